This is an optimization exercise on Yosys and OpenROAD, whose aim is small area, a short achievable clock period and few clock cycles, not a production implementation. At most, simulation tests tie the RTL to the original design; equivalence was not proved. The runs stand in the order in which they began. Some may have run side by side, so a run need not build on the results above it, and the first need not be the original design. The series may have gaps, and a smaller design here may also do less where the tests do not look. Function not checked in run 2: the RTL went through the layout flow alone. Power figures rest on the tool's default switching activity, not on a simulated workload.

[flow/config.mk]
export PLATFORM = sky130hd
export DESIGN_NAME = carry_adder
export DESIGN_NICKNAME = carry_adder
export VERILOG_FILES = /design/flow/design.v
export SDC_FILE = /design/flow/constraint.sdc
export NUM_CORES = 4
export LEC_CHECK = 0
export CAP_MARGIN = 50
export CORE_MARGIN = 2
export CORE_UTILIZATION = 40
export SETUP_SLACK_MARGIN = 0.2
export SLEW_MARGIN = 50
[flow/design.v]
module ca_divider (
    input  wire         clk,
    input  wire         rst,
    input  wire         start,
    input  wire [127:0] dividend,
    input  wire [63:0]  divisor,
    output reg          busy,
    output reg          done,
    output wire [127:0] quotient,
    output wire [63:0]  remainder
);
    reg [127:0] q;       
    reg [63:0]  r;       
    reg [63:0]  d;       
    reg [7:0]   count;   
    wire [64:0] trial = {r, q[127]};
    wire [64:0] diff  = trial - {1'b0, d};
    wire        qbit  = ~diff[64];
    always @(posedge clk) begin
        if (rst) begin
            busy <= 1'b0;
            done <= 1'b0;
        end else begin
            done <= 1'b0;
            if (!busy) begin
                if (start) begin
                    q     <= dividend;
                    r     <= 64'd0;
                    d     <= divisor;
                    count <= 8'd128;
                    busy  <= 1'b1;
                end
            end else begin
                q <= {q[126:0], qbit};
                r <= qbit ? diff[63:0] : trial[63:0];
                count <= count - 8'd1;
                if (count == 8'd1) begin
                    busy <= 1'b0;
                    done <= 1'b1;
                end
            end
        end
    end
    assign quotient  = q;
    assign remainder = r;
endmodule
module carry_adder (
    input  wire        clk,
    input  wire        rst,        
    input  wire        wr_en,
    input  wire [3:0]  wr_addr,
    input  wire [63:0] wr_data,
    output wire        ready,
    output reg  [63:0] rc,
    output reg  [63:0] ru,
    output reg  [63:0] rl,
    output reg  [1:0]  st
);
    localparam [2:0] OP_ADD = 3'd1, OP_NEG = 3'd2, OP_SUB = 3'd3, OP_LSH = 3'd4,
                     OP_RSH = 3'd5, OP_MUL = 3'd6, OP_QUOREM = 3'd7;
    localparam [1:0] ST_OK = 2'd0, ST_DIVZERO = 2'd1, ST_ILLEGAL = 2'd2;
    reg [63:0] au, al, bu, bl;
    wire div_busy;
    wire div_done;
    wire [127:0] div_q;
    wire [63:0]  div_r;
    assign ready = ~(div_busy | div_done);
    wire host_wr = wr_en & ready;
    wire issue   = host_wr & (wr_addr == 4'd4);
    always @(posedge clk) begin
        if (host_wr) begin
            case (wr_addr)
                4'd0: au <= wr_data;
                4'd1: al <= wr_data;
                4'd2: bu <= wr_data;
                4'd3: bl <= wr_data;
                default: ;
            endcase
        end
    end
    wire [2:0]  op    = wr_data[2:0];
    wire [31:0] n     = wr_data[63:32];
    wire        z_bad = |wr_data[31:3];
    wire        n_bad = (op != OP_LSH) && (op != OP_RSH) && (n != 32'd0);
    wire        illegal = z_bad | (op == 3'd0) | n_bad;
    wire [127:0] a = {au, al};
    wire [127:0] b = {bu, bl};
    wire [128:0] sum  = {1'b0, a} + {1'b0, b};
    wire [127:0] neg  = 128'd0 - a;
    wire [127:0] diff = a - b;
    wire [127:0] prod = al * bl;
    wire [191:0] lsh  = {64'd0, a} << n;
    wire [191:0] rsh  = {a, 64'd0} >> n;
    wire div_start = issue & ~illegal & (op == OP_QUOREM) & (bl != 64'd0);
    ca_divider u_div (
        .clk      (clk),
        .rst      (rst),
        .start    (div_start),
        .dividend (a),
        .divisor  (bl),
        .busy     (div_busy),
        .done     (div_done),
        .quotient (div_q),
        .remainder(div_r)
    );
    always @(posedge clk) begin
        if (rst) begin
            st <= ST_OK;
        end else if (div_done) begin
            rc <= div_r;
            ru <= div_q[127:64];
            rl <= div_q[63:0];
            st <= ST_OK;
        end else if (issue) begin
            if (illegal) begin
                st <= ST_ILLEGAL;
            end else begin
                case (op)
                    OP_ADD: begin
                        rc <= {63'd0, sum[128]};
                        {ru, rl} <= sum[127:0];
                        st <= ST_OK;
                    end
                    OP_NEG: begin
                        rc <= 64'd0;
                        {ru, rl} <= neg;
                        st <= ST_OK;
                    end
                    OP_SUB: begin
                        rc <= 64'd0;
                        {ru, rl} <= diff;
                        st <= ST_OK;
                    end
                    OP_LSH: begin
                        {rc, ru, rl} <= lsh;
                        st <= ST_OK;
                    end
                    OP_RSH: begin
                        {ru, rl, rc} <= rsh;
                        st <= ST_OK;
                    end
                    OP_MUL: begin
                        rc <= 64'd0;
                        {ru, rl} <= prod;
                        st <= ST_OK;
                    end
                    OP_QUOREM: begin
                        if (bl == 64'd0)
                            st <= ST_DIVZERO;
                    end
                    default: st <= ST_ILLEGAL;
                endcase
            end
        end
    end
endmodule
[flow/constraint.sdc]
create_clock -name core_clock -period 11.5 [get_ports {clk}]
set_input_delay 2.3000 -clock core_clock [delete_from_list [all_inputs] [get_ports {clk}]]
set_output_delay 2.3000 -clock core_clock [all_outputs]
set_load 0.01 [all_outputs]
[flow/run.sh]
#!/bin/bash
# synth_recipe.tcl (not shown) runs the flow's synth.tcl, then flattens the netlist and writes it again
# the make line also repeats each setting of config.mk as NAME=value (left out here)
make -C /OpenROAD-flow-scripts/flow DESIGN_CONFIG=/design/flow/config.mk WORK_HOME=/design/flow/orfs CLKGATE_MAP_FILE= SYNTH_SCRIPT=/design/flow/synth_recipe.tcl finish
==> summary.md, run 1 <==
| Metric | Value |
|---|---|
| #FFs+latches synth | 716 |
| Setup violations, final | 0 |
| TritonCTS buffer count | 101 |
| Worst r2r src | bl[5] |
| Synth cell types | 99 |
| Vias per inst | 6.103 |
| Max-cap violations | 0 |
| Crit path launch type | register |
| Residual DRC count | 0 |
| Worst EP arrival | 11.76 ns |
| Die area | 518000 um2 |
| First-pass GRT wire length | 1517000 um |
| Share of the synthesized area in the top cell type | 37.50% |
| Most frequent cells in the layout | inv_1, fa_1, nand2_1 |
| Primary FF master, synth | edfxtp_1 |
| R2R depth | 34 |
| Avg Cell Area, Syn | 8.675 um2 |
| Design Area, Final | 224600 um2 |
| Final Hold Vio Count | 0 |
| Final slew viol count | 0 |
| Final core occ | 44.06% |
| CTS tree | built |
| Clk buf depth | 4 |
| Core Footprint | 509800 um2 |
| Fin crit period | 11.21 ns |
| Commonest non-fill, non-tap cell in the layout | inv_1 |
| Net Count, Synth | 28510 |
| Worst Hold Class | reg2reg |
| Area grow syn2layout | 9.598% |
| Sequential area share after synthesis | 10.47% |
| Final Net Count | 28120 |
| Required time of the critical path | 12.05 ns |
| Final worst-path cycle share | 97.52% |
| Worst Path Max Fanout | 26 |
| Ys async rst share | 0% |
| Slew @ Worst Pin | 0.9504 ns |
| Yosys top cell by area | fa_1 |
| HPWL Detailed | 898900 um |
| Max stage delay on crit path | 0.56 ns |
| DR WL/cell | 36.46 um |
| Vias in the first global route | 184600 |
| Initial core utilization | 40.20% |
| Setup crit end | ru[41] |
| Clock skew | 0.1127 ns |
| All-Layer GR Usage | 41.96% |
| Synth warn | 2 |
| IO Pins | 266 |
| DR pass1 iterations | 8 |
| Initial antenna violation count | 146 |
| Met2 Use GR | 61.56% |
| Worst setup path start | bl[5] |
| Crit. End Element | register |
| FP Rows | 262 |
| DP Area | 220400 um2 |
| Vias | 184200 |
| Hold Path Stages | 1 |
| Final Wtd Congestion | 1.100 |
| Reg2reg end | ru[41] |
| Chip width | 719.7 um |
| Met1 usage in global routing | 53.81% |
| Rel. slew slack | 36.21% |
| Initial detailed-routing violation count | 22830 |
| Ratio of cells with drive above 1 in the final layout | 8.803% |
| GR peak layer | met2 |
| Routed wire length | 1100000 um |
| Fmax achieved | 89.17 MHz |
| Met3 usage in global routing | 11.09% |
| H-Tree Level Count | 3 |
| Outcome | complete, no violations |
| Largest net degree at the start of global routing | 109 |
| Top cells by area, synth | fa_1, edfxtp_1, inv_1 |
| Cells after Synth | 23620 |
| IO Port Bufs | 265 |
| CP max-delay cell | fa_1 |
| Most used cell, CP | fa_1 |
| EDFF count, synth | 712 |
| RSZ-0062 raised after global routing | true |
| Reg2Reg Setup Slack | 0.29 ns |
| Mapped Area | 204900 um2 |
| Grt ovf | 0 |
| CTS Hold Bufs | 0 |
| Routed Antenna Nets | 0 |
| Clk root buf | clkbuf_16 |
| DIE HEIGHT | 719.7 um |
| CTS Sinks | 716 |
| Worst skew pair latency | 0.92 ns |
| Worst-path clk slew | 0.07 ns |
| Crit path kind | reg2reg |
## kinds of logic after synthesis
| group | Yosys count | share of synthesized area (%) |
|---|---|---|
| simple gates | 7531 | 17.31 |
| buf+inv | 5788 | 10.64 |
| fa+ha+maj | 4817 | 43.48 |
| compound gates | 3633 | 11.31 |
| mux | 748 | 5.130 |
| flops | 716 | 10.47 |
| xor+xnor | 390 | 1.667 |
## sequential cells by signal, indices dropped and copies added (netlist names), 2 cells and up
register / cells
st: 2
al: 64
bl: 64
rl: 64
u_div.q: 128
rc: 64
u_div.d: 64
bu: 64
u_div.count: 8
ru: 64
u_div.r: 64
au: 64
## through the flow
step | setup TNS [ns] | hold slack (ns) | std cells | setup WS (ns)
3_3_place_gp | -0.2487 | 0.5003 | 29810 | -0.2487
5_1_grt | 0 | 0.5165 | 30090 | 0.1532
4_1_cts | 0 | 0.4865 | 30030 | 0.2066
3_5_place_dp | -0.09983 | 0.5150 | 29840 | -0.09983
2_1_floorplan | 0 | 0.4523 | 23620 | 1.446
6_report | 0 | 0.4875 | 30180 | 0.2855
## worst min-delay path by stage
| stage | from | endpoint |
|---|---|---|
| floorplan | bl[10] | u_div.d[10] |
| CTS | u_div.q[98] | ru[34] |
| detailed placement | bl[1] | u_div.d[1] |
| global route | u_div.q[98] | ru[34] |
| finish | u_div.q[98] | ru[34] |
| global placement | bl[1] | u_div.d[1] |
## synthesized netlist by cell type (66+ instances only)
cell type,number
a21oi_1,1114
and3_1,87
inv_1,3983
o22ai_1,140
nor2b_1,66
a21o_1,195
edfxtp_1,712
mux2i_1,346
nor4_1,146
o21ai_0,764
fa_1,3839
mux4_2,224
nand3_1,236
nor3_1,225
o211ai_1,84
xor2_1,131
xnor2_1,259
a31oi_1,123
nor2_1,1362
a21boi_0,91
o31ai_1,103
a221oi_1,111
or3_1,75
ha_1,978
o21bai_1,150
and2_1,1845
buf_1,147
clkbuf_1,1589
nand2_1,3139
mux2_2,178
o21a_1,90
nand4_1,159
a211oi_1,133
## final cells by class
class                           count  area, um2
Timing Repair Buffer             1294      12410
Sequential cell                   716      21470
Inverter                         3995      15030
Fill cell                       50780     285200
Multi-Input combinational cell  17120     163500
Clock inverter                     64      808.3
Antenna cell                      138      345.3
Tap cell                         6732       8423
Clock buffer                      121       2624
## routing by layer
metal  vias to the layer above  wire length (um)
li1                      74410                 -
met1                     96280            423700
met2                     10890            467300
met3                      2562            112800
met4                        46             95950
met5                         -               551
## what timing repair did
item                       CTS  global route
resized for setup            2            24
setup endpoints to repair    5            15
pin swaps                    0             0
hold endpoints to repair     0             0
setup buffers                0             4
## critical path, delay by kind of cell, from the launching register on
family | cells | cell delay (ns)
buf+inv | 8 | 0.99
xor+xnor | 1 | 0.18
simple gates | 1 | 0.17
compound gates | 13 | 3.59
fa+ha+maj | 11 | 5.33
flops | 1 | 0.53
Testbench counts, summed over its fixed seeds: cycles 48,270.
Power of run 1 is left out: the tool's default activity adds up to more than one toggle a clock period on the data nets, which glitch-free logic cannot reach.
==> run 2: changes to the inputs <==
==> flow/design.v (replaced) <==
module ca_lzc #(parameter L = 7) (
    input  wire [(1<<L)-1:0] x,
    output wire [L:0]        z
);
    localparam W = 1 << L;
    wire [W-1:0]     v [0:L];
    wire [L*W-1:0]   c [0:L];
    assign v[0] = x;
    assign c[0] = {L*W{1'b0}};
    genvar l, j;
    generate
        for (l = 1; l <= L; l = l + 1) begin : lv
            for (j = 0; j < (W >> l); j = j + 1) begin : nd
                wire vh = v[l-1][2*j+1];
                wire vl = v[l-1][2*j];
                wire [L-1:0] ch = c[l-1][(2*j+1)*L +: L];
                wire [L-1:0] cl = c[l-1][(2*j)*L +: L];
                assign v[l][j] = vh | vl;
                assign c[l][j*L +: L] = vh ? ch : (cl | (1 << (l-1)));
            end
            if ((W >> l) < W) begin : pad
                assign v[l][W-1:(W>>l)] = {(W-(W>>l)){1'b0}};
                assign c[l][L*W-1:L*(W>>l)] = {(L*(W-(W>>l))){1'b0}};
            end
        end
    endgenerate
    assign z = v[L][0] ? {1'b0, c[L][L-1:0]} : W[L:0];
endmodule
module carry_adder (
    input  wire        clk,
    input  wire        rst,
    input  wire        wr_en,
    input  wire [3:0]  wr_addr,
    input  wire [63:0] wr_data,
    output wire        ready,
    output reg  [63:0] rc,
    output reg  [63:0] ru,
    output reg  [63:0] rl,
    output reg  [1:0]  st
);
    localparam [2:0] OP_ADD = 3'd1, OP_NEG = 3'd2, OP_SUB = 3'd3, OP_LSH = 3'd4,
                     OP_RSH = 3'd5, OP_MUL = 3'd6, OP_QUOREM = 3'd7;
    localparam [1:0] ST_OK = 2'd0, ST_DIVZERO = 2'd1, ST_ILLEGAL = 2'd2;
    localparam K = 8;                   
    reg [63:0] au, al, bu, bl;
    reg        busy;
    reg        s_alu, s_shift, s_dinit, s_mul, s_div;
    reg        m_neg;                   
    reg [7:0]  amt;                     
    reg        amt_zero;                
    reg        amt_rev;                 
    reg [5:0]  cnt;
    reg [65:0] d3;                      
    assign ready = ~busy;
    wire host_wr = wr_en & ~busy;
    wire issue   = host_wr & (wr_addr == 4'd4);
    always @(posedge clk) begin
        if (host_wr) begin
            case (wr_addr)
                4'd0: au <= wr_data;
                4'd1: al <= wr_data;
                4'd2: bu <= wr_data;
                4'd3: bl <= wr_data;
                default: ;
            endcase
        end
    end
    wire [2:0]  op      = wr_data[2:0];
    wire [31:0] n       = wr_data[63:32];
    wire        illegal = (|wr_data[31:3]) | (op == 3'd0) |
                          ((op != OP_LSH) && (op != OP_RSH) && (n != 32'd0));
    wire        bl_zero = (bl == 64'd0);
    wire [127:0] a = {au, al};
    wire [127:0] add_x = (s_alu & m_neg) ? 128'd0 : a;
    wire [127:0] add_y = s_alu ? (m_neg ? ~a : ~{bu, bl}) : {bu, bl};
    wire [128:0] add_s = {1'b0, add_x} + {1'b0, add_y} + {128'd0, s_alu};
    wire [191:0] add_res = {63'd0, add_s[128] & ~s_alu, add_s[127:0]};
    wire [63:0]   m_ph  = s_mul ? ru : 64'd0;
    wire [63:0]   m_pl  = s_mul ? rl : bl;
    wire [63+K:0] m_s   = {{K{1'b0}}, m_ph} + al * m_pl[K-1:0];
    wire [191:0]  mul_res = {64'd0, m_s[63+K:K], m_s[K-1:0], m_pl[63:K]};
    function [127:0] rev128(input [127:0] x);
        integer i;
        for (i = 0; i < 128; i = i + 1) rev128[i] = x[127-i];
    endfunction
    function [191:0] rev192(input [191:0] x);
        integer i;
        for (i = 0; i < 192; i = i + 1) rev192[i] = x[191-i];
    endfunction
    wire [127:0] sh_in  = amt_rev ? rev128(a) : a;
    wire [191:0] sh_l   = {64'd0, sh_in} << amt;
    wire [191:0] sh_z   = amt_zero ? 192'd0 : sh_l;
    wire [191:0] sh_r   = rev192(sh_z);      
    wire [191:0] sh_res = amt_rev ? {sh_r[63:0], sh_r[191:64]} : sh_z;
    wire [7:0] lz_a;
    wire [6:0] lz_d;
    ca_lzc #(.L(7)) u_lza (.x(a),  .z(lz_a));
    ca_lzc #(.L(6)) u_lzd (.x(bl), .z(lz_d));
    wire [8:0] i_raw  = {1'b0, lz_a} + 9'd63 - {3'd0, lz_d[5:0]};
    wire [7:0] i_div  = (i_raw >= 9'd128) ? 8'd128 : {i_raw[7:1], 1'b0};
    wire [65:0] t   = {rc, ru[63:62]};
    wire [66:0] t1  = {1'b0, t} - {3'd0, bl};
    wire [66:0] t2  = {1'b0, t} - {2'd0, bl, 1'b0};
    wire [66:0] t3  = {1'b0, t} - {1'b0, d3};
    wire        ge1 = ~t1[66], ge2 = ~t2[66], ge3 = ~t3[66];
    wire [63:0] r_n = ge3 ? t3[63:0] : ge2 ? t2[63:0] : ge1 ? t1[63:0] : t[63:0];
    wire [1:0]  dig = ge3 ? 2'd3 : ge2 ? 2'd2 : ge1 ? 2'd1 : 2'd0;
    wire [191:0] div_res = {r_n, ru[61:0], rl, dig};
    wire        idle   = ~busy;
    wire        sel_add = idle ? ~wr_data[2] : s_alu;
    wire        sel_mul = idle ?  wr_data[2] : s_mul;
    wire        sel_sh  = s_shift | s_dinit;
    wire [191:0] res_n = sel_add ? add_res :
                         sel_mul ? mul_res :
                         sel_sh  ? sh_res  : div_res;
    wire        res_en = busy | issue;
    always @(posedge clk) begin
        if (res_en) {rc, ru, rl} <= res_n;
    end
    always @(posedge clk) begin
        if (s_dinit) d3 <= {2'd0, bl} + {1'b0, bl, 1'b0};
        if (issue) begin
            amt      <= wr_data[1] ? i_div : n[7:0];
            amt_zero <= ~wr_data[1] & ((|n[31:8]) | (n[7:6] == 2'b11));
            amt_rev  <= ~wr_data[1] & wr_data[0];
            m_neg    <= ~wr_data[0];
        end
        if (rst) begin
            busy <= 1'b0; s_alu <= 1'b0; s_shift <= 1'b0; s_dinit <= 1'b0;
            s_mul <= 1'b0; s_div <= 1'b0;
            st <= ST_OK;
        end else if (issue) begin
            if (illegal) begin
                st <= ST_ILLEGAL;
            end else begin
                st <= (op == OP_QUOREM && bl_zero) ? ST_DIVZERO : ST_OK;
                case (op)
                    OP_NEG, OP_SUB: begin busy <= 1'b1; s_alu <= 1'b1; end
                    OP_LSH, OP_RSH: begin busy <= 1'b1; s_shift <= 1'b1; end
                    OP_MUL: begin busy <= 1'b1; s_mul <= 1'b1; cnt <= 64/K - 1; end
                    OP_QUOREM: if (!bl_zero) begin busy <= 1'b1; s_dinit <= 1'b1; end
                    default: ;
                endcase
            end
        end else begin
            if (s_alu)   begin s_alu <= 1'b0; busy <= 1'b0; end
            if (s_shift) begin s_shift <= 1'b0; busy <= 1'b0; end
            if (s_dinit) begin
                s_dinit <= 1'b0;
                cnt <= 6'd63 - amt[6:1] + 6'd1;    
                if (amt[7]) busy <= 1'b0;
                else s_div <= 1'b1;
            end
            if (s_mul | s_div) begin
                cnt <= cnt - 6'd1;
                if (cnt == 6'd1) begin s_mul <= 1'b0; s_div <= 1'b0; busy <= 1'b0; end
            end
        end
    end
endmodule
--- a/flow/config.mk
+++ b/flow/config.mk
@@ -10,3 +10,3 @@
 export CORE_UTILIZATION = 40
-export SETUP_SLACK_MARGIN = 0.2
+export SETUP_SLACK_MARGIN = 4
 export SLEW_MARGIN = 50
==> summary.md, run 2 <==
| Metric | Value |
|---|---|
| DR pass1 iterations | 9 |
| Setup TNS | 0 ns |
| Filler cells | 20700 |
| CTS Sinks | 539 |
| Fin crit period | 7.339 ns |
| CTS Hold Bufs | 0 |
| Chip width | 462.6 um |
| Required time of the critical path | 12.11 ns |
| Worst path cell trace | buf_16 -> nand2_2 -> o21a_4 -> buf_4 -> nor2_1 -> fa_1 -> fa_1 -> fa_1 -> inv_1 -> fa_1 -> inv_1 -> ha_1 -> and3_1 -> nand3_1 -> nor2_1 -> nand3_1 -> a21oi_1 -> nor3_4 -> o31a_1 -> o21ai_0 -> a31o_2 -> a221oi_1 -> xor2_1 -> a211oi_1 |
| Yosys top cell by area | edfxtp_1 |
| Vias in the first global route | 84350 |
| RSZ-0062 raised after global routing | true |
| Crit. End Element | register |
| All-Layer GR Usage | 49.84% |
| Net Count, Synth | 11180 |
| Clock Power Share | 36.5% |
| Internal | 4.232 mW |
| Commonest cells in the netlist | nand2_1, a21oi_1, inv_1 |
| Switching share of total power | 37.87% |
| Share of the synthesized area in the top cell type | 18.96% |
| Worst skew pair latency | 0.79 ns |
| CP max-delay cell | fa_1 |
| Count leader, synth | nand2_1 |
| Synth warn | 3 |
| Routed wire length | 555600 um |
| Ys async rst share | 0% |
| Clk root buf | clkbuf_16 |
| TritonCTS buffer count | 74 |
| Cells after Synth | 10140 |
| Power Dens Cells | 71.67 nW/um2 |
| Commonest non-fill, non-tap cell in the layout | nand2_1 |
| Clk buf depth | 3 |
| Largest register FFs | 66 |
| Top cells by area, synth | edfxtp_1, fa_1, ha_1 |
| Residual DRC count | 0 |
| Reg2reg end | ru[62] |
| Area taken by multi-input logic gates | 63970 um2 |
| First-pass GRT wire length | 734400 um |
| Worst Hold Class | reg2reg |
| Most frequent cells in the layout | nand2_1, a21oi_1, inv_1 |
| Peak VDD IR | 0.1562 mV |
| Die area | 214000 um2 |
| Avg Cell Area, Syn | 8.295 um2 |
| CTS tree | built |
| Crit path kind | reg2reg |
| IO Pins | 266 |
| HPWL Detailed | 443000 um |
| EDFF count, synth | 531 |
| H-Tree Level Count | 3 |
| Primary FF master, synth | edfxtp_1 |
| Reg power frac | 33.4% |
| Setup violations, final | 0 |
| Clock skew | 0.05745 ns |
| Slew @ Worst Pin | 0.9477 ns |
| Final Net Count | 11220 |
| Synth cell types | 99 |
| Area grow syn2layout | 12.99% |
| Final Hold Vio Count | 0 |
| Reg2Reg Setup Slack | 4.16 ns |
| Vias | 91980 |
| Mapped Area | 84110 um2 |
| Largest net degree at the start of global routing | 145 |
| Initial core utilization | 40.17% |
| Crit path launch type | register |
| HP Start | st[0] |
| R2R depth | 24 |
| Core Footprint | 209400 um2 |
| Worst EP arrival | 7.95 ns |
| Initial detailed-routing violation count | 14490 |
| Worst hold slack | 0.4569 ns |
| Pleak | 37.91 nW |
| Ratio of cells with drive above 1 in the final layout | 11.63% |
| DIE HEIGHT | 462.6 um |
| Largest Register | d3 |
| Final slew viol count | 0 |
| Hold Path End | st[0] |
| Most used cell, CP | fa_1 |
| Outcome | complete, no violations |
| FP Rows | 168 |
| Max stage delay on crit path | 0.61 ns |
| DR WL/cell | 42.32 um |
| Rel. slew slack | 36.82% |
| IO Port Bufs | 265 |
| P_sw | 2.579 mW |
| FF/Latch Area | 16120 um2 |
| Hold Path Stages | 2 |
| Grt ovf | 0 |
| Vias per inst | 7.006 |
| #FFs+latches synth | 539 |
| Worst Path Max Fanout | 34 |
| Final worst-path cycle share | 63.82% |
| Worst-path clk slew | 0.08 ns |
| Initial antenna violation count | 89 |
| Fmax achieved | 136.3 MHz |
| Max-cap violations | 0 |
| Combinational share of power | 30.1% |
| Worst r2r src | s_mul |
| Routed Antenna Nets | 0 |
| Final Wtd Congestion | 1.165 |
| Sequential area share after synthesis | 19.15% |
==> run 2: changes by cell type in the layout (fill, tap and decap cells not counted), moves of 82 or more <==
cell	previous run	this run
a21oi_1	1053	843
nor2_1	1322	686
nand3_1	236	133
and2_1	1843	140
nor3_1	211	129
buf_4	836	292
ha_1	967	522
buf_12	151	20
inv_1	3974	746
nand2_1	3128	990
edfxtp_1	712	531
o211ai_1	84	214
nor2b_1	64	359
fa_1	3839	443
==> run 2: worst max-delay path, delay by kind of cell, from the launching register on <==
kind / cells / cell delay, ns
buffers and inverters: 4 / 0.61
flip-flops: 1 / 0.42
XOR/XNOR: 1 / 0.16
adder cells (fa/ha/maj): 5 / 2.42
AO/OA/AOI/OAI: 7 / 2.30
AND/OR/NAND/NOR: 7 / 1.20
==> run 2: power groups by stage <==
stage	sequential (mW)	clock, mW	combinational, mW
floorplan	2.28	0	1.10
global placement	2.31	0	1.88
detailed placement	2.31	0	1.90
CTS	2.27	2.48	1.93
global route	2.27	2.54	2.13
finish	2.27	2.48	2.05
==> run 2: metal layers <==
layer	global-route usage (%)	wire [um]	vias up
met3	21.99	77150	2008
met4	41.19	55990	46
met1	59.46	201900	45620
met5	0.04456	1000	-
li1	-	-	37020
met2	68.51	219600	7291
==> run 2: cell type report <==
cell class                 count  area share (%)
inverter                     763           3.045
sequential                   539           16.96
timing repair buffer         632           6.195
tap                         2805           3.693
antenna                       88          0.2317
clock inverter                47          0.5385
clock buffer                  86           2.018
multi-input combinational   8169           67.32
==> run 2: kinds of logic after synthesis <==
| family | Yosys count | share of synthesized area [%] |
|---|---|---|
| fa+ha+maj | 968 | 18.35 |
| buf+inv | 1436 | 6.565 |
| mux | 778 | 12.14 |
| xor+xnor | 416 | 4.332 |
| compound gates | 3052 | 22.91 |
| simple gates | 2951 | 16.55 |
| flops | 539 | 19.15 |
==> run 2: worst max-delay path by stage <==
stage | startpoint | depth (start not counted) | to
2_1_floorplan | wr_en | 5 | rc[0]
3_3_place_gp | s_mul | 23 | ru[62]
3_5_place_dp | s_mul | 23 | ru[60]
4_1_cts | bl[0] | 24 | ru[62]
5_1_grt | bl[3] | 23 | ru[62]
6_report | s_mul | 24 | ru[62]
==> run 2: per-stage QoR <==
| step | instances | area [um2] | total power, mW | setup WS, ns | util (%) |
|---|---|---|---|---|---|
| 3_5_place_dp | 12860 | 91500 | 4.213 | 3.256 | 43.70 |
| 3_3_place_gp | 12840 | 90340 | 4.189 | 2.951 | 43.15 |
| 4_1_cts | 13010 | 94130 | 6.673 | 4.006 | 44.96 |
| 6_report | 13130 | 95030 | 6.811 | 4.161 | 45.39 |
| 2_1_floorplan | 10140 | 84120 | 3.382 | 4.002 | - |
| 5_1_grt | 13050 | 94840 | 6.936 | 3.993 | 45.30 |
==> run 2: timing repair <==
item	in CTS	in global routing
endpoints found under the setup margin	37	27
pin swaps	2	2
gates cloned	2	3
gates resized for setup	20	31
setup buffers	11	14
==> run 3: changes to the inputs <==
--- a/flow/design.v
+++ b/flow/design.v
@@ -28,2 +28,78 @@
 endmodule
+module ca_add #(parameter W = 128, parameter ARCH = 0) (
+    input  wire [W-1:0] a,
+    input  wire [W-1:0] b,
+    input  wire         cin,
+    output wire [W-1:0] s,
+    output wire         cout
+);
+    function integer clg(input integer v);
+        integer k;
+        begin
+            clg = 0;
+            for (k = 1; k < v; k = k * 2) clg = clg + 1;
+        end
+    endfunction
+    localparam L = clg(W + 1);
+    localparam N = 1 << L;             
+    wire [N-1:0] g0, p0;
+    assign g0 = {{(N-W-1){1'b0}}, a & b, cin};
+    assign p0 = {{(N-W-1){1'b0}}, a ^ b, 1'b0};
+    wire [N-1:0] G [0:2*L];
+    wire [N-1:0] P [0:2*L];
+    assign G[0] = g0;
+    assign P[0] = p0;
+    genvar l, i;
+    generate
+        if (ARCH == 1) begin : skl
+            for (l = 0; l < L; l = l + 1) begin : lv
+                for (i = 0; i < N; i = i + 1) begin : b
+                    if ((i >> l) & 1) begin : c
+                        localparam integer J = ((i >> l) << l) - 1;
+                        assign G[l+1][i] = G[l][i] | (P[l][i] & G[l][J]);
+                        assign P[l+1][i] = P[l][i] & P[l][J];
+                    end else begin : k
+                        assign G[l+1][i] = G[l][i];
+                        assign P[l+1][i] = P[l][i];
+                    end
+                end
+            end
+            for (l = L; l < 2*L; l = l + 1) begin : pass
+                assign G[l+1] = G[l];
+                assign P[l+1] = P[l];
+            end
+        end else begin : bk
+            for (l = 0; l < L; l = l + 1) begin : up
+                for (i = 0; i < N; i = i + 1) begin : b
+                    if (((i + 1) % (2 << l)) == 0) begin : c
+                        localparam integer J = i - (1 << l);
+                        assign G[l+1][i] = G[l][i] | (P[l][i] & G[l][J]);
+                        assign P[l+1][i] = P[l][i] & P[l][J];
+                    end else begin : k
+                        assign G[l+1][i] = G[l][i];
+                        assign P[l+1][i] = P[l][i];
+                    end
+                end
+            end
+            for (l = 0; l < L - 1; l = l + 1) begin : dn
+                localparam integer LL = L - 2 - l;
+                for (i = 0; i < N; i = i + 1) begin : b
+                    if (((i + 1) % (2 << LL)) == (1 << LL) && i >= (2 << LL)) begin : c
+                        localparam integer J = i - (1 << LL);
+                        assign G[L+1+l][i] = G[L+l][i] | (P[L+l][i] & G[L+l][J]);
+                        assign P[L+1+l][i] = P[L+l][i] & P[L+l][J];
+                    end else begin : k
+                        assign G[L+1+l][i] = G[L+l][i];
+                        assign P[L+1+l][i] = P[L+l][i];
+                    end
+                end
+            end
+            assign G[2*L] = G[2*L-1];
+            assign P[2*L] = P[2*L-1];
+        end
+    endgenerate
+    wire [W:0] c = G[2*L][W:0];
+    assign s    = p0[W:1] ^ c[W-1:0];
+    assign cout = c[W];
+endmodule
 module carry_adder (
@@ -46,3 +122,4 @@
     reg        busy;
-    reg        s_alu, s_shift, s_dinit, s_mul, s_div;
+    reg        s_alu, s_shift, s_dinit, s_mul, s_mfin, s_div;
+    reg [63:0] cu, cl;                  
     reg        m_neg;                   
@@ -54,2 +131,3 @@
     assign ready = ~busy;
+    wire sel_mul;
     wire host_wr = wr_en & ~busy;
@@ -73,10 +151,42 @@
     wire [127:0] a = {au, al};
-    wire [127:0] add_x = (s_alu & m_neg) ? 128'd0 : a;
-    wire [127:0] add_y = s_alu ? (m_neg ? ~a : ~{bu, bl}) : {bu, bl};
-    wire [128:0] add_s = {1'b0, add_x} + {1'b0, add_y} + {128'd0, s_alu};
-    wire [191:0] add_res = {63'd0, add_s[128] & ~s_alu, add_s[127:0]};
+    wire [127:0] add_x = s_dinit ? {64'd0, bl} : s_mfin ? {ru, rl} :
+                         (s_alu & m_neg) ? 128'd0 : a;
+    wire [127:0] add_y = s_dinit ? {63'd0, bl, 1'b0} : s_mfin ? {cu, cl} :
+                         s_alu ? (m_neg ? ~a : ~{bu, bl}) : {bu, bl};
+    wire [127:0] add_s;
+    wire         add_c;
+    ca_add #(.W(128)) u_add (.a(add_x), .b(add_y), .cin(s_alu), .s(add_s), .cout(add_c));
+    wire [191:0] add_res = {63'd0, add_c & ~s_alu & ~s_mfin, add_s};
     wire [63:0]   m_ph  = s_mul ? ru : 64'd0;
+    wire [63:0]   m_ch  = s_mul ? cu : 64'd0;
     wire [63:0]   m_pl  = s_mul ? rl : bl;
-    wire [63+K:0] m_s   = {{K{1'b0}}, m_ph} + al * m_pl[K-1:0];
-    wire [191:0]  mul_res = {64'd0, m_s[63+K:K], m_s[K-1:0], m_pl[63:K]};
+    localparam MW = 64 + K;
+    wire [MW-1:0] pp [0:K-1];
+    genvar gi;
+    generate
+        for (gi = 0; gi < K; gi = gi + 1) begin : g_pp
+            assign pp[gi] = {{K{1'b0}}, al & {64{m_pl[gi]}}} << gi;
+        end
+    endgenerate
+    function [2*MW-1:0] csa(input [MW-1:0] x, input [MW-1:0] y, input [MW-1:0] z);
+        csa = {((x & y) | (x & z) | (y & z)) << 1, x ^ y ^ z};
+    endfunction
+    wire [MW-1:0] ph = {{K{1'b0}}, m_ph};
+    wire [MW-1:0] ch = {{K{1'b0}}, m_ch};
+    wire [MW-1:0] s1, c1, s2, c2, s3, c3, s4, c4, s5, c5, s6, c6, s7, c7, s8, c8;
+    assign {c1, s1} = csa(ph, ch, pp[0]);
+    assign {c2, s2} = csa(pp[1], pp[2], pp[3]);
+    assign {c3, s3} = csa(pp[4], pp[5], pp[6]);
+    assign {c4, s4} = csa(s1, c1, pp[7]);
+    assign {c5, s5} = csa(s2, c2, s3);
+    assign {c6, s6} = csa(s4, c4, c3);
+    assign {c7, s7} = csa(s5, c5, s6);
+    assign {c8, s8} = csa(s7, c7, c6);
+    wire [191:0]  mul_res = {64'd0, s8[MW-1:K], s8[K-1:0], m_pl[63:K]};
+    always @(posedge clk) begin
+        if (sel_mul) begin
+            cu <= c8[MW-1:K];
+            cl <= {c8[K-1:0], cl[63:K]};
+        end
+    end
     function [127:0] rev128(input [127:0] x);
@@ -101,6 +211,7 @@
     wire [65:0] t   = {rc, ru[63:62]};
-    wire [66:0] t1  = {1'b0, t} - {3'd0, bl};
-    wire [66:0] t2  = {1'b0, t} - {2'd0, bl, 1'b0};
-    wire [66:0] t3  = {1'b0, t} - {1'b0, d3};
-    wire        ge1 = ~t1[66], ge2 = ~t2[66], ge3 = ~t3[66];
+    wire [65:0] t1, t2, t3;
+    wire        ge1, ge2, ge3;
+    ca_add #(.W(66)) u_sub1 (.a(t), .b(~{2'd0, bl}),       .cin(1'b1), .s(t1), .cout(ge1));
+    ca_add #(.W(66)) u_sub2 (.a(t), .b(~{1'd0, bl, 1'b0}), .cin(1'b1), .s(t2), .cout(ge2));
+    ca_add #(.W(66)) u_sub3 (.a(t), .b(~d3),               .cin(1'b1), .s(t3), .cout(ge3));
     wire [63:0] r_n = ge3 ? t3[63:0] : ge2 ? t2[63:0] : ge1 ? t1[63:0] : t[63:0];
@@ -109,4 +220,4 @@
     wire        idle   = ~busy;
-    wire        sel_add = idle ? ~wr_data[2] : s_alu;
-    wire        sel_mul = idle ?  wr_data[2] : s_mul;
+    wire        sel_add = idle ? ~wr_data[2] : (s_alu | s_mfin);
+    assign      sel_mul = idle ?  wr_data[2] : s_mul;
     wire        sel_sh  = s_shift | s_dinit;
@@ -120,3 +231,3 @@
     always @(posedge clk) begin
-        if (s_dinit) d3 <= {2'd0, bl} + {1'b0, bl, 1'b0};
+        if (s_dinit) d3 <= add_s[65:0];
         if (issue) begin
@@ -129,3 +240,3 @@
             busy <= 1'b0; s_alu <= 1'b0; s_shift <= 1'b0; s_dinit <= 1'b0;
-            s_mul <= 1'b0; s_div <= 1'b0;
+            s_mul <= 1'b0; s_mfin <= 1'b0; s_div <= 1'b0;
             st <= ST_OK;
@@ -153,5 +264,10 @@
             end
+            if (s_mfin)  begin s_mfin <= 1'b0; busy <= 1'b0; end
             if (s_mul | s_div) begin
                 cnt <= cnt - 6'd1;
-                if (cnt == 6'd1) begin s_mul <= 1'b0; s_div <= 1'b0; busy <= 1'b0; end
+                if (cnt == 6'd1) begin
+                    s_mul <= 1'b0; s_div <= 1'b0;
+                    if (s_mul) s_mfin <= 1'b1;
+                    else busy <= 1'b0;
+                end
             end
--- a/flow/config.mk
+++ b/flow/config.mk
@@ -10,3 +10,4 @@
 export CORE_UTILIZATION = 40
-export SETUP_SLACK_MARGIN = 4
+export PLACE_DENSITY = 0.45
+export SETUP_SLACK_MARGIN = 5
 export SLEW_MARGIN = 50
==> summary.md, run 3 <==
| Metric | Value |
|---|---|
| Final worst-path cycle share | 57.19% |
| Dpl cells | 11680 |
| Setup WS post-layout | 4.923 ns |
| Rel. slew slack | 32.03% |
| Max stage delay on crit path | 0.61 ns |
| R2R depth | 20 |
| Die area | 212700 um2 |
| Initial core utilization | 40.30% |
| Setup violations, final | 0 |
| TritonCTS buffer count | 86 |
| Largest Register | d3 |
| P_sw | 2.199 mW |
| Highest Signal Layer | met5 |
| Slew @ Worst Pin | 1.009 ns |
| Avg Cell Area, Syn | 9.307 um2 |
| Setup crit end | ru[18] |
| Most frequent cells in the layout | inv_1, a21oi_1, fa_1 |
| Core Footprint | 207500 um2 |
| Final Wtd Congestion | 1.140 |
| Reg2reg end | ru[18] |
| Power Dens Cells | 72.88 nW/um2 |
| Worst setup path start | s_mfin |
| Count leader, synth | inv_1 |
| CP max-delay cell | dfxtp_4 |
| Area grow syn2layout | 13.63% |
| IO Port Bufs | 265 |
| Fmax achieved | 152.0 MHz |
| Yosys top cell by area | edfxtp_1 |
| Worst Path Max Fanout | 82 |
| Commonest non-fill, non-tap cell in the layout | inv_1 |
| Top cells by area, synth | edfxtp_1, fa_1, mux4_2 |
| IO Pins | 266 |
| Routed Antenna Nets | 0 |
| Commonest cells in the netlist | inv_1, a21oi_1, fa_1 |
| Fin crit period | 6.577 ns |
| Clk root buf | clkbuf_16 |
| Crit. End Element | register |
| Largest register FFs | 66 |
| Metal3 WL | 65690 um |
| CTS Sinks | 644 |
| Vias | 82560 |
| Vias per inst | 6.916 |
| Non-Filler Instances | 11940 |
| Switching share of total power | 31.75% |
| HP Start | st[0] |
| Outcome | complete, no violations |
| EDFF count, synth | 635 |
| First-pass GRT wire length | 689800 um |
| Reg power frac | 39.7% |
| Final Hold Vio Count | 0 |
| Met2 WL post-DR | 211800 um |
| Clock Power Share | 42.5% |
| Synth cell types | 92 |
| Primary FF master, synth | edfxtp_1 |
| Combinational share of power | 17.8% |
| Met1 Routed Length | 188200 um |
| Cells after Synth | 8985 |
| Ys async rst share | 0% |
| Vias in the first global route | 77630 |
| Share of the synthesized area in the top cell type | 22.80% |
| HPWL Detailed | 399100 um |
| DR pass1 iterations | 12 |
| Ratio of cells with drive above 1 in the final layout | 14.60% |
| Mapped Area | 83620 um2 |
| Clock skew | 0.03547 ns |
| Worst hold slack | 0.4703 ns |
| Sequential area share after synthesis | 23.02% |
| Final Net Count | 10100 |
| RSZ-0062 raised after global routing | true |
| All-Layer GR Usage | 47.83% |
| Worst path cell trace | buf_16 -> bufbuf_16 -> a211oi_1 -> a21oi_1 -> ha_1 -> a21o_1 -> a21o_1 -> a221o_1 -> a221o_1 -> a211o_4 -> a31oi_1 -> o31a_2 -> o21bai_4 -> a31oi_2 -> fa_1 -> xor2_1 -> o21ai_0 -> a21oi_4 -> o211ai_1 -> buf_4 |
| Worst Hold Class | reg2reg |
| Crit path kind | reg2reg |
| Worst-path clk slew | 0.06 ns |
| Routed wire length | 517500 um |
| Internal | 4.726 mW |
| DP Area | 91030 um2 |
| H-Tree Level Count | 3 |
| Synth warn | 5 |
| Initial antenna violation count | 93 |
| Required time of the critical path | 12.01 ns |
| Peak VDD IR | 0.1297 mV |
| DR WL/cell | 43.36 um |
| Final slew viol count | 0 |
| Worst EP arrival | 7.09 ns |
| Design Area, Final | 95020 um2 |
| Total design power | 6.925 mW |
| Worst skew pair latency | 0.79 ns |
| Setup TNS | 0 ns |
| Largest net degree at the start of global routing | 135 |
| #FFs+latches synth | 644 |
| FP Rows | 167 |
| Max-cap violations | 0 |
| Grt ovf | 0 |
| CTS tree | built |
| Final core occ | 45.80% |
| DIE HEIGHT | 461.2 um |
| Initial detailed-routing violation count | 13060 |
| Post-place setup slack | 3.232 ns |
| Net Count, Synth | 10080 |
| Residual DRC count | 0 |
| Crit path launch type | register |
| Chip width | 461.2 um |
| Reg2Reg Setup Slack | 4.92 ns |
| Worst r2r src | s_mfin |
| Pleak | 37.50 nW |
| Clk buf depth | 3 |
run 3: cell types whose count changed after synthesis, sizes merged, moves of 191 or more:
cell,previous run,this run
nand2,1009,613
o21ai,769,459
inv,758,993
fa,443,658
mux2i,408,212
mux4,174,365
run 3: how the worst min path moves through the flow:
stage | slack [ns] | cells past startpoint | end
after floorplan | 0.43 | 0 | cl[13]
after global placement | 0.44 | 2 | st[0]
after detailed placement | 0.45 | 0 | cl[46]
after CTS | 0.47 | 2 | st[0]
after global routing | 0.48 | 0 | cl[46]
final | 0.47 | 2 | st[0]
run 3: final cells by class:
class                   instances  area, um2
fillers                     20080     112500
multi-input cells            6600      58980
flip-flops and latches        644      19260
repair buffers                679       6456
inverters                     996       3762
well taps                    2788       3488
clock buffers                 105       2308
clock inverters                56      588.1
diodes                         69      172.7
run 3: per-layer routing:
layer / vias up / GRT usage [%]
li1: 32380 / -
met1: 41980 / 59.13
met2: 6573 / 67.84
met3: 1592 / 16.20
met4: 38 / 37.97
met5: - / 0.4592
run 3: power by group through the flow:
stage                     clock (mW)  combinational [mW]  sequential, mW
after floorplan                    0               0.605            2.75
after global placement             0                1.15            2.80
after detailed placement           0                1.17            2.79
after CTS                       2.95                1.18            2.74
after global routing            3.02                1.29            2.75
final                           2.94                1.24            2.75
run 3: kinds of logic after synthesis:
family | count (synthesis) | share of synthesized area [%]
AOI/OAI and AO/OA | 2378 | 18.38
adders and majority gates | 1020 | 21.17
xor gates and xnor gates | 172 | 1.801
muxes | 715 | 14.24
DFF | 644 | 23.02
buffers and inverters | 1742 | 8.129
and+or+nand+nor | 2314 | 13.26
run 3: timing repair:
action / CTS / global route
cloned: 4 / 5
endpoints found under the setup margin: 124 / 15
endpoints found under the hold margin: 0 / 0
pin swaps: 7 / 7
setup buffers: 9 / 6
gates resized for setup: 43 / 25
hold buffers: 0 / 0
run 3: worst max-delay path, delay by kind of cell, from the launching register on:
family,cells,cell delay (ns)
compound gates,14,3.63
xor+xnor,1,0.16
fa+ha+maj,2,0.53
buf+inv,3,1.17
flops,1,0.61
Testbench counts for the RTL of run 3, summed over its fixed seeds: cycles 28,000.
==> run 4: changes to the inputs <==
--- a/flow/design.v
+++ b/flow/design.v
@@ -119,3 +119,3 @@
     localparam [1:0] ST_OK = 2'd0, ST_DIVZERO = 2'd1, ST_ILLEGAL = 2'd2;
-    localparam K = 8;                   
+    localparam K = 16;                  
     reg [63:0] au, al, bu, bl;
@@ -176,2 +176,3 @@
     wire [MW-1:0] s1, c1, s2, c2, s3, c3, s4, c4, s5, c5, s6, c6, s7, c7, s8, c8;
+    wire [MW-1:0] s9, c9, s10, c10, s11, c11, s12, c12, s13, c13, s14, c14, s15, c15, s16, c16;
     assign {c1, s1} = csa(ph, ch, pp[0]);
@@ -179,12 +180,21 @@
     assign {c3, s3} = csa(pp[4], pp[5], pp[6]);
-    assign {c4, s4} = csa(s1, c1, pp[7]);
-    assign {c5, s5} = csa(s2, c2, s3);
-    assign {c6, s6} = csa(s4, c4, c3);
-    assign {c7, s7} = csa(s5, c5, s6);
-    assign {c8, s8} = csa(s7, c7, c6);
-    wire [191:0]  mul_res = {64'd0, s8[MW-1:K], s8[K-1:0], m_pl[63:K]};
+    assign {c4, s4} = csa(pp[7], pp[8], pp[9]);
+    assign {c5, s5} = csa(pp[10], pp[11], pp[12]);
+    assign {c6, s6} = csa(pp[13], pp[14], pp[15]);
+    assign {c7, s7} = csa(s1, c1, s2);
+    assign {c8, s8} = csa(c2, s3, c3);
+    assign {c9, s9} = csa(s4, c4, s5);
+    assign {c10, s10} = csa(c5, s6, c6);
+    assign {c11, s11} = csa(s7, c7, s8);
+    assign {c12, s12} = csa(c8, s9, c9);
+    assign {c13, s13} = csa(s11, c11, s12);
+    assign {c14, s14} = csa(c12, s10, c10);
+    assign {c15, s15} = csa(s13, c13, s14);
+    assign {c16, s16} = csa(s15, c15, c14);
+    wire [MW-1:0] s_f = s16, c_f = c16;
+    wire [191:0]  mul_res = {64'd0, s_f[MW-1:K], s_f[K-1:0], m_pl[63:K]};
     always @(posedge clk) begin
         if (sel_mul) begin
-            cu <= c8[MW-1:K];
-            cl <= {c8[K-1:0], cl[63:K]};
+            cu <= c_f[MW-1:K];
+            cl <= {c_f[K-1:0], cl[63:K]};
         end
==> summary.md, run 4 <==
| Metric | Value |
|---|---|
| Filler cells | 23870 |
| Vias per inst | 6.609 |
| Initial antenna violation count | 104 |
| HP Start | cl[31] |
| Final Hold Vio Count | 0 |
| Final Net Count | 12290 |
| Fmax achieved | 150.9 MHz |
| FF/Latch Area | 19260 um2 |
| Power Dens Cells | 69.72 nW/um2 |
| Top cells by area, synth | fa_1, edfxtp_1, mux4_2 |
| HPWL Detailed | 468300 um |
| CTS tree | built |
| Ys async rst share | 0% |
| Worst r2r src | s_dinit |
| Share of the synthesized area in the top cell type | 23.27% |
| Worst Hold Class | reg2reg |
| Max-cap violations | 0 |
| Initial detailed-routing violation count | 13900 |
| Commonest non-fill, non-tap cell in the layout | inv_1 |
| Vias | 93450 |
| RSZ-0062 raised after global routing | true |
| Area taken by multi-input logic gates | 72450 um2 |
| EDFF count, synth | 635 |
| Worst hold slack | 0.4722 ns |
| DR WL/cell | 42.33 um |
| Setup violations, final | 0 |
| Avg Cell Area, Syn | 9.290 um2 |
| Clock skew | 0.05050 ns |
| Clk root buf | clkbuf_16 |
| Largest Register | d3 |
| First-pass GRT wire length | 805900 um |
| Synth warn | 5 |
| Setup TNS | 0 ns |
| Ratio of cells with drive above 1 in the final layout | 12.66% |
| Hold Path Stages | 0 |
| Worst setup path start | s_dinit |
| Crit path launch type | register |
| FP Rows | 183 |
| Synth cell types | 107 |
| Die area | 252600 um2 |
| Net Count, Synth | 12330 |
| Largest net degree at the start of global routing | 141 |
| R2R depth | 19 |
| Peak VDD IR | 0.09828 mV |
| Worst-path clk slew | 0.08 ns |
| Final Wtd Congestion | 1.115 |
| Vias in the first global route | 90700 |
| Slew @ Worst Pin | 0.8802 ns |
| Clk buf depth | 3 |
| Crit path kind | reg2reg |
| Fin crit period | 6.627 ns |
| Pleak | 45.41 nW |
| Yosys top cell by area | fa_1 |
| Grt ovf | 0 |
| Crit. End Element | register |
| Worst Path Max Fanout | 38 |
| #FFs+latches synth | 644 |
| DIE HEIGHT | 502.6 um |
| Worst EP arrival | 7.25 ns |
| IO Port Bufs | 265 |
| Area grow syn2layout | 12.18% |
| Residual DRC count | 0 |
| Worst skew pair latency | 0.81 ns |
| Required time of the critical path | 12.13 ns |
| All-Layer GR Usage | 47.04% |
| CTS Sinks | 644 |
| Routed Antenna Nets | 0 |
| Routed wire length | 598600 um |
| Final slew viol count | 0 |
| Mapped Area | 99450 um2 |
| Count leader, synth | inv_1 |
| Chip width | 502.6 um |
| Outcome | complete, no violations |
| TritonCTS buffer count | 88 |
| Cells after Synth | 10710 |
| Sequential area share after synthesis | 19.36% |
| Primary FF master, synth | edfxtp_1 |
| Rel. slew slack | 41.32% |
| DR pass1 iterations | 10 |
| Core Footprint | 248000 um2 |
| Most frequent cells in the layout | inv_1, fa_1, nor2_1 |
| Initial core utilization | 40.10% |
| IO Pins | 266 |
| H-Tree Level Count | 3 |
| Largest register FFs | 66 |
| Final worst-path cycle share | 57.62% |
| Commonest cells in the netlist | inv_1, fa_1, nor2_1 |
| Final core occ | 44.99% |
## run 4: cell count changes in the layout (fill, tap and decap cells not counted), moves of 26 or more
cell,before,now
inv_1,984,1535
nand2_1,596,713
mux4_1,4,35
fa_1,657,1156
ha_1,362,393
mux4_2,361,265
a211oi_1,125,154
nor2b_1,412,729
a21o_1,130,161
nor2_1,627,731
mux2_2,138,164
o21ai_0,404,294
## run 4: final cells by class
class | count | area share, %
diodes | 69 | 0.1548
clock buffers | 102 | 2.075
clock inverters | 58 | 0.6202
inverters | 1549 | 5.247
multi-input cells | 7688 | 64.95
flip-flops and latches | 644 | 17.26
well taps | 3330 | 3.735
repair buffers | 701 | 5.960
## run 4: metal layers
layer,vias to the layer above,track usage (%),routed length (um)
li1,36760,-,-
met4,36,38.65,61660
met3,1823,14.81,70730
met1,47750,57.72,217100
met5,-,0.5710,432
met2,7086,67.60,248600
## run 4: repair_timing
action	in CTS	in global routing
pin swaps	3	3
gates resized for setup	27	21
endpoints found under the setup margin	103	43
setup buffers	10	18
hold buffers	0	0
cloned	4	1
## run 4: path summary, 6_finish.rpt
path	endpoint	slack (ns)
max	ru[62]	4.87
min	cl[15]	0.47
max reg2reg	ru[62]	4.87
min reg2reg	cl[15]	0.47
## run 4: logic make-up (layout without fill, tap and decap cells)
logic type / after synthesis / count (layout) / share of synthesized area (%)
fa+ha+maj: 1549 / 1549 / 28.22
flops: 644 / 644 / 19.36
buf+inv: 2377 / 2410 / 9.611
xor+xnor: 172 / 172 / 1.515
other cells: 0 / 69 / 0
compound gates: 2365 / 2365 / 15.67
mux: 731 / 731 / 11.52
simple gates: 2867 / 2871 / 14.11
## run 4: through the flow
stage | power (mW) | setup WS (ns) | instances | area, um2
final | 7.778 | 4.873 | 14140 | 111600
after global routing | 7.985 | 4.960 | 14090 | 111400
after CTS | 7.722 | 4.977 | 14040 | 110700
after detailed placement | 4.738 | 3.710 | 13870 | 107400
after global placement | 4.702 | 3.006 | 13820 | 105800
after floorplan | 3.810 | 5.352 | 10710 | 99450
## run 4: critical path, cell delays in order (launching register included)
cell      delay [ns]
dfxtp_4         0.46
or2_2           0.31
buf_4           0.28
a21oi_4         0.16
buf_4           0.51
buf_4           0.59
a22o_1          0.24
ha_1            0.22
nand4_1         0.35
o21ai_0         0.77
a21oi_1         0.23
o21ai_0         0.39
a221o_1         0.26
a31oi_2         0.10
o211a_1         0.31
or2_2           0.31
fa_1            0.38
xnor2_1         0.17
nor2_1          0.07
a311oi_1        0.21
## run 4: power by group
part | switching, mW | internal (mW)
sequential | 0.144 | 2.70
clock | 1.35 | 1.68
combinational | 1.23 | 0.675
Testbench counts for the RTL of run 4, summed over its fixed seeds: cycles 24,208.
==> run 5: changes to the inputs <==
--- a/flow/design.v
+++ b/flow/design.v
@@ -140,3 +140,2 @@
                 4'd2: bu <= wr_data;
-                4'd3: bl <= wr_data;
                 default: ;
@@ -144,2 +143,7 @@
         end
+    end
+    wire mul_rot;
+    always @(posedge clk) begin
+        if (host_wr && wr_addr == 4'd3) bl <= wr_data;
+        else if (mul_rot) bl <= {bl[K-1:0], bl[63:K]};
     end
@@ -150,7 +154,8 @@
     wire        bl_zero = (bl == 64'd0);
+    assign mul_rot = s_mul | (issue & ~illegal & (op == OP_MUL));
     wire [127:0] a = {au, al};
-    wire [127:0] add_x = s_dinit ? {64'd0, bl} : s_mfin ? {ru, rl} :
-                         (s_alu & m_neg) ? 128'd0 : a;
-    wire [127:0] add_y = s_dinit ? {63'd0, bl, 1'b0} : s_mfin ? {cu, cl} :
-                         s_alu ? (m_neg ? ~a : ~{bu, bl}) : {bu, bl};
+    wire         a_neg = s_alu & m_neg;
+    wire         a_sub = s_alu & ~m_neg;
+    wire [127:0] add_x = s_mfin ? {ru, rl} : (a ^ {128{a_neg}});
+    wire [127:0] add_y = s_mfin ? {cu, cl} : (({bu, bl} ^ {128{a_sub}}) & {128{~a_neg}});
     wire [127:0] add_s;
@@ -161,3 +166,2 @@
     wire [63:0]   m_ch  = s_mul ? cu : 64'd0;
-    wire [63:0]   m_pl  = s_mul ? rl : bl;
     localparam MW = 64 + K;
@@ -167,3 +171,3 @@
         for (gi = 0; gi < K; gi = gi + 1) begin : g_pp
-            assign pp[gi] = {{K{1'b0}}, al & {64{m_pl[gi]}}} << gi;
+            assign pp[gi] = {{K{1'b0}}, al & {64{bl[gi]}}} << gi;
         end
@@ -194,3 +198,3 @@
     wire [MW-1:0] s_f = s16, c_f = c16;
-    wire [191:0]  mul_res = {64'd0, s_f[MW-1:K], s_f[K-1:0], m_pl[63:K]};
+    wire [191:0]  mul_res = {64'd0, s_f[MW-1:K], s_f[K-1:0], rl[63:K]};
     always @(posedge clk) begin
@@ -225,3 +229,5 @@
     ca_add #(.W(66)) u_sub2 (.a(t), .b(~{1'd0, bl, 1'b0}), .cin(1'b1), .s(t2), .cout(ge2));
-    ca_add #(.W(66)) u_sub3 (.a(t), .b(~d3),               .cin(1'b1), .s(t3), .cout(ge3));
+    wire [65:0] a3 = ~s_div ? {1'b0, bl, 1'b0} : t;
+    wire [65:0] b3 = ~s_div ? {2'd0, bl} : ~d3;
+    ca_add #(.W(66)) u_sub3 (.a(a3), .b(b3), .cin(s_div), .s(t3), .cout(ge3));
     wire [63:0] r_n = ge3 ? t3[63:0] : ge2 ? t2[63:0] : ge1 ? t1[63:0] : t[63:0];
@@ -241,3 +247,3 @@
     always @(posedge clk) begin
-        if (s_dinit) d3 <= add_s[65:0];
+        if (s_dinit) d3 <= t3;
         if (issue) begin
==> summary.md, run 5 <==
| Metric | Value |
|---|---|
| Ratio of cells with drive above 1 in the final layout | 13.69% |
| Synth cell types | 90 |
| P_sw | 2.872 mW |
| CTS Sinks | 644 |
| Largest Register | d3 |
| Internal | 5.150 mW |
| Non-Filler Instances | 14180 |
| Final worst-path cycle share | 57.65% |
| Final Hold Vio Count | 0 |
| Clock Power Share | 38.6% |
| Cells after Synth | 10670 |
| Grt ovf | 0 |
| H-Tree Level Count | 3 |
| Routed Antenna Nets | 0 |
| DP Area | 107300 um2 |
| Clock skew | 0.05769 ns |
| Crit path launch type | register |
| Ys async rst share | 0% |
| HPWL Detailed | 466500 um |
| Crit. End Element | register |
| EDFF count, synth | 635 |
| Yosys top cell by area | fa_1 |
| Largest register FFs | 66 |
| CTS Hold Bufs | 0 |
| Largest net degree at the start of global routing | 176 |
| Worst Path Max Fanout | 6 |
| Vias in the first global route | 90830 |
| IO Port Bufs | 265 |
| Worst setup path start | bl[38] |
| Share of the synthesized area in the top cell type | 23.35% |
| Max-cap violations | 0 |
| Worst Hold Class | reg2reg |
| Clk buf depth | 3 |
| Metal3 WL | 80740 um |
| Net Count, Synth | 12290 |
| Highest Signal Layer | met5 |
| IO Pins | 266 |
| Rel. slew slack | 35.03% |
| Initial core utilization | 40.32% |
| Area grow syn2layout | 12.13% |
| Power Dens Cells | 72.01 nW/um2 |
| Switching share of total power | 35.80% |
| Fin crit period | 6.630 ns |
| Mapped Area | 99360 um2 |
| FP Rows | 182 |
| Final Wtd Congestion | 1.148 |
| Setup violations, final | 0 |
| Slew @ Worst Pin | 0.9644 ns |
| Primary FF master, synth | edfxtp_1 |
| Required time of the critical path | 12.06 ns |
| DR pass1 iterations | 9 |
| Count leader, synth | inv_1 |
| Avg Cell Area, Syn | 9.311 um2 |
| Worst r2r src | bl[38] |
| Chip width | 502.4 um |
| Top cells by area, synth | fa_1, edfxtp_1, mux4_2 |
| Post-place setup slack | 4.147 ns |
| Fmax achieved | 150.8 MHz |
| Final slew viol count | 0 |
| TritonCTS buffer count | 89 |
| Commonest cells in the netlist | inv_1, fa_1, nand2_1 |
| Commonest non-fill, non-tap cell in the layout | inv_1 |
| Most frequent cells in the layout | inv_1, fa_1, and2_1 |
| Setup WS post-layout | 4.870 ns |
| Worst skew pair latency | 0.82 ns |
| RSZ-0062 raised after global routing | true |
| Vias per inst | 6.643 |
| Synth warn | 5 |
| DIE HEIGHT | 502.4 um |
| Met2 WL post-DR | 246700 um |
| Final Net Count | 12290 |
| Initial antenna violation count | 111 |
| #FFs+latches synth | 644 |
| Worst-path clk slew | 0.07 ns |
| Final core occ | 45.22% |
| Sequential area share after synthesis | 19.37% |
| Crit path kind | reg2reg |
| Outcome | complete, no violations |
| Dpl cells | 13860 |
| Residual DRC count | 0 |
| Combinational share of power | 25.7% |
| Die area | 252400 um2 |
| Vias | 94190 |
| All-Layer GR Usage | 47.51% |
| Setup TNS | 0 ns |
| DR WL/cell | 42.76 um |
| Routed wire length | 606300 um |
| Core Footprint | 246400 um2 |
| Worst EP arrival | 7.19 ns |
| Reg power frac | 35.7% |
| Clk root buf | clkbuf_16 |
| CTS tree | built |
| Design Area, Final | 111400 um2 |
| First-pass GRT wire length | 808700 um |
| Pleak | 44.53 nW |
| Met1 Routed Length | 219900 um |
| Peak VDD IR | 0.1169 mV |
| HP Start | cl[55] |
| Initial detailed-routing violation count | 14760 |
-- run 5: cell count changes after synthesis, moves of 102 or more --
cell     previous run  this run
mux2_2            164       266
nor2b_1           733        28
mux2i_1           262       153
and2_1            157       890
a21oi_1           711       503
o21ai_0           337       612
o22ai_1           191        74
nand2_1           722       893
-- run 5: repair_timing --
action,in CTS,in global routing
resized for setup,18,39
pin swaps,2,1
setup endpoints to repair,96,72
setup buffers,5,7
gates cloned,0,1
-- run 5: stage by stage --
stage / power, mW / hold WS [ns]
global placement: 4.861 / 0.4379
CTS: 7.951 / 0.4489
detailed placement: 4.884 / 0.4350
finish: 8.023 / 0.4495
floorplan: 3.839 / 0.4268
global route: 8.214 / 0.4520
-- run 5: cell type report --
class / instances / area [um2]
Inverter: 1446 / 5451
Timing Repair Buffer: 733 / 6922
Clock buffer: 103 / 2280
Tap cell: 3312 / 4144
Sequential cell: 644 / 19270
Multi-Input combinational cell: 7754 / 72290
Antenna cell: 123 / 307.8
Clock inverter: 63 / 753.2
Fill cell: 23980 / 135000
-- run 5: critical path, cell delays in order (launching register included) --
cell	delay, ns
edfxtp_1	0.84
inv_1	0.54
mux2_2	0.40
o21ai_0	0.16
ha_1	0.29
and4_1	0.23
a221oi_1	0.57
nand3_1	0.14
o21ai_0	0.20
buf_4	0.20
o31ai_1	0.09
buf_4	0.22
a221o_1	0.38
a21oi_4	0.30
o21ai_0	0.26
a21boi_0	0.35
o21ai_0	0.19
fa_1	0.64
a32oi_1	0.27
a21oi_1	0.06
-- run 5: cell families (layout without fill, tap and decap cells) --
kind of cell,after synthesis,count (layout),synth area share [%]
AOI/OAI and AO/OA,2075,2075,13.09
xor gates and xnor gates,300,300,2.645
adders and majority gates,1550,1550,28.28
buffers and inverters,2274,2345,8.916
DFF,644,644,19.37
muxes,788,788,12.92
other,0,123,0
and+or+nand+nor,3040,3041,14.77
-- run 5: routing by layer --
| layer | GRT usage (%) | vias to the layer above |
|---|---|---|
| met4 | 37.66 | 24 |
| met2 | 66.24 | 7769 |
| met5 | 1.580 | - |
| met1 | 58.06 | 48150 |
| met3 | 18.74 | 1863 |
| li1 | - | 36390 |
-- run 5: power by group through the flow --
stage / combinational, mW / clock [mW] / sequential, mW
floorplan: 1.03 / 0 / 2.81
global placement: 1.95 / 0 / 2.91
detailed placement: 1.98 / 0 / 2.90
CTS: 1.99 / 3.10 / 2.86
global route: 2.18 / 3.17 / 2.86
finish: 2.06 / 3.09 / 2.87
-- run 5: worst paths after layout --
path	slack [ns]	end	cells past startpoint
worst min-delay path	0.45	cl[39]	0
worst max-delay path	4.87	rc[0]	19
worst min register to register	0.45	cl[39]	0
worst max register to register	4.87	rc[0]	19
Testbench counts for the RTL of run 5, summed over its fixed seeds: cycles 24,208.
==> run 6: changes to the inputs <==
--- a/flow/design.v
+++ b/flow/design.v
@@ -119,3 +119,3 @@
     localparam [1:0] ST_OK = 2'd0, ST_DIVZERO = 2'd1, ST_ILLEGAL = 2'd2;
-    localparam K = 16;                  
+    localparam K = 8;                   
     reg [63:0] au, al, bu, bl;
@@ -180,3 +180,2 @@
     wire [MW-1:0] s1, c1, s2, c2, s3, c3, s4, c4, s5, c5, s6, c6, s7, c7, s8, c8;
-    wire [MW-1:0] s9, c9, s10, c10, s11, c11, s12, c12, s13, c13, s14, c14, s15, c15, s16, c16;
     assign {c1, s1} = csa(ph, ch, pp[0]);
@@ -184,16 +183,8 @@
     assign {c3, s3} = csa(pp[4], pp[5], pp[6]);
-    assign {c4, s4} = csa(pp[7], pp[8], pp[9]);
-    assign {c5, s5} = csa(pp[10], pp[11], pp[12]);
-    assign {c6, s6} = csa(pp[13], pp[14], pp[15]);
-    assign {c7, s7} = csa(s1, c1, s2);
-    assign {c8, s8} = csa(c2, s3, c3);
-    assign {c9, s9} = csa(s4, c4, s5);
-    assign {c10, s10} = csa(c5, s6, c6);
-    assign {c11, s11} = csa(s7, c7, s8);
-    assign {c12, s12} = csa(c8, s9, c9);
-    assign {c13, s13} = csa(s11, c11, s12);
-    assign {c14, s14} = csa(c12, s10, c10);
-    assign {c15, s15} = csa(s13, c13, s14);
-    assign {c16, s16} = csa(s15, c15, c14);
-    wire [MW-1:0] s_f = s16, c_f = c16;
+    assign {c4, s4} = csa(s1, c1, pp[7]);
+    assign {c5, s5} = csa(s2, c2, s3);
+    assign {c6, s6} = csa(s4, c4, c3);
+    assign {c7, s7} = csa(s5, c5, s6);
+    assign {c8, s8} = csa(s7, c7, c6);
+    wire [MW-1:0] s_f = s8, c_f = c8;
     wire [191:0]  mul_res = {64'd0, s_f[MW-1:K], s_f[K-1:0], rl[63:K]};
==> summary.md, run 6 <==
| Metric | Value |
|---|---|
| Outcome | complete, no violations |
| Synth warn | 5 |
| CTS Sinks | 644 |
| Largest Register | d3 |
| Ratio of cells with drive above 1 in the final layout | 15.26% |
| Largest net degree at the start of global routing | 156 |
| Initial antenna violation count | 91 |
| Primary FF master, synth | edfxtp_1 |
| Slew @ Worst Pin | 0.8722 ns |
| Synth cell types | 86 |
| Commonest non-fill, non-tap cell in the layout | inv_1 |
| Initial detailed-routing violation count | 12420 |
| All-Layer GR Usage | 48.83% |
| Final slew viol count | 0 |
| Worst-path clk slew | 0.06 ns |
| Most used cell, CP | nand4_1 |
| CP max-delay cell | dfxtp_4 |
| Worst path cell trace | buf_8 -> buf_12 -> o21ai_0 -> ha_1 -> nand4_1 -> nor4_4 -> nand4_1 -> nor4_1 -> a21oi_1 -> o21ai_1 -> a221o_1 -> nand4_1 -> a31oi_1 -> fa_2 -> a22oi_1 -> nand2_1 |
| Setup violations, final | 0 |
| Final Hold Vio Count | 0 |
| Area grow syn2layout | 13.46% |
| Vias | 81570 |
| Pleak | 36.62 nW |
| Worst skew pair latency | 0.81 ns |
| Routed wire length | 524300 um |
| Clk buf depth | 3 |
| Required time of the critical path | 12.05 ns |
| Crit path launch type | register |
| Vias in the first global route | 78120 |
| CTS Hold Bufs | 0 |
| Net Count, Synth | 10060 |
| IO Port Bufs | 265 |
| H-Tree Level Count | 3 |
| Avg Cell Area, Syn | 9.236 um2 |
| DR WL/cell | 44.19 um |
| IO Pins | 266 |
| Top cells by area, synth | edfxtp_1, fa_1, mux4_2 |
| Crit path kind | reg2reg |
| TritonCTS buffer count | 90 |
| Mapped Area | 82780 um2 |
| Worst EP arrival | 7.05 ns |
| Final core occ | 45.77% |
| Clock skew | 0.03573 ns |
| Vias per inst | 6.875 |
| Commonest cells in the netlist | inv_1, nand2_1, nor2_1 |
| Worst hold slack | 0.4514 ns |
| Peak VDD IR | 0.1248 mV |
| Largest register FFs | 66 |
| Chip width | 458.9 um |
| DIE HEIGHT | 458.9 um |
| Grt ovf | 0 |
| Rel. slew slack | 41.85% |
| Power Dens Cells | 74.88 nW/um2 |
| Most frequent cells in the layout | inv_1, nand2_1, nor2_1 |
| #FFs+latches synth | 644 |
| Routed Antenna Nets | 0 |
| Clk root buf | clkbuf_16 |
| Max-cap violations | 0 |
| Core Footprint | 205200 um2 |
| Residual DRC count | 0 |
| Setup TNS | 0 ns |
| Yosys top cell by area | edfxtp_1 |
| EDFF count, synth | 635 |
| Worst Path Max Fanout | 155 |
| Max stage delay on crit path | 0.66 ns |
| DR pass1 iterations | 7 |
| HPWL Detailed | 403900 um |
| CTS tree | built |
| Sequential area share after synthesis | 23.25% |
| Initial core utilization | 40.34% |
| Count leader, synth | inv_1 |
| CP top delay family | simple AND/OR/NAND/NOR gates |
| Worst Hold Class | reg2reg |
| First-pass GRT wire length | 695100 um |
| RSZ-0062 raised after global routing | true |
| Ys async rst share | 0% |
| Die area | 210600 um2 |
| FP Rows | 166 |
| Final Wtd Congestion | 1.100 |
| Crit. End Element | register |
| Fin crit period | 6.501 ns |
| Fmax achieved | 153.8 MHz |
| Cells after Synth | 8963 |
| Final worst-path cycle share | 56.53% |
| Crit path buf inv count | 2 |
| Final Net Count | 10140 |
| Share of the synthesized area in the top cell type | 23.03% |
[run 6: cell type report]
class                           instances  area (um2)
Tap cell                             2688        3363
Inverter                              903        3413
Sequential cell                       644       19270
Clock inverter                         54       658.1
Timing Repair Buffer                  687        6385
Clock buffer                          111        2414
Fill cell                           20030      111300
Antenna cell                           58       145.1
Multi-Input combinational cell       6721       58280
[run 6: final timing paths]
path | endpoint | startpoint | slack, ns | depth (start not counted)
worst max-delay path | ru[63] | s_mfin | 5.00 | 16
worst min-delay path | cl[20] | cl[28] | 0.45 | 0
worst max register to register | ru[63] | s_mfin | 5.00 | 16
worst min register to register | cl[20] | cl[28] | 0.45 | 0
[run 6: layer usage]
metal / global-route usage, % / part of all wire, % / vias to the layer above
li1: - / - / 31860
met1: 56.33 / 34 / 41070
met2: 71.95 / 42 / 6657
met3: 17.12 / 12 / 1927
met4: 42.60 / 11 / 54
met5: 0 / 0.072 / -
[run 6: logic make-up after synthesis]
logic type	Yosys count	share of synthesized area [%]
buffers and inverters	1598	7.545
adders and majority gates	1021	21.43
DFF	644	23.25
and+or+nand+nor	2541	14.44
xor gates and xnor gates	299	3.163
AOI/OAI and AO/OA	2092	15.76
muxes	768	14.42
[run 6: repair_timing]
action / CTS / global route
pin swaps: 2 / 0
endpoints found under the setup margin: 104 / 68
cloned: 0 / 0
gates resized for setup: 24 / 28
setup buffers: 6 / 1
[run 6: stage by stage]
stage	cells	total power [mW]	cell area (um2)	setup WS, ns
after floorplan	8963	3.324	82790	5.145
after global placement	11580	3.914	89020	3.359
after detailed placement	11630	3.935	90210	3.855
after CTS	11800	6.965	93410	5.010
after global routing	11820	7.135	93810	4.974
final	11870	7.034	93930	4.999
[run 6: power by group]
group          total [mW]  internal [mW]  switching [mW]
Clock                3.08           1.73            1.35
Sequential           2.73           2.65          0.0812
Combinational        1.22          0.401           0.821
Total                7.03           4.78            2.25
[run 6: worst register-to-register path, delay by kind of cell (launching register included)]
family	cells	cell delay, ns
and+or+nand+nor	6	1.90
AOI/OAI and AO/OA	6	1.84
buffers and inverters	2	0.95
adders and majority gates	2	0.91
DFF	1	0.66
Testbench counts for the RTL of run 6, summed over its fixed seeds: cycles 28,000.
==> run 7: changes to the inputs <==
--- a/flow/design.v
+++ b/flow/design.v
@@ -123,3 +123,4 @@
     reg        s_alu, s_shift, s_dinit, s_mul, s_mfin, s_div;
-    reg [63:0] cu, cl;                  
+    reg [63:0] cu;                      
+    reg        mc;                      
     reg        m_neg;                   
@@ -159,6 +160,6 @@
     wire [127:0] add_x = s_mfin ? {ru, rl} : (a ^ {128{a_neg}});
-    wire [127:0] add_y = s_mfin ? {cu, cl} : (({bu, bl} ^ {128{a_sub}}) & {128{~a_neg}});
+    wire [127:0] add_y = s_mfin ? {cu, {64{mc}}} : (({bu, bl} ^ {128{a_sub}}) & {128{~a_neg}});
     wire [127:0] add_s;
     wire         add_c;
-    ca_add #(.W(128)) u_add (.a(add_x), .b(add_y), .cin(s_alu), .s(add_s), .cout(add_c));
+    ca_add #(.W(128)) u_add (.a(add_x), .b(add_y), .cin(s_alu | (s_mfin & mc)), .s(add_s), .cout(add_c));
     wire [191:0] add_res = {63'd0, add_c & ~s_alu & ~s_mfin, add_s};
@@ -189,3 +190,6 @@
     wire [MW-1:0] s_f = s8, c_f = c8;
-    wire [191:0]  mul_res = {64'd0, s_f[MW-1:K], s_f[K-1:0], rl[63:K]};
+    wire [K-1:0]  m_lo;
+    wire          m_lc;
+    ca_add #(.W(K)) u_mlo (.a(s_f[K-1:0]), .b(c_f[K-1:0]), .cin(s_mul & mc), .s(m_lo), .cout(m_lc));
+    wire [191:0]  mul_res = {64'd0, s_f[MW-1:K], m_lo, rl[63:K]};
     always @(posedge clk) begin
@@ -193,3 +197,3 @@
             cu <= c_f[MW-1:K];
-            cl <= {c_f[K-1:0], cl[63:K]};
+            mc <= m_lc;
         end
==> summary.md, run 7 <==
| Metric | Value |
|---|---|
| Max stage delay on crit path | 0.54 ns |
| Synth cell types | 100 |
| Core Footprint | 214800 um2 |
| IO Pins | 266 |
| EDFF count, synth | 596 |
| Crit path kind | reg2reg |
| Mapped Area | 86530 um2 |
| DR pass1 iterations | 9 |
| Final Hold Vio Count | 0 |
| First-pass GRT wire length | 757400 um |
| Routed Antenna Nets | 0 |
| Fin crit period | 6.519 ns |
| Sequential area share after synthesis | 20.89% |
| Yosys top cell by area | edfxtp_1 |
| Worst EP arrival | 7.13 ns |
| Commonest cells in the netlist | inv_1, nand2_1, fa_1 |
| Setup TNS | 0 ns |
| Peak VDD IR | 0.1107 mV |
| Vias in the first global route | 82520 |
| #FFs+latches synth | 605 |
| Net Count, Synth | 10350 |
| DR WL/cell | 46.72 um |
| All-Layer GR Usage | 51.31% |
| Setup violations, final | 0 |
| Clk buf depth | 3 |
| Vias | 87380 |
| Chip width | 469.1 um |
| Top cells by area, synth | edfxtp_1, fa_1, mux4_2 |
| Worst-path clk slew | 0.06 ns |
| Avg Cell Area, Syn | 9.351 um2 |
| Area taken by multi-input logic gates | 62800 um2 |
| Cells after Synth | 9253 |
| CP top delay family | compound AO/OA/AOI/OAI gates |
| Clock Power Share | 43.5% |
| CTS Sinks | 605 |
| Slew @ Worst Pin | 0.9158 ns |
| Largest register FFs | 66 |
| Switching share of total power | 33.27% |
| Most frequent cells in the layout | inv_1, nand2_1, fa_1 |
| Ratio of cells with drive above 1 in the final layout | 17.39% |
| Worst path cell trace | buf_6 -> buf_4 -> inv_1 -> clkbuf_8 -> o21ai_0 -> ha_1 -> nand2_1 -> a21oi_1 -> o2111ai_1 -> nand3_1 -> inv_1 -> o21a_1 -> nand4b_1 -> a211oi_2 -> nor2_1 -> a211o_1 -> fa_1 -> buf_4 -> nor2_4 -> nand2_2 -> nor2_1 -> a31oi_1 -> o211ai_1 |
| Reg power frac | 37.8% |
| Worst skew pair latency | 0.83 ns |
| Max-cap violations | 0 |
| DP Area | 94330 um2 |
| Synth warn | 6 |
| IO Port Bufs | 265 |
| Clk root buf | clkbuf_16 |
| Fmax achieved | 153.4 MHz |
| TritonCTS buffer count | 89 |
| Power Dens Cells | 68.95 nW/um2 |
| Residual DRC count | 0 |
| Die area | 220100 um2 |
| Count leader, synth | inv_1 |
| Crit path buf inv count | 6 |
| Clock skew | 0.06771 ns |
| Largest Register | d3 |
| CP max-delay cell | edfxtp_1 |
| H-Tree Level Count | 3 |
| Share of the synthesized area in the top cell type | 20.68% |
| Primary FF master, synth | edfxtp_1 |
| Ys async rst share | 0% |
| DIE HEIGHT | 469.1 um |
| Internal | 4.515 mW |
| Initial core utilization | 40.28% |
| Commonest non-fill, non-tap cell in the layout | inv_1 |
| Final Wtd Congestion | 1.111 |
| FF/Latch Area | 18100 um2 |
| Vias per inst | 7.103 |
| Required time of the critical path | 12.11 ns |
| Worst Path Max Fanout | 17 |
| Outcome | complete, no violations |
| Final Net Count | 10430 |
| Initial detailed-routing violation count | 14610 |
| Largest net degree at the start of global routing | 143 |
| FP Rows | 170 |
| Area grow syn2layout | 13.41% |
| HPWL Detailed | 441100 um |
| Worst Hold Class | reg2reg |
| Final worst-path cycle share | 56.69% |
| Crit path launch type | register |
| Final slew viol count | 0 |
| P_sw | 2.251 mW |
| Grt ovf | 0 |
| Filler cells | 20760 |
| Combinational share of power | 18.7% |
| CTS Hold Bufs | 0 |
| Design Area, Final | 98130 um2 |
| Initial antenna violation count | 97 |
| Crit. End Element | register |
| CTS tree | built |
| RSZ-0062 raised after global routing | true |
| Pleak | 38.02 nW |
| Routed wire length | 574700 um |
| Rel. slew slack | 38.95% |
==> run 7: what timing repair did <==
| item | in CTS | in global routing |
|---|---|---|
| pin swaps | 2 | 1 |
| resized for setup | 52 | 22 |
| endpoints found under the setup margin | 109 | 76 |
| gates cloned | 2 | 2 |
| setup buffers | 4 | 9 |
==> run 7: cells by family (layout without fill, tap and decap cells) <==
kind of cell    Yosys count  in the layout  share of synthesized area, %
other cells               0             63                             0
buf+inv                1712           1857                         8.184
simple gates           2378           2380                         13.08
flops                   605            605                         20.89
compound gates         2271           2271                         17.02
xor+xnor                303            303                         3.067
mux                     954            954                         17.11
fa+ha+maj              1030           1030                         20.65
==> run 7: tightest hold or removal path, cell delays in order (launching register included) <==
cell     delay, ns
dfxtp_1       0.39
nor2_1        0.14
nor3_1        0.05
==> run 7: layer usage <==
layer	vias up	track usage (%)	share of wire (%)
met4	76	39.14	9.4
met5	-	2.771	0.22
li1	33270	-	-
met2	7834	68.98	39
met1	44210	63.13	36
met3	1993	23.58	15
==> run 7: layout make-up <==
type / instances / area share, %
flip-flops and latches: 605 / 18.44
inverters: 919 / 3.531
clock inverters: 50 / 0.6222
clock buffers: 111 / 2.354
well taps: 2838 / 3.619
repair buffers: 777 / 7.275
multi-input cells: 6938 / 64.00
diodes: 63 / 0.1607
==> run 7: path summary, 6_finish.rpt <==
path / startpoint / end / slack, ns / depth (start not counted)
max reg2reg: bl[3] / rc[45] / 4.98 / 23
max: bl[3] / rc[45] / 4.98 / 23
min: st[1] / st[1] / 0.63 / 2
min reg2reg: st[1] / st[1] / 0.63 / 2
==> run 7: power groups by stage <==
stage	Combinational, mW	Clock, mW	Sequential [mW]
2_1_floorplan	0.606	0	2.56
3_3_place_gp	1.15	0	2.61
3_5_place_dp	1.18	0	2.60
4_1_cts	1.19	2.93	2.55
5_1_grt	1.29	3.00	2.56
6_report	1.26	2.95	2.56
==> run 7: through the flow <==
step           power (mW)  setup WS, ns  hold WS [ns]  util (%)  instances
6_report            6.766         4.981        0.6251     45.68      12300
5_1_grt             6.849         4.949        0.6542     45.61      12240
4_1_cts             6.670         5.001        0.6252     45.36      12220
3_5_place_dp        3.782         3.958        0.6036     43.91      12050
3_3_place_gp        3.760         3.247        0.6372     43.17      11980
2_1_floorplan       3.168         5.651        0.5105         -       9253
Testbench counts for the RTL of run 7, summed over its fixed seeds: cycles 28,000.
==> run 8: changes to the inputs <==
--- a/flow/design.v
+++ b/flow/design.v
@@ -122,6 +122,4 @@
     reg        busy;
-    reg        s_alu, s_shift, s_dinit, s_mul, s_mfin, s_div;
-    reg [63:0] cu;                      
-    reg        mc;                      
-    reg        m_neg;                   
+    reg        s_shift, s_dinit, s_mul, s_mfin, s_div;
+    reg [63:0] cu, cl;                  
     reg [7:0]  amt;                     
@@ -132,2 +130,3 @@
     assign ready = ~busy;
+    wire idle = ~busy;
     wire sel_mul;
@@ -157,10 +156,11 @@
     wire [127:0] a = {au, al};
-    wire         a_neg = s_alu & m_neg;
-    wire         a_sub = s_alu & ~m_neg;
+    wire         a_neg = idle & wr_data[1] & ~wr_data[0];
+    wire         a_sub = idle & wr_data[1] &  wr_data[0];
+    wire         a_cin = idle & wr_data[1];
     wire [127:0] add_x = s_mfin ? {ru, rl} : (a ^ {128{a_neg}});
-    wire [127:0] add_y = s_mfin ? {cu, {64{mc}}} : (({bu, bl} ^ {128{a_sub}}) & {128{~a_neg}});
+    wire [127:0] add_y = s_mfin ? {cu, cl} : (({bu, bl} ^ {128{a_sub}}) & {128{~a_neg}});
     wire [127:0] add_s;
     wire         add_c;
-    ca_add #(.W(128)) u_add (.a(add_x), .b(add_y), .cin(s_alu | (s_mfin & mc)), .s(add_s), .cout(add_c));
-    wire [191:0] add_res = {63'd0, add_c & ~s_alu & ~s_mfin, add_s};
+    ca_add #(.W(128)) u_add (.a(add_x), .b(add_y), .cin(a_cin), .s(add_s), .cout(add_c));
+    wire [191:0] add_res = {63'd0, add_c & ~a_cin & ~s_mfin, add_s};
     wire [63:0]   m_ph  = s_mul ? ru : 64'd0;
@@ -190,6 +190,3 @@
     wire [MW-1:0] s_f = s8, c_f = c8;
-    wire [K-1:0]  m_lo;
-    wire          m_lc;
-    ca_add #(.W(K)) u_mlo (.a(s_f[K-1:0]), .b(c_f[K-1:0]), .cin(s_mul & mc), .s(m_lo), .cout(m_lc));
-    wire [191:0]  mul_res = {64'd0, s_f[MW-1:K], m_lo, rl[63:K]};
+    wire [191:0]  mul_res = {64'd0, s_f[MW-1:K], s_f[K-1:0], rl[63:K]};
     always @(posedge clk) begin
@@ -197,3 +194,3 @@
             cu <= c_f[MW-1:K];
-            mc <= m_lc;
+            cl <= {c_f[K-1:0], cl[63:K]};
         end
@@ -230,4 +227,3 @@
     wire [191:0] div_res = {r_n, ru[61:0], rl, dig};
-    wire        idle   = ~busy;
-    wire        sel_add = idle ? ~wr_data[2] : (s_alu | s_mfin);
+    wire        sel_add = idle ? ~wr_data[2] : s_mfin;
     assign      sel_mul = idle ?  wr_data[2] : s_mul;
@@ -247,6 +243,5 @@
             amt_rev  <= ~wr_data[1] & wr_data[0];
-            m_neg    <= ~wr_data[0];
         end
         if (rst) begin
-            busy <= 1'b0; s_alu <= 1'b0; s_shift <= 1'b0; s_dinit <= 1'b0;
+            busy <= 1'b0; s_shift <= 1'b0; s_dinit <= 1'b0;
             s_mul <= 1'b0; s_mfin <= 1'b0; s_div <= 1'b0;
@@ -259,3 +254,2 @@
                 case (op)
-                    OP_NEG, OP_SUB: begin busy <= 1'b1; s_alu <= 1'b1; end
                     OP_LSH, OP_RSH: begin busy <= 1'b1; s_shift <= 1'b1; end
@@ -267,3 +261,2 @@
         end else begin
-            if (s_alu)   begin s_alu <= 1'b0; busy <= 1'b0; end
             if (s_shift) begin s_shift <= 1'b0; busy <= 1'b0; end
==> summary.md, run 8 <==
| Metric | Value |
|---|---|
| Outcome | complete, no violations |
| Final Net Count | 10370 |
| Most frequent cells in the layout | inv_1, nand2_1, nor2_1 |
| Total design power | 7.627 mW |
| FP Rows | 168 |
| IO Port Bufs | 265 |
| CTS Sinks | 642 |
| Fmax achieved | 152.3 MHz |
| Core Footprint | 209200 um2 |
| Chip width | 462.1 um |
| Final Wtd Congestion | 1.088 |
| Routed Antenna Nets | 0 |
| Clk root buf | clkbuf_16 |
| EDFF count, synth | 634 |
| Peak VDD IR | 0.1303 mV |
| Count leader, synth | inv_1 |
| TritonCTS buffer count | 87 |
| Worst Hold Class | reg2reg |
| Worst-path clk slew | 0.07 ns |
| Max-cap violations | 0 |
| Commonest cells in the netlist | inv_1, nand2_1, nor2_1 |
| All-Layer GR Usage | 50.34% |
| Worst skew pair latency | 0.82 ns |
| HPWL Detailed | 410100 um |
| Power Dens Cells | 77.77 nW/um2 |
| Initial detailed-routing violation count | 13460 |
| Synth cell types | 87 |
| Largest Register | d3 |
| Vias in the first global route | 80780 |
| Slew @ Worst Pin | 0.8912 ns |
| Pleak | 37.82 nW |
| CTS tree | built |
| Residual DRC count | 0 |
| Rel. slew slack | 40.58% |
| Final slew viol count | 0 |
| Die area | 213500 um2 |
| Crit path kind | in2reg |
| DP Area | 91990 um2 |
| Primary FF master, synth | edfxtp_1 |
| #FFs+latches synth | 642 |
| Initial antenna violation count | 83 |
| Yosys top cell by area | edfxtp_1 |
| Commonest non-fill, non-tap cell in the layout | inv_1 |
| Final Hold Vio Count | 0 |
| Fin crit period | 6.565 ns |
| Setup violations, final | 0 |
| Top cells by area, synth | edfxtp_1, fa_1, mux4_2 |
| First-pass GRT wire length | 722200 um |
| Final core occ | 46.89% |
| Worst EP arrival | 7.13 ns |
| DR WL/cell | 45.20 um |
| DR pass1 iterations | 7 |
| Largest net degree at the start of global routing | 129 |
| RSZ-0062 raised after global routing | true |
| Largest register FFs | 66 |
| Cells after Synth | 9069 |
| Sequential area share after synthesis | 22.87% |
| Area grow syn2layout | 16.83% |
| Avg Cell Area, Syn | 9.255 um2 |
| Grt ovf | 0 |
| Share of the synthesized area in the top cell type | 22.68% |
| Crit path launch type | input pin |
| Net Count, Synth | 10160 |
| Initial core utilization | 40.13% |
| Vias per inst | 6.912 |
| Crit. End Element | register |
| H-Tree Level Count | 3 |
| Mapped Area | 83940 um2 |
| Synth warn | 5 |
| Worst Path Max Fanout | 7 |
| Setup TNS | 0 ns |
| Routed wire length | 551100 um |
| Clk buf depth | 3 |
| Clock skew | 0.06584 ns |
| DIE HEIGHT | 462.1 um |
| Ratio of cells with drive above 1 in the final layout | 17.39% |
| Ys async rst share | 0% |
| IO Pins | 266 |
| Required time of the critical path | 12.07 ns |
| Final worst-path cycle share | 57.09% |
| Design Area, Final | 98070 um2 |
| Vias | 84280 |
==> run 8: cell types whose count changed after synthesis, sizes merged, moves of 64 or more <==
cell	change
o21a	-66
nand2	+64
xnor2	+100
a21oi	+95
xor2	-105
nor3b	+125
mux2	-146
==> run 8: worst paths after layout <==
check,startpoint,endpoint,slack (ns),cells past startpoint
hold reg to reg,cl[12],cl[4],0.45,0
hold / removal,cl[12],cl[4],0.45,0
setup / recovery,wr_data[1],rl[60],4.94,25
setup reg to reg,bl[2],rc[45],5.01,18
==> run 8: metal layers <==
metal | wire (um) | up-vias | global-route usage, %
met2 | 228100 | 6911 | 72.51
met3 | 72460 | 2108 | 19.60
met5 | 428 | - | 1.357
met4 | 61850 | 26 | 45.23
met1 | 188300 | 42650 | 57.56
li1 | - | 32590 | -
==> run 8: cell families after synthesis <==
group | count (synthesis) | synth area share [%]
AO/OA/AOI/OAI | 2181 | 16.19
XOR/XNOR | 298 | 3.109
adder cells (fa/ha/maj) | 1021 | 21.13
buffers and inverters | 1639 | 7.625
flip-flops | 642 | 22.87
multiplexers | 740 | 14.42
AND/OR/NAND/NOR | 2548 | 14.65
==> run 8: power breakdown <==
part           internal, mW  switching [mW]
combinational         0.663            1.13
clock                  1.72            1.36
sequential             2.66          0.0943
total                  5.04            2.58
==> run 8: metrics by stage <==
stage,instances,worst slack [ns],hold WS [ns]
6_report,12190,4.935,0.4525
4_1_cts,12080,5.010,0.4521
3_3_place_gp,11780,1.436,0.4364
5_1_grt,12160,4.875,0.4602
2_1_floorplan,9069,4.871,0.4268
3_5_place_dp,11840,1.671,0.4375
==> run 8: repair_timing <==
item / CTS / global route
cloned: 16 / 9
setup buffers: 59 / 50
gates resized for setup: 155 / 124
pin swaps: 48 / 80
endpoints found under the setup margin: 224 / 69
hold buffers: 0 / 0
==> run 8: area by class of cell <==
type	instances	area, um2
sequential	642	19210
multi-input combinational	6788	60300
antenna	43	107.6
clock inverter	64	849.6
tap	2805	3510
clock buffer	97	2215
timing repair buffer	852	8453
inverter	902	3418
fill	20110	111100
==> run 8: worst max-delay path: stages <==
cell and delay (ns):
buf_12 0.11, nand2_8 0.07, buf_16 0.12, buf_16 0.16, buf_16 0.19, buf_16 0.18
nor3b_2 0.05, a21oi_1 0.14, o21ai_1 0.07, ha_1 0.38, and4_4 0.26, nor4b_4 0.31
o21ai_4 0.13, a211oi_4 0.27, buf_6 0.18, o21ai_4 0.10, o31ai_4 0.37, a21boi_4 0.10
o31a_1 0.30, o21a_1 0.22, buf_4 0.14, fa_2 0.35, xor2_2 0.18, nor2_1 0.06
a211o_1 0.28
Testbench counts for the RTL of run 8, summed over its fixed seeds: cycles 27,353.

==> what the ideal ports hide <==
The flow's constraints put no driver on any port. The routed layouts listed below were extracted and timed again, unchanged, in two steps. Step 1 assumes that a clkbuf_16 drives the clock port and a buf_2 every other input. Step 2 also shifts input and output timing later by t, the mid clock arrival at the registers, as if the neighbouring blocks saw the same clock. a / b / c = ideal ports / drivers / drivers and shift; a / b = the first two.
run	t, ns	setup slack, ns	worst hold slack (ns)	worst setup path at the end
run 1	0.982	0.285 / 0.285 / 0.285	0.487 / 0.487 / 0.487	register to register
run 2	0.851	4.161 / 4.161 / 4.161	0.457 / 0.457 / 0.457	register to register
run 3	0.855	4.923 / 4.923 / 4.841	0.470 / 0.470 / 0.470	input to register
run 4	0.893	4.873 / 4.873 / 4.873	0.472 / 0.472 / 0.472	register to register
run 5	0.894	4.870 / 4.870 / 4.141	0.449 / 0.449 / 0.449	input to register
run 6	0.906	4.999 / 4.999 / 4.523	0.451 / 0.451 / 0.451	input to register
run 7	0.894	4.981 / 4.981 / 4.427	0.625 / 0.625 / 0.625	input to register
run 8	0.877	4.935 / 4.592 / 3.715	0.453 / 0.453 / 0.453	input to register
After both steps setup and hold are still met in every run listed. For run 8, which loses most, drivers alone change the setup slack by -0.343 ns; drivers and shift together by -1.220 ns.
